This is an optimization exercise on Yosys and OpenROAD, whose aim is a short achievable clock period and few clock cycles, not a production implementation.
Function was checked by simulation only, so behaviour that the tests miss may differ from the original.
Order is by start time. A run may have started before the one above it ended, and the first run may already hold edits.
The series may have gaps, and a smaller design here may also do less where the tests do not look.
No activity file was given, so power comes from the tool's default toggle rates.

==> run.sh <==
#!/bin/bash
# synth_recipe.tcl (not shown) runs the flow's synth.tcl, then flattens the netlist and writes it again
# the make line also repeats each setting of config.mk as NAME=value (left out here)
make -C /OpenROAD-flow-scripts/flow DESIGN_CONFIG=/design/flow/config.mk WORK_HOME=/design/flow/orfs CLKGATE_MAP_FILE= SYNTH_SCRIPT=/design/flow/synth_recipe.tcl finish
==> config.mk <==
export PLATFORM = sky130hd
export DESIGN_NAME = spark16_core
export DESIGN_NICKNAME = spark16_core
export VERILOG_FILES = /design/flow/design.v
export SDC_FILE = /design/flow/constraint.sdc
export NUM_CORES = 4
export LEC_CHECK = 0
export CAP_MARGIN = 20
export CORE_MARGIN = 2
export CORE_UTILIZATION = 40
export SLEW_MARGIN = 20
==> constraint.sdc <==
create_clock -name core_clock -period 10.0 [get_ports {clk}]
set_input_delay 2.0000 -clock core_clock [delete_from_list [all_inputs] [get_ports {clk}]]
set_output_delay 2.0000 -clock core_clock [all_outputs]
set_load 0.01 [all_outputs]
==> design.v <==
module spark16_core (
    input  wire        clk,
    input  wire        rst,           
    input  wire        load,
    input  wire [15:0] load_start,
    input  wire [15:0] load_len,
    output reg         mem_valid,
    output reg         mem_we,
    output reg  [15:0] mem_addr,
    output reg  [15:0] mem_wdata,
    input  wire        mem_ready,
    input  wire [15:0] mem_rdata,
    output wire        halted,
    output wire        faulted,
    output wire [2:0]  fault_kind,
    input  wire [3:0]  dbg_sel,
    output reg  [15:0] dbg_data
);
    localparam [2:0] F_NONE    = 3'd0;
    localparam [2:0] F_INVALID = 3'd1;    
    localparam [2:0] F_MEMOOB  = 3'd2;    
    localparam [2:0] F_BOUNDS  = 3'd3;    
    localparam [2:0] F_STACK   = 3'd4;    
    localparam [2:0] F_NOTIMPL = 3'd5;    
    localparam [1:0] S_FETCH = 2'd0;
    localparam [1:0] S_EXEC  = 2'd1;
    localparam [1:0] S_MEM   = 2'd2;
    localparam [1:0] S_DONE  = 2'd3;
    reg [15:0] rf [1:7];
    reg [15:0] pc, sp;
    reg        fz, fc, fn, fv;
    reg        halt_q;
    reg [2:0]  fault_q;
    reg [15:0] prog_start, prog_end;
    reg [1:0]  state;
    reg [15:0] ir;
    reg [15:0] maddr_q, mwdata_q;
    reg        mwe_q;
    reg        mdest_pc_q;            
    reg [2:0]  mdest_q;               
    assign halted     = halt_q;
    assign fault_kind = fault_q;
    assign faulted    = (fault_q != F_NONE);
    wire [15:0] x [0:7];
    assign x[0] = 16'h0000;
    genvar g;
    generate
        for (g = 1; g < 8; g = g + 1) begin : g_x
            assign x[g] = rf[g];
        end
    endgenerate
    wire [15:0] flags16 = {12'h000, fv, fn, fc, fz};
    wire [15:0] inst_end   = (pc >= 16'hFFFE) ? 16'hFFFF : pc + 16'd2;
    wire        bounds_bad = (pc < prog_start) || (inst_end > prog_end);
    wire        fetch_oob  = (pc == 16'hFFFF);
    wire [3:0]  op    = ir[15:12];
    wire [2:0]  rd    = ir[11:9];
    wire [2:0]  rs    = ir[8:6];
    wire [2:0]  rt    = ir[5:3];
    wire [2:0]  funct = ir[2:0];
    wire [2:0]  rti   = ir[11:9];     
    wire [7:0]  imm8  = ir[7:0];
    wire [3:0]  sub   = ir[11:8];     
    wire [2:0]  esel  = ir[7:5];      
    wire [2:0]  ert   = ir[4:2];      
    wire [15:0] sext8  = {{8{imm8[7]}}, imm8};
    wire [15:0] zext8  = {8'h00, imm8};
    wire [15:0] sext12 = {{4{ir[11]}}, ir[11:0]};
    wire [15:0] xs  = x[rs];
    wire [15:0] xt  = x[rt];
    wire [15:0] xd  = x[rd];
    wire [15:0] xi  = x[rti];
    wire [15:0] xe  = x[ert];
    reg  [15:0] alu_a, alu_b;
    reg  [2:0]  alu_op;               
    reg  [15:0] alu_r;
    reg         alu_c, alu_v;
    reg  [16:0] sum;
    reg  [3:0]  shamt;
    reg  [31:0] wide;
    always @* begin
        if (op == 4'h0) begin
            alu_a  = xs;
            alu_b  = xt;
            alu_op = funct;
        end else if (op == 4'h1) begin             
            alu_a  = xs;
            alu_b  = xt;
            alu_op = 3'd1;
        end else begin
            alu_a = xi;
            case (op)
                4'h4:    begin alu_b = sext8; alu_op = 3'd0; end    
                4'h5:    begin alu_b = zext8; alu_op = 3'd2; end    
                4'h6:    begin alu_b = zext8; alu_op = 3'd3; end    
                default: begin alu_b = sext8; alu_op = 3'd1; end    
            endcase
        end
        sum   = 17'd0;
        wide  = 32'd0;
        alu_c = 1'b0;
        alu_v = 1'b0;
        shamt = alu_b[3:0];
        case (alu_op)
            3'd0: begin
                sum   = {1'b0, alu_a} + {1'b0, alu_b};
                alu_r = sum[15:0];
                alu_c = sum[16];
                alu_v = (~alu_a[15] & ~alu_b[15] &  alu_r[15]) |
                        ( alu_a[15] &  alu_b[15] & ~alu_r[15]);
            end
            3'd1: begin
                alu_r = alu_a - alu_b;
                alu_c = (alu_a < alu_b);
                alu_v = (~alu_a[15] &  alu_b[15] &  alu_r[15]) |
                        ( alu_a[15] & ~alu_b[15] & ~alu_r[15]);
            end
            3'd2: alu_r = alu_a & alu_b;
            3'd3: alu_r = alu_a | alu_b;
            3'd4: alu_r = alu_a ^ alu_b;
            3'd5: alu_r = ~alu_a;
            3'd6: begin
                wide  = {16'h0000, alu_a} << shamt;
                alu_r = wide[15:0];
                alu_c = wide[16];                      
            end
            default: begin
                wide  = {alu_a, 16'h0000} >> shamt;
                alu_r = wide[31:16];
                alu_c = wide[15];                      
            end
        endcase
    end
    wire alu_z = (alu_r == 16'h0000);
    wire alu_n = alu_r[15];
    always @* begin
        mem_valid = 1'b0;
        mem_we    = 1'b0;
        mem_addr  = pc;
        mem_wdata = 16'h0000;
        if (state == S_FETCH) begin
            mem_valid = !bounds_bad && !fetch_oob;
        end else if (state == S_MEM) begin
            mem_valid = 1'b1;
            mem_we    = mwe_q;
            mem_addr  = maddr_q;
            mem_wdata = mwdata_q;
        end
    end
    always @* begin
        case (dbg_sel)
            4'd0, 4'd1, 4'd2, 4'd3, 4'd4, 4'd5, 4'd6, 4'd7:
                     dbg_data = x[dbg_sel[2:0]];
            4'd8:    dbg_data = pc;
            4'd9:    dbg_data = sp;
            4'd10:   dbg_data = flags16;
            4'd11:   dbg_data = prog_start;
            4'd12:   dbg_data = prog_end;
            default: dbg_data = 16'h0000;
        endcase
    end
    integer i;
    always @(posedge clk) begin
        if (rst) begin
            for (i = 1; i < 8; i = i + 1)
                rf[i] <= 16'h0000;
            pc         <= 16'h0000;
            sp         <= 16'h0000;
            fz         <= 1'b0;
            fc         <= 1'b0;
            fn         <= 1'b0;
            fv         <= 1'b0;
            halt_q     <= 1'b0;
            fault_q    <= F_NONE;
            prog_start <= 16'h0000;
            prog_end   <= 16'h0000;
            state      <= S_FETCH;
            ir         <= 16'h0000;
            maddr_q    <= 16'h0000;
            mwdata_q   <= 16'h0000;
            mwe_q      <= 1'b0;
            mdest_pc_q <= 1'b0;
            mdest_q    <= 3'd0;
        end else if (load) begin
            prog_start <= load_start;
            prog_end   <= load_start + load_len;
            pc         <= load_start;
            sp         <= 16'hFFFE;
            halt_q     <= 1'b0;
            fault_q    <= F_NONE;
            state      <= S_FETCH;
        end else begin
            case (state)
                S_FETCH: begin
                    if (bounds_bad) begin
                        fault_q <= F_BOUNDS;
                        state   <= S_DONE;
                    end else if (fetch_oob) begin
                        fault_q <= F_MEMOOB;
                        state   <= S_DONE;
                    end else if (mem_ready) begin
                        ir    <= mem_rdata;
                        pc    <= pc + 16'd2;
                        state <= S_EXEC;
                    end
                end
                S_EXEC: begin
                    state <= S_FETCH;
                    case (op)
                        4'h0: begin                            
                            if ((funct == 3'd6 || funct == 3'd7) && alu_b[3:0] == 4'd0) begin
                                if (rd != 3'd0) rf[rd] <= xs;  
                            end else begin
                                if (rd != 3'd0) rf[rd] <= alu_r;
                                fz <= alu_z;
                                fn <= alu_n;
                                fc <= alu_c;
                                fv <= alu_v;
                            end
                        end
                        4'h1: begin
                            case (funct)
                                3'd0: begin                    
                                    maddr_q    <= {13'd0, rs};
                                    mwe_q      <= 1'b0;
                                    mdest_pc_q <= 1'b0;
                                    mdest_q    <= rd;
                                    state      <= S_MEM;
                                end
                                3'd1: begin                    
                                    maddr_q  <= {13'd0, rs};
                                    mwdata_q <= xd;
                                    mwe_q    <= 1'b1;
                                    state    <= S_MEM;
                                end
                                3'd2: begin                    
                                    fz <= alu_z;
                                    fn <= alu_n;
                                    fc <= alu_c;
                                    fv <= alu_v;
                                end
                                3'd3, 3'd5: begin              
                                    if (sp == 16'hFFFF) begin
                                        fault_q <= F_STACK;
                                        state   <= S_DONE;
                                    end else begin
                                        maddr_q    <= sp;
                                        mwe_q      <= 1'b0;
                                        mdest_pc_q <= (funct == 3'd3);
                                        mdest_q    <= rd;
                                        sp         <= sp + 16'd2;
                                        state      <= S_MEM;
                                    end
                                end
                                3'd4: begin                    
                                    if (sp < 16'd2) begin
                                        fault_q <= F_STACK;
                                        state   <= S_DONE;
                                    end else begin
                                        maddr_q  <= sp - 16'd2;
                                        mwdata_q <= xs;
                                        mwe_q    <= 1'b1;
                                        sp       <= sp - 16'd2;
                                        state    <= S_MEM;
                                    end
                                end
                                default: begin                 
                                    fault_q <= F_INVALID;
                                    state   <= S_DONE;
                                end
                            endcase
                        end
                        4'h2: begin                            
                            maddr_q    <= zext8;
                            mwe_q      <= 1'b0;
                            mdest_pc_q <= 1'b0;
                            mdest_q    <= rti;
                            state      <= S_MEM;
                        end
                        4'h3: begin                            
                            maddr_q  <= zext8;
                            mwdata_q <= xi;
                            mwe_q    <= 1'b1;
                            state    <= S_MEM;
                        end
                        4'h4, 4'h5, 4'h6: begin                
                            if (rti != 3'd0) rf[rti] <= alu_r;
                            fz <= alu_z;
                            fn <= alu_n;
                            fc <= alu_c;
                            fv <= alu_v;
                        end
                        4'h7: begin                            
                            if (rti != 3'd0) rf[rti] <= {imm8, 8'h00};
                        end
                        4'h8: begin                            
                            fz <= alu_z;
                            fn <= alu_n;
                            fc <= alu_c;
                            fv <= alu_v;
                        end
                        4'h9: begin                            
                            if (sp < 16'd2) begin
                                fault_q <= F_STACK;
                                state   <= S_DONE;
                            end else begin
                                maddr_q  <= sp - 16'd2;
                                mwdata_q <= pc;
                                mwe_q    <= 1'b1;
                                sp       <= sp - 16'd2;
                                pc       <= pc + sext12;
                                state    <= S_MEM;
                            end
                        end
                        4'hA: pc <= pc + sext12;               
                        4'hB: if (fz) pc <= pc + sext12;       
                        4'hC: if (!fz) pc <= pc + sext12;      
                        4'hD: if (!fz && (fn == fv)) pc <= pc + sext12;   
                        4'hE: begin                            
                            fault_q <= F_INVALID;
                            state   <= S_DONE;
                        end
                        default: begin                         
                            case (sub)
                                4'h0: ;                        
                                4'h1, 4'h2: begin              
                                    if (esel > 3'd2) begin
                                        fault_q <= F_INVALID;
                                        state   <= S_DONE;
                                    end else if (sub == 4'h1) begin
                                        if (ert != 3'd0)
                                            rf[ert] <= (esel == 3'd0) ? pc :
                                                       (esel == 3'd1) ? sp : flags16;
                                    end else begin
                                        case (esel)
                                            3'd0: pc <= xe;
                                            3'd1: sp <= xe;
                                            default: begin
                                                fz <= xe[0];
                                                fc <= xe[1];
                                                fn <= xe[2];
                                                fv <= xe[3];
                                            end
                                        endcase
                                    end
                                end
                                4'hE: begin                    
                                    fault_q <= F_NOTIMPL;
                                    state   <= S_DONE;
                                end
                                4'hF: begin                    
                                    halt_q <= 1'b1;
                                    state  <= S_DONE;
                                end
                                default: begin                 
                                    fault_q <= F_INVALID;
                                    state   <= S_DONE;
                                end
                            endcase
                        end
                    endcase
                end
                S_MEM: begin
                    if (mem_ready) begin
                        state <= S_FETCH;
                        if (!mwe_q) begin
                            if (mdest_pc_q)
                                pc <= mem_rdata;
                            else if (mdest_q != 3'd0)
                                rf[mdest_q] <= mem_rdata;
                        end
                    end
                end
                default: ;                                     
            endcase
        end
    end
endmodule
==> impl_metrics.py, run 1 <==
metrics = {
    "outcome": {
        "status": "finished clean",
    },
    "yosys": {
        "synth_seq_area_share_pct": 23.0,
        "synth_top_area_cell": "edfxtp_1",
        "synth_fa_ha_area_share_pct": 6.16,
        "netlist_area_sq_mm": 0.0256,
        "yosysUniqueCellTypes": 108,
        "async_reset_ff_share_pct": 0,
        "syn_nets": 3414,
        "synthSimpleGateAreaFrac_pct": 19.8,
        "synth_edf_count": 112,
        "yosys_warnings": 1,
        "synth_top_cell_area_share_pct": 13.1,
        "avgSynthCellArea_sq_um": 7.92,
        "synth_comb_area_leader": "compound AO/OA/AOI/OAI gates",
        "synth_area_leaders": "edfxtp_1 13%, dfxtp_1 9.9%, mux2i_1 6.8%",
        "synth-compound-area-share_pct": 27.5,
        "synth.area.mux_share_pct": 15.2,
        "synth-xor-area-share_pct": 1.98,
        "synth_ff_type": "dfxtp_1",
        "synth_cells": 3235,
        "synth-seq-cells": 239,
    },
    "floorplanning": {
        "core_sq_mm": 0.0632,
        "dieArea_sq_mm": 0.0661,
        "io_pins": 111,
        "die_width_um": 257,
        "start_util_pct": 40.6,
        "std_cell_rows": 92,
        "die_y_um": 257,
    },
    "timing": {
        "setup_slack_ns": 1.78,
        "setup_violations": 0,
        "fin_skew_ns": 0.0359,
        "layout_min_cycle_time_ns": 8.22,
        "finalMaxSlewViolations": 0,
        "fmax_ghz": 0.122,
        "slew_headroom_pct": 19.6,
        "rsz0062_at_grt": "false",
        "tightestPinTransition_ns": 1.21,
        "hold_viol_final": 0,
        "finalSetupTns_ns": 0,
        "finalCritPeriodShare_pct": 82.2,
    },
    "routing": {
        "drc": 0,
        "wl_per_cell_um": 33.2,
        "via_per_inst": 7.00,
        "route.met3.wl_mm": 15.2,
        "first_pass_iters": 9,
        "topRoutingLayerUsed": "met4",
        "wl_met2_mm": 58.1,
        "wirelength_met1_mm": 51.6,
        "via_count": 28500,
        "initialDrtViolationCount": 4439,
        "final_antenna_net_count": 0,
        "drt-total-wl_mm": 135,
    },
    "cells_and_area": {
        "fin_cells": 4075,
        "final_core_util_pct": 45.1,
        "nNetsFinal": 3381,
        "area_delta_synth_final_pct": 11.2,
        "final_common_cell": "nor2_1",
        "drive_above_1_share_pct": 11.6,
        "fin_area_sq_mm": 0.0285,
        "fill_cells": 6343,
        "mostFrequentLayoutCells": "404 x nor2_1, 275 x nand2_1, 214 x a21oi_1",
    },
    "grt": {
        "antenna_found_initial": 1,
        "grt_overflow": 0,
        "first_global_vias": 26600,
        "grt_first_pass_wirelength_mm": 192,
        "grtUsageTotal_pct": 39.2,
        "grt_max_degree": 60,
    },
    "hold_path": {
        "hp-class": "reg -> reg",
    },
    "clock_tree": {
        "cts-resized-gates": 0,
        "post_cts_buffers": 0,
        "cts_root_buffer": "clkbuf_16",
        "htreeDepth": 1,
        "cts-hold-fix-buffers": 0,
        "clk_pin_slew_ns": 0.06,
        "cts_tree": "built",
        "cts.sink_count": 239,
        "insertion_delay_ns": 0.61,
        "cts-buffers-inserted": 31,
        "cts_buffer_depth": 3,
    },
    "pwr": {
        "p_leak_nw": 10.4,
        "ir_worst_vdd_mv": 0.138,
        "p_per_area_mw_per_mm2": 148,
    },
    "run": {
        "maxCapViolations": 0,
    },
    "placed_design": {
        "placed_area_sq_mm": 0.0274,
        "io_buffers": 110,
        "detailed_place_hpwl_mm": 100,
        "place_ws_ns": 2.54,
        "gp_congestion": 1.08,
        "dpl.cell_count": 4014,
    },
    "setup_path": {
        "worst-setup-path-type": "reg -> out",
        "cp-start-kind": "register",
        "critPathRequiredTime_ns": 8.00,
        "path_max_fanout": 14,
        "worstPathArrival_ns": 6.22,
        "endpoint_kind": "primary output",
    },
}
-- cell families (layout without fill, tap and decap cells) --
family	after synthesis	count (layout)
buffers and inverters	395	387
flip-flops	239	239
multiplexers	318	318
AO/OA/AOI/OAI	1008	1008
AND/OR/NAND/NOR	1093	1093
XOR/XNOR	58	58
other	0	2
adder cells (fa/ha/maj)	124	124
-- where the power goes --
group          internal, mW  switching (mW)
clock                 0.664           0.487
combinational         0.657            1.23
sequential             1.07           0.116
-- stage by stage --
step                      total power, mW  hold WS, ns
final                                4.23        0.497
after global routing                 4.35        0.516
after CTS                            4.14        0.500
after global placement               2.98        0.479
after detailed placement             2.99        0.489
after floorplan                      2.32        0.455
-- layout make-up --
class / instances / area [sq um] / share of cell area, %
multi-input combinational: 2601 / 18200 / 63.9
sequential: 239 / 5920 / 20.8
timing repair buffer: 203 / 1810 / 6.34
tap: 846 / 1060 / 3.71
clock buffer: 44 / 885 / 3.10
inverter: 126 / 475 / 1.67
clock inverter: 14 / 133 / 0.465
antenna: 2 / 5.00 / 0.0176
-- registers in the layout, summed over array words and instances, names as in the netlist --
register    count
prog_start     16
fn              1
mdest_pc_q      1
state           2
fv              1
fault_q         3
rf            112
pc             16
ir             16
fc              1
maddr_q        16
sp             16
mwe_q           1
mwdata_q       16
fz              1
prog_end       16
halt_q          1
mdest_q         3
-- path summary, 6_finish.rpt --
kind / from / cells after the start / endpoint / slack [ns]
max reg2reg: ir[11] / 17 / rf[3][13] / 2.85
min reg2reg: mwdata_q[1] / 2 / mwdata_q[1] / 0.50
min: mwdata_q[1] / 2 / mwdata_q[1] / 0.50
max: pc[3] / 14 / mem_valid / 1.78
-- synth_stat cells, types with 11 or more instances --
cell type / number
a211oi_1: 70
a21o_1: 47
a21oi_1: 215
a221o_1: 52
a221oi_1: 60
a22o_1: 13
a22oi_1: 38
a311oi_1: 16
a31oi_1: 24
a32oi_1: 11
and2_1: 42
and3_1: 23
buf_1: 27
buf_2: 35
buf_4: 14
clkbuf_1: 189
dfxtp_1: 127
edfxtp_1: 112
ha_1: 119
inv_1: 118
mux2_2: 94
mux2i_1: 175
mux4_2: 47
nand2_1: 275
nand2b_1: 44
nand3_1: 67
nand4_1: 21
nor2_1: 404
nor2b_1: 26
nor3_1: 94
nor4_1: 16
o211ai_1: 31
o21a_1: 25
o21ai_0: 176
o21ai_1: 11
o221ai_1: 30
o22ai_1: 43
o31ai_1: 19
o32ai_1: 12
or2_2: 20
or3_1: 17
xnor2_1: 38
xor2_1: 20
-- routing by layer --
layer / vias to the layer above / GRT usage, %
li1: 12100 / -
met1: 13800 / 49.5
met2: 2102 / 60.0
met3: 512 / 9.93
met4: 0 / 23.6
met5: - / 0
-- worst max-delay path: stages (launching register included) --
cell	delay, ns
dfxtp_1	0.71
and3_1	0.30
and3_1	0.21
nand2_1	0.08
nor3_1	0.70
nand3_1	0.58
nand2_1	0.22
ha_1	0.16
nand4_1	0.12
or2_2	0.33
o32ai_1	0.73
and3_1	0.31
and2_0	0.42
or2_2	0.19
clkdlybuf4s50_1	0.54
Testbench counts, summed over its fixed seeds: cycles 502,435.
==> inputs of run 2 (changes only) <==
==> design.v (replaced) <==
module spark16_core (
    input  wire        clk,
    input  wire        rst,           
    input  wire        load,
    input  wire [15:0] load_start,
    input  wire [15:0] load_len,
    output reg         mem_valid,
    output reg         mem_we,
    output reg  [15:0] mem_addr,
    output reg  [15:0] mem_wdata,
    input  wire        mem_ready,
    input  wire [15:0] mem_rdata,
    output wire        halted,
    output wire        faulted,
    output wire [2:0]  fault_kind,
    input  wire [3:0]  dbg_sel,
    output reg  [15:0] dbg_data
);
    localparam [2:0] F_NONE    = 3'd0;
    localparam [2:0] F_INVALID = 3'd1;    
    localparam [2:0] F_MEMOOB  = 3'd2;    
    localparam [2:0] F_BOUNDS  = 3'd3;    
    localparam [2:0] F_STACK   = 3'd4;    
    localparam [2:0] F_NOTIMPL = 3'd5;    
    localparam integer NBTB = 16;
    reg [15:0] rf [1:7];
    reg [15:0] pc, sp;                    
    reg        fz, fc, fn, fv;
    reg        halt_q;
    reg [2:0]  fault_q;
    reg [15:0] prog_start, prog_end;
    reg        run;                       
    reg        rq_data;                   
    reg        rq_sq;                     
    reg        rq_dpc;                    
    reg [2:0]  rq_dst;                    
    reg        dq_v;
    reg        dq_we;
    reg [15:0] dq_addr, dq_wdata;
    reg        dq_dpc;
    reg [2:0]  dq_dst;
    reg [15:0] nfa;                       
    reg        iv;
    reg [15:0] ir;
    reg [15:0] ipc;                       
    reg [15:0] inext;                     
    reg        end_pend;
    reg        end_halt;
    reg [2:0]  end_kind;
    reg             btb_v   [0:NBTB-1];
    reg [15:0]      btb_tag [0:NBTB-1];
    reg [15:0]      btb_tgt [0:NBTB-1];
    assign halted     = halt_q;
    assign fault_kind = fault_q;
    assign faulted    = (fault_q != F_NONE);
    wire [15:0] x [0:7];
    assign x[0] = 16'h0000;
    genvar g;
    generate
        for (g = 1; g < 8; g = g + 1) begin : g_x
            assign x[g] = rf[g];
        end
    endgenerate
    wire [15:0] flags16 = {12'h000, fv, fn, fc, fz};
    wire [3:0]  bidx     = mem_addr[4:1];
    wire        btb_hit  = btb_v[bidx] && (btb_tag[bidx] == mem_addr);
    wire [15:0] npred    = btb_hit ? btb_tgt[bidx] : mem_addr + 16'd2;
    wire acc       = mem_valid && mem_ready;
    wire fetch_acc = acc && !rq_data;
    wire data_acc  = acc && rq_data;
    wire [3:0]  op    = ir[15:12];
    wire [2:0]  rd    = ir[11:9];
    wire [2:0]  rs    = ir[8:6];
    wire [2:0]  rt    = ir[5:3];
    wire [2:0]  funct = ir[2:0];
    wire [7:0]  imm8  = ir[7:0];
    wire [3:0]  sub   = ir[11:8];
    wire [2:0]  esel  = ir[7:5];
    wire [2:0]  ert   = ir[4:2];
    wire [15:0] ipc2   = ipc + 16'd2;
    wire [15:0] target = ipc2 + {{4{ir[11]}}, ir[11:0]};
    wire [15:0] inst_end   = (ipc >= 16'hFFFE) ? 16'hFFFF : ipc2;
    wire        bounds_bad = (ipc < prog_start) || (inst_end > prog_end);
    wire        fetch_oob  = (ipc == 16'hFFFF);
    wire        dec  = iv && !dq_v && !(mem_valid && rq_data);
    wire        xen  = dec && !bounds_bad && !fetch_oob;
    wire i_ldr   = (op == 4'h1) && (funct == 3'd0);
    wire i_str   = (op == 4'h1) && (funct == 3'd1);
    wire i_ret   = (op == 4'h1) && (funct == 3'd3);
    wire i_push  = (op == 4'h1) && (funct == 3'd4);
    wire i_pop   = (op == 4'h1) && (funct == 3'd5);
    wire i_ld    = (op == 4'h2);
    wire i_st    = (op == 4'h3);
    wire i_call  = (op == 4'h9);
    wire i_mfsts = (op == 4'hF) && (sub == 4'h1 || sub == 4'h2);
    wire i_mtspc = (op == 4'hF) && (sub == 4'h2) && (esel == 3'd0);
    wire i_inv   = ((op == 4'h1) && funct[2] && funct[1]) ||
                   (op == 4'hE) ||
                   (i_mfsts && (esel > 3'd2)) ||
                   ((op == 4'hF) && (sub >= 4'h3) && (sub <= 4'hD));
    wire i_sys   = (op == 4'hF) && (sub == 4'hE);
    wire i_halt  = (op == 4'hF) && (sub == 4'hF);
    wire i_dn    = i_push || i_call;
    wire i_up    = i_pop || i_ret;
    wire i_stkof = (i_dn && (sp < 16'd2)) || (i_up && (sp == 16'hFFFF));
    wire i_jump  = (op >= 4'h9) && (op <= 4'hD);
    wire i_taken = (op == 4'h9) || (op == 4'hA) ||
                   ((op == 4'hB) && fz) ||
                   ((op == 4'hC) && !fz) ||
                   ((op == 4'hD) && !fz && (fn == fv));
    wire i_mem   = i_ldr || i_str || i_ld || i_st ||
                   ((i_dn || i_up) && !i_stkof);
    wire i_end   = bounds_bad || fetch_oob || i_inv || i_sys || i_halt || i_stkof;
    wire end_req = dec && i_end;
    wire [15:0] xe = x[ert];
    wire [15:0] actual_next = (i_jump && i_taken) ? target :
                              i_mtspc             ? xe     : ipc2;
    wire redirect = dec && (i_end || i_ret || (actual_next != inext));
    wire        x_r    = (op == 4'h0) || (op == 4'h1);
    wire        x_e    = (op == 4'hF);
    wire [2:0]  xa_sel = x_r ? rs : (x_e ? ert : rd);
    wire [15:0] xa     = x[xa_sel];
    wire [15:0] xb_r   = x[rt];
    reg  [15:0] alu_b;
    reg  [2:0]  alu_op;                   
    reg  [15:0] alu_r;
    reg         alu_c, alu_v;
    reg  [16:0] sum;
    reg  [31:0] wide;
    always @* begin
        case (op)
            4'h0:    begin alu_b = xb_r;                       alu_op = funct; end
            4'h1:    begin alu_b = xb_r;                       alu_op = 3'd1;  end
            4'h4:    begin alu_b = {{8{imm8[7]}}, imm8};       alu_op = 3'd0;  end
            4'h5:    begin alu_b = {8'h00, imm8};              alu_op = 3'd2;  end
            4'h6:    begin alu_b = {8'h00, imm8};              alu_op = 3'd3;  end
            default: begin alu_b = {{8{imm8[7]}}, imm8};       alu_op = 3'd1;  end
        endcase
        sum   = 17'd0;
        wide  = 32'd0;
        alu_c = 1'b0;
        alu_v = 1'b0;
        case (alu_op)
            3'd0: begin
                sum   = {1'b0, xa} + {1'b0, alu_b};
                alu_r = sum[15:0];
                alu_c = sum[16];
                alu_v = (~xa[15] & ~alu_b[15] &  alu_r[15]) |
                        ( xa[15] &  alu_b[15] & ~alu_r[15]);
            end
            3'd1: begin
                sum   = {1'b0, xa} - {1'b0, alu_b};
                alu_r = sum[15:0];
                alu_c = sum[16];                       
                alu_v = (~xa[15] &  alu_b[15] &  alu_r[15]) |
                        ( xa[15] & ~alu_b[15] & ~alu_r[15]);
            end
            3'd2: alu_r = xa & alu_b;
            3'd3: alu_r = xa | alu_b;
            3'd4: alu_r = xa ^ alu_b;
            3'd5: alu_r = ~xa;
            3'd6: begin
                wide  = {16'h0000, xa} << alu_b[3:0];
                alu_r = wide[15:0];
                alu_c = wide[16];                      
            end
            default: begin
                wide  = {xa, 16'h0000} >> alu_b[3:0];
                alu_r = wide[31:16];
                alu_c = wide[15];                      
            end
        endcase
    end
    wire alu_z = (alu_r == 16'h0000);
    wire alu_n = alu_r[15];
    reg         x_rf_we;
    reg  [2:0]  x_rf_sel;
    reg  [15:0] x_rf_val;
    reg         x_fl_we;
    reg  [3:0]  x_fl_val;                 
    always @* begin
        x_rf_we  = 1'b0;
        x_rf_sel = rd;
        x_rf_val = alu_r;
        x_fl_we  = 1'b0;
        x_fl_val = {alu_v, alu_n, alu_c, alu_z};
        case (op)
            4'h0: begin
                x_rf_we = 1'b1;
                if ((funct == 3'd6 || funct == 3'd7) && xb_r[3:0] == 4'd0)
                    x_rf_val = xa;                     
                else
                    x_fl_we = 1'b1;
            end
            4'h1: x_fl_we = (funct == 3'd2);           
            4'h4, 4'h5, 4'h6: begin
                x_rf_we = 1'b1;
                x_fl_we = 1'b1;
            end
            4'h7: begin                                
                x_rf_we  = 1'b1;
                x_rf_val = {imm8, 8'h00};
            end
            4'h8: x_fl_we = 1'b1;                      
            4'hF: begin
                if (sub == 4'h1 && esel <= 3'd2) begin    
                    x_rf_we  = 1'b1;
                    x_rf_sel = ert;
                    x_rf_val = (esel == 3'd0) ? ipc2 :
                               (esel == 3'd1) ? sp : flags16;
                end
                if (sub == 4'h2 && esel == 3'd2) begin    
                    x_fl_we  = 1'b1;
                    x_fl_val = {xe[3], xe[2], xe[1], xe[0]};
                end
            end
            default: ;
        endcase
    end
    reg         d_we;
    reg  [15:0] d_addr, d_wdata;
    reg  [2:0]  d_dst;
    always @* begin
        d_we    = i_str || i_st || i_dn;
        d_addr  = {8'h00, imm8};
        d_wdata = x[rd];
        d_dst   = rd;
        if (i_ldr || i_str)
            d_addr = {13'd0, rs};
        if (i_dn) begin
            d_addr  = sp - 16'd2;
            d_wdata = i_call ? ipc2 : x[rs];
        end
        if (i_up)
            d_addr  = sp;
    end
    wire d_new = xen && i_mem;
    wire [15:0] wa1  = mem_addr + 16'd1;
    wire [15:0] ipc1 = ipc + 16'd1;
    wire        smc  = mem_we && iv && ((ipc == mem_addr) || (ipc == wa1) || (ipc1 == mem_addr));
    wire [15:0] nfa_d = redirect                    ? actual_next :
                        (fetch_acc && !rq_sq)       ? npred       :
                        (data_acc && rq_dpc)        ? mem_rdata   :
                        (data_acc && smc)           ? ipc         : nfa;
    wire rq_free  = !mem_valid || mem_ready;
    wire end_now  = (end_req || end_pend) && rq_free;
    always @* begin
        case (dbg_sel)
            4'd0, 4'd1, 4'd2, 4'd3, 4'd4, 4'd5, 4'd6, 4'd7:
                     dbg_data = x[dbg_sel[2:0]];
            4'd8:    dbg_data = pc;
            4'd9:    dbg_data = sp;
            4'd10:   dbg_data = flags16;
            4'd11:   dbg_data = prog_start;
            4'd12:   dbg_data = prog_end;
            default: dbg_data = 16'h0000;
        endcase
    end
    integer i;
    always @(posedge clk) begin
        if (rst) begin
            for (i = 1; i < 8; i = i + 1)
                rf[i] <= 16'h0000;
            for (i = 0; i < NBTB; i = i + 1)
                btb_v[i] <= 1'b0;
            pc         <= 16'h0000;
            sp         <= 16'h0000;
            fz         <= 1'b0;
            fc         <= 1'b0;
            fn         <= 1'b0;
            fv         <= 1'b0;
            halt_q     <= 1'b0;
            fault_q    <= F_NONE;
            prog_start <= 16'h0000;
            prog_end   <= 16'h0000;
            run        <= 1'b1;
            mem_valid  <= 1'b1;                  
            mem_we     <= 1'b0;
            mem_addr   <= 16'h0000;
            mem_wdata  <= 16'h0000;
            rq_data    <= 1'b0;
            rq_sq      <= 1'b0;
            rq_dpc     <= 1'b0;
            rq_dst     <= 3'd0;
            dq_v       <= 1'b0;
            nfa        <= 16'h0000;
            iv         <= 1'b0;
            end_pend   <= 1'b0;
        end else if (load) begin
            for (i = 0; i < NBTB; i = i + 1)
                btb_v[i] <= 1'b0;
            prog_start <= load_start;
            prog_end   <= load_start + load_len;
            pc         <= load_start;
            sp         <= 16'hFFFE;
            halt_q     <= 1'b0;
            fault_q    <= F_NONE;
            run        <= 1'b1;
            mem_valid  <= 1'b1;
            mem_we     <= 1'b0;
            mem_addr   <= load_start;
            rq_data    <= 1'b0;
            rq_sq      <= 1'b0;
            dq_v       <= 1'b0;
            iv         <= 1'b0;
            end_pend   <= 1'b0;
        end else begin
            if (xen && !i_end) begin
                if (x_rf_we && x_rf_sel != 3'd0) rf[x_rf_sel] <= x_rf_val;
                if (x_fl_we) begin
                    fz <= x_fl_val[0];
                    fc <= x_fl_val[1];
                    fn <= x_fl_val[2];
                    fv <= x_fl_val[3];
                end
                if (i_dn) sp <= sp - 16'd2;
                if (i_up) sp <= sp + 16'd2;
                if ((op == 4'hF) && (sub == 4'h2) && (esel == 3'd1)) sp <= xe;
                if (i_jump && i_taken) begin
                    btb_v[ipc[4:1]]   <= 1'b1;
                    btb_tag[ipc[4:1]] <= ipc;
                    btb_tgt[ipc[4:1]] <= target;
                end else if (inext != ipc2) begin
                    btb_v[ipc[4:1]]   <= 1'b0;
                end
            end
            if (end_req) begin
                end_pend <= 1'b1;
                end_halt <= i_halt && !bounds_bad && !fetch_oob;
                end_kind <= bounds_bad ? F_BOUNDS :
                            fetch_oob  ? F_MEMOOB :
                            i_inv      ? F_INVALID :
                            i_sys      ? F_NOTIMPL :
                            i_halt     ? F_NONE : F_STACK;
                pc       <= (bounds_bad || fetch_oob) ? ipc : ipc2;
            end
            if (end_now) begin
                end_pend <= 1'b0;
                run      <= 1'b0;
                if (end_req) begin
                    halt_q  <= i_halt && !bounds_bad && !fetch_oob;
                    fault_q <= bounds_bad ? F_BOUNDS :
                               fetch_oob  ? F_MEMOOB :
                               i_inv      ? F_INVALID :
                               i_sys      ? F_NOTIMPL :
                               i_halt     ? F_NONE : F_STACK;
                end else begin
                    halt_q  <= end_halt;
                    fault_q <= end_kind;
                end
            end
            if (data_acc && !mem_we && !rq_dpc && rq_dst != 3'd0)
                rf[rq_dst] <= mem_rdata;
            if (fetch_acc && !rq_sq && !redirect && !end_pend) begin
                iv    <= 1'b1;
                ir    <= mem_rdata;
                ipc   <= mem_addr;
                inext <= npred;
            end else if (dec || (data_acc && smc)) begin
                iv    <= 1'b0;
            end
            nfa <= nfa_d;
            if (d_new && !rq_free) begin
                dq_v     <= 1'b1;
                dq_we    <= d_we;
                dq_addr  <= d_addr;
                dq_wdata <= d_wdata;
                dq_dpc   <= i_ret;
                dq_dst   <= d_dst;
            end else if (rq_free) begin
                dq_v     <= 1'b0;
            end
            if (rq_free) begin
                rq_sq <= 1'b0;
                if (d_new) begin
                    mem_valid <= 1'b1;
                    mem_we    <= d_we;
                    mem_addr  <= d_addr;
                    mem_wdata <= d_wdata;
                    rq_data   <= 1'b1;
                    rq_dpc    <= i_ret;
                    rq_dst    <= d_dst;
                end else if (dq_v) begin
                    mem_valid <= 1'b1;
                    mem_we    <= dq_we;
                    mem_addr  <= dq_addr;
                    mem_wdata <= dq_wdata;
                    rq_data   <= 1'b1;
                    rq_dpc    <= dq_dpc;
                    rq_dst    <= dq_dst;
                end else if (end_req || end_pend || !run) begin
                    mem_valid <= 1'b0;
                    mem_we    <= 1'b0;
                    rq_data   <= 1'b0;
                end else begin
                    mem_valid <= 1'b1;
                    mem_we    <= 1'b0;
                    mem_addr  <= nfa_d;
                    rq_data   <= 1'b0;
                end
            end else if (redirect && !rq_data) begin
                rq_sq <= 1'b1;                   
            end
        end
    end
endmodule
--- a/config.mk
+++ b/config.mk
@@ -5,7 +5,10 @@
 export SDC_FILE = /design/flow/constraint.sdc
 export NUM_CORES = 4
 export LEC_CHECK = 0
-export CAP_MARGIN = 20
+export ABC_CLOCK_PERIOD_IN_PS = 3000
+export CAP_MARGIN = 40
 export CORE_MARGIN = 2
 export CORE_UTILIZATION = 40
-export SLEW_MARGIN = 20
+export SETUP_SLACK_MARGIN = 4
+export SLEW_MARGIN = 30
+export TNS_END_PERCENT = 20
==> run 2 against run 1 <==
  * Still clean on timing, DRC and antenna
  * Global-route usage decreased by 6.4 points
  * Clock-buffer cell count increased by 68
  * Utilization increased by 2.4 points
  * Area after synthesis increased by 100%
  * Worst setup slack improved by 1.9 ns
  * Critical path depth decreased by 6
  * Sequential share of layout area increased by 19 points
==> impl_metrics.py, run 2 <==
metrics = {
    "timing": {
        "fmax_ghz": 0.158,
        "setup_violations": 0,
        "layout_min_cycle_time_ns": 6.33,
        "finalMaxSlewViolations": 0,
        "slew_headroom_pct": 36.7,
        "hold_viol_final": 0,
        "tightestPinTransition_ns": 0.946,
        "fin_skew_ns": 0.0740,
        "finalCritPeriodShare_pct": 63.3,
        "rsz0062_at_grt": "true",
        "finalSetupTns_ns": 0,
    },
    "yosys": {
        "avgSynthCellArea_sq_um": 10.7,
        "synth_top_area_cell": "edfxtp_1",
        "synth_ff_type": "edfxtp_1",
        "synth_fa_ha_area_share_pct": 3.09,
        "synth_comb_area_leader": "compound AO/OA/AOI/OAI gates",
        "synthTopCellsByCount": "729 x edfxtp_1, 473 x nor2_1, 459 x nand2_1",
        "synth_top_cell_area_share_pct": 42.1,
        "netlist_area_sq_mm": 0.0520,
        "synth_edf_count": 729,
        "synth_cells": 4866,
        "synth_area_leaders": "edfxtp_1 42%, mux4_2 9.0%, dfxtp_1 5.2%",
        "syn_nets": 5048,
        "yosysUniqueCellTypes": 105,
        "synth_most_common_cell": "edfxtp_1",
        "synth-xor-area-share_pct": 2.90,
        "synthSimpleGateAreaFrac_pct": 12.5,
        "yosys_warnings": 1,
        "synth-compound-area-share_pct": 17.0,
        "synth-seq-cells": 865,
        "async_reset_ff_share_pct": 0,
        "synth.area.mux_share_pct": 13.3,
        "synth_seq_area_share_pct": 47.3,
    },
    "placed_design": {
        "gp_congestion": 1.06,
        "detailed_place_hpwl_mm": 157,
        "dpl.cell_count": 6523,
        "io_buffers": 110,
    },
    "floorplanning": {
        "io_pins": 111,
        "std_cell_rows": 132,
        "dieArea_sq_mm": 0.133,
        "die_y_um": 365,
        "die_width_um": 365,
        "start_util_pct": 40.2,
        "core_sq_mm": 0.129,
    },
    "clock_tree": {
        "cts_buffer_depth": 3,
        "clk_pin_slew_ns": 0.06,
        "insertion_delay_ns": 0.73,
        "cts-buffers-inserted": 91,
        "cts_root_buffer": "clkbuf_16",
        "cts-hold-fix-buffers": 0,
        "cts_tree": "built",
        "cts.sink_count": 865,
        "htreeDepth": 3,
    },
    "grt": {
        "grt_max_degree": 90,
        "first_global_vias": 41100,
        "grtUsageTotal_pct": 32.7,
        "grt_overflow": 0,
        "grt_first_pass_wirelength_mm": 311,
        "antenna_found_initial": 8,
    },
    "outcome": {
        "status": "finished clean",
    },
    "pwr": {
        "p_per_area_mw_per_mm2": 149,
        "ir_worst_vdd_mv": 0.146,
        "p_leak_nw": 21.0,
    },
    "setup_path": {
        "path_max_fanout": 40,
        "endpoint_kind": "primary output",
        "worst-setup-path-type": "in -> out",
        "cp-start-kind": "input port",
        "worstPathArrival_ns": 4.33,
        "critPathRequiredTime_ns": 8.00,
    },
    "routing": {
        "via_count": 45800,
        "drc": 0,
        "first_pass_iters": 8,
        "via_per_inst": 6.68,
        "wl_per_cell_um": 33.1,
        "initialDrtViolationCount": 7893,
        "drt-total-wl_mm": 228,
        "final_antenna_net_count": 0,
    },
    "run": {
        "maxCapViolations": 0,
    },
    "cells_and_area": {
        "area_delta_synth_final_pct": 18.1,
        "drive_above_1_share_pct": 19.1,
        "nNetsFinal": 5225,
        "fin_cells": 6864,
        "mostFrequentLayoutCells": "729 x edfxtp_1, 449 x nor2_1, 436 x nand2_1",
        "final_common_cell": "edfxtp_1",
    },
    "hold_path": {
        "hp-class": "reg -> reg",
    },
}
run 2: cell count changes in the layout (fill, tap and decap cells not counted), sizes merged, moves of 35 or more:
cell,previous run,this run
edfxtp,112,729
buf,97,331
nand2,276,461
a21oi,216,381
mux4,47,208
o21ai,187,299
clkbuf,44,132
nor2,404,477
xnor2,38,103
xor2,20,69
mux2,96,54
nand3,67,106
a221o,53,18
run 2: cell type report:
class	instances	area (sq um)
clock inverters	56	591
clock buffers	112	2390
flip-flops and latches	865	24600
repair buffers	452	4400
diodes	4	10.0
multi-input cells	3493	26600
inverters	140	539
fillers	11700	68000
well taps	1742	2180
run 2: path summary, 6_finish.rpt:
check | from | to | slack (ns) | depth (start not counted)
setup / recovery | dbg_sel[1] | dbg_data[8] | 3.67 | 8
hold / removal | mem_wdata[3] | mem_wdata[3] | 0.46 | 2
setup reg to reg | ipc[2] | register | 3.82 | 19
hold reg to reg | mem_wdata[3] | mem_wdata[3] | 0.46 | 2
run 2: report_power, final:
| group | leakage (nW) | total (mW) | switching, mW | internal [mW] |
|---|---|---|---|---|
| logic | 11.7 | 1.65 | 1.03 | 0.624 |
| registers | 7.88 | 4.14 | 0.160 | 3.98 |
| clock network | 1.42 | 3.36 | 1.50 | 1.85 |
run 2: cells by family (layout without fill, tap and decap cells):
family	count (synthesis)	count (layout)
mux	425	425
xor+xnor	172	172
flops	865	865
fa+ha+maj	126	126
compound gates	1338	1340
simple gates	1427	1430
other cells	0	4
buf+inv	513	760
run 2: per-stage QoR:
step,total power [mW],hold slack [ns],worst slack (ns),utilization [%],area (sq um)
3_3_place_gp,5.65,0.448,2.44,42.6,55100
6_report,9.16,0.456,3.67,47.5,61400
2_1_floorplan,5.04,0.442,3.59,-,52000
3_5_place_dp,5.67,0.457,2.22,42.9,55500
4_1_cts,9.03,0.467,3.56,45.9,59400
5_1_grt,9.38,0.481,3.70,47.4,61400
run 2: what timing repair did:
action / in CTS / in global routing
cloned: 4 / 12
pin swaps: 17 / 39
setup endpoints to repair: 935 / 872
setup buffers: 37 / 106
resized for setup: 118 / 181
run 2: routing by layer:
| metal | up-vias | routed length [um] | global-route usage, % |
|---|---|---|---|
| li1 | 19000 | - | - |
| met1 | 22700 | 90300 | 46.0 |
| met2 | 3496 | 92000 | 45.6 |
| met3 | 692 | 32600 | 10.8 |
| met4 | 12 | 12400 | 14.5 |
| met5 | - | 203 | 0.799 |
run 2: worst max-delay path, cell delays in order:
cell             delay (ns)
buf_12                 0.18
buf_16                 0.25
mux4_2                 0.57
a21oi_4                0.25
o21ai_0                0.11
nand2_1                0.08
o221ai_1               0.26
clkdlybuf4s50_1        0.58
Testbench counts for the RTL of run 2, summed over its fixed seeds: cycles 357,152.
==> inputs of run 3 (changes only) <==
==> design.v (replaced) <==
module spark16_core (
    input  wire        clk,
    input  wire        rst,           
    input  wire        load,
    input  wire [15:0] load_start,
    input  wire [15:0] load_len,
    output reg         mem_valid,
    output reg         mem_we,
    output reg  [15:0] mem_addr,
    output reg  [15:0] mem_wdata,
    input  wire        mem_ready,
    input  wire [15:0] mem_rdata,
    output wire        halted,
    output wire        faulted,
    output wire [2:0]  fault_kind,
    input  wire [3:0]  dbg_sel,
    output reg  [15:0] dbg_data
);
    localparam [2:0] F_NONE    = 3'd0;
    localparam [2:0] F_INVALID = 3'd1;    
    localparam [2:0] F_MEMOOB  = 3'd2;    
    localparam [2:0] F_BOUNDS  = 3'd3;    
    localparam [2:0] F_STACK   = 3'd4;    
    localparam [2:0] F_NOTIMPL = 3'd5;    
    localparam integer ICB = 4;           
    localparam integer NIC = 1 << ICB;
    localparam integer DCB = 3;           
    localparam integer NDC = 1 << DCB;
    reg [15:0] rf [1:7];
    reg [15:0] pc, sp;                    
    reg        fz, fc, fn, fv;
    reg        halt_q;
    reg [2:0]  fault_q;
    reg [15:0] prog_start, prog_end;
    reg        run;                       
    reg        stop;                      
    reg        stop_halt;
    reg [2:0]  stop_kind;
    reg [15:0] fpc;                       
    reg        f_busy;                    
    reg        f_sq;                      
    reg [15:0] f_redir;                   
    reg        f_bad;                     
    reg        f_frozen;                  
    reg        fh;                        
    reg [15:0] ras;                       
    reg        iv;
    reg [15:0] ir;
    reg [15:0] ipc;                       
    reg [15:0] inext;                     
    reg [15:0] idaddr;                    
    reg [15:0] opa, opb, opc;             
    reg [2:0]  asel;                      
    reg [15:0] itarget;                   
    reg        inx_tgt;                   
    reg        inx_seq;                   
    reg        mo_v;
    reg        mo_we;
    reg [15:0] mo_addr, mo_wdata;
    reg        mo_nofill;                 
    reg        mq_v;
    reg        mq_we;
    reg [15:0] mq_addr, mq_wdata;
    reg        mq_dpc;
    reg [2:0]  mq_dst;
    reg        mq_nofill;
    reg        mo_dpc;                    
    reg [2:0]  mo_dst;                    
    reg             ic_v    [0:NIC-1];
    reg [15-ICB:0]  ic_tag  [0:NIC-1];    
    reg [15:0]      ic_data [0:NIC-1];
    reg [15:0]      ic_nxt  [0:NIC-1];    
    reg             dc_v    [0:NDC-1];
    reg [15-DCB:0]  dc_tag  [0:NDC-1];    
    reg [15:0]      dc_data [0:NDC-1];
    assign halted     = halt_q;
    assign fault_kind = fault_q;
    assign faulted    = (fault_q != F_NONE);
    wire [15:0] x [0:7];
    assign x[0] = 16'h0000;
    genvar g;
    generate
        for (g = 1; g < 8; g = g + 1) begin : g_x
            assign x[g] = rf[g];
        end
    endgenerate
    wire [15:0] flags16 = {12'h000, fv, fn, fc, fz};
    wire [ICB-1:0] fidx = fpc[ICB:1];
    wire [15-ICB:0] ftag = {fpc[15:ICB+1], fpc[0]};
    wire        f_hit  = ic_v[fidx] && (ic_tag[fidx] == ftag);
    wire        f_on   = run && !stop && !f_frozen;
    wire        f_req  = f_busy || (f_on && !fh && !mo_v);
    wire        f_acc  = f_req && mem_ready;
    wire        mo_acc = mo_v && !f_req && mem_ready;
    wire        f_csel  = !f_busy && fh;           
    wire        f_cache = f_on && f_csel && f_hit;
    wire        f_got   = f_cache || (f_acc && !f_sq && f_on);
    wire [15:0] f_word  = f_csel ? ic_data[fidx] : mem_rdata;
    wire [15:0] nx_c   = ic_nxt[fidx];
    wire        h_nx   = ic_v[nx_c[ICB:1]]    && (ic_tag[nx_c[ICB:1]]    == {nx_c[15:ICB+1], nx_c[0]});
    wire        h_ras  = ic_v[ras[ICB:1]]     && (ic_tag[ras[ICB:1]]     == {ras[15:ICB+1], ras[0]});
    wire        h_seq  = ic_v[fpc2[ICB:1]]    && (ic_tag[fpc2[ICB:1]]    == {fpc2[15:ICB+1], fpc2[0]});
    wire        h_tgt  = ic_v[itarget[ICB:1]] && (ic_tag[itarget[ICB:1]] == {itarget[15:ICB+1], itarget[0]});
    wire [3:0]  m_op    = mem_rdata[15:12];
    wire [15:0] fpc2    = fpc + 16'd2;
    wire [15:0] m_tgt   = fpc2 + {{4{mem_rdata[11]}}, mem_rdata[11:0]};
    wire        m_jump  = (m_op == 4'h9) || (m_op == 4'hA) ||
                          ((m_op >= 4'hB) && (m_op <= 4'hD) && mem_rdata[11]);
    wire [15:0] m_pred  = m_jump ? m_tgt : fpc2;
    wire [15:0] f_tgt   = fpc2 + {{4{f_word[11]}}, f_word[11:0]};
    wire        f_isret = (f_word[15:12] == 4'h1) && (f_word[2:0] == 3'd3);
    wire [15:0] f_pnext = f_isret ? ras : f_csel ? nx_c : m_pred;
    wire        h_pnext = f_isret ? h_ras : f_csel ? h_nx : (!m_jump && h_seq);
    wire [15:0] ipc2       = ipc + 16'd2;
    wire [15:0] inst_end   = (ipc >= 16'hFFFE) ? 16'hFFFF : ipc2;
    wire        bounds_bad = (ipc < prog_start) || (inst_end > prog_end);
    wire        fetch_oob  = (ipc == 16'hFFFF);
    wire [3:0]  op    = ir[15:12];
    wire [2:0]  rd    = ir[11:9];
    wire [2:0]  rs    = ir[8:6];
    wire [2:0]  rt    = ir[5:3];
    wire [2:0]  funct = ir[2:0];
    wire [7:0]  imm8  = ir[7:0];
    wire [3:0]  sub   = ir[11:8];
    wire [2:0]  esel  = ir[7:5];
    wire [2:0]  ert   = ir[4:2];
    wire [15:0] target = itarget;
    wire i_ldr   = (op == 4'h1) && (funct == 3'd0);
    wire i_str   = (op == 4'h1) && (funct == 3'd1);
    wire i_ret   = (op == 4'h1) && (funct == 3'd3);
    wire i_push  = (op == 4'h1) && (funct == 3'd4);
    wire i_pop   = (op == 4'h1) && (funct == 3'd5);
    wire i_ld    = (op == 4'h2);
    wire i_st    = (op == 4'h3);
    wire i_call  = (op == 4'h9);
    wire i_mfsts = (op == 4'hF) && (sub == 4'h1 || sub == 4'h2);
    wire i_mtspc = (op == 4'hF) && (sub == 4'h2) && (esel == 3'd0);
    wire i_mtssp = (op == 4'hF) && (sub == 4'h2) && (esel == 3'd1);
    wire i_inv   = ((op == 4'h1) && funct[2] && funct[1]) ||
                   (op == 4'hE) ||
                   (i_mfsts && (esel > 3'd2)) ||
                   ((op == 4'hF) && (sub >= 4'h3) && (sub <= 4'hD));
    wire i_sys   = (op == 4'hF) && (sub == 4'hE);
    wire i_halt  = (op == 4'hF) && (sub == 4'hF);
    wire i_dn    = i_push || i_call;
    wire i_up    = i_pop || i_ret;
    wire i_stkof = (i_dn && (sp < 16'd2)) || (i_up && (sp == 16'hFFFF));
    wire i_memop = i_ldr || i_str || i_ld || i_st || i_dn || i_up;
    wire i_end   = bounds_bad || fetch_oob || i_inv || i_sys || i_halt || i_stkof;
    wire i_jump  = (op >= 4'h9) && (op <= 4'hD);
    wire i_taken = (op == 4'h9) || (op == 4'hA) ||
                   ((op == 4'hB) && fz) ||
                   ((op == 4'hC) && !fz) ||
                   ((op == 4'hD) && !fz && (fn == fv));
    wire [2:0]  ldst  = (mo_v && !mo_we) ? mo_dst : 3'd0;
    wire [2:0]  ldst2 = (mq_v && !mq_we) ? mq_dst : 3'd0;
    wire i_uses_ld = ((ldst != 3'd0) && (
                      ((op == 4'h0) && (rd == ldst || rs == ldst || rt == ldst)) ||
                      ((op == 4'h1) && (rd == ldst || rs == ldst || rt == ldst)) ||
                      ((op >= 4'h2) && (op <= 4'h8) && (rd == ldst)) ||
                      ((op == 4'hF) && (ert == ldst)))) ||
                     ((ldst2 != 3'd0) && (
                      ((op == 4'h0) && (rd == ldst2 || rs == ldst2 || rt == ldst2)) ||
                      ((op == 4'h1) && (rd == ldst2 || rs == ldst2 || rt == ldst2)) ||
                      ((op >= 4'h2) && (op <= 4'h8) && (rd == ldst2)) ||
                      ((op == 4'hF) && (ert == ldst2))));
    wire        d_we    = i_str || i_st || i_dn;
    wire [15:0] d_addr  = idaddr;
    wire [15:0] d_wdata = i_dn ? (i_call ? ipc2 : xa) : xc;
    wire i_load  = i_ldr || i_ld || i_up;
    wire [DCB-1:0] didx = d_addr[DCB-1:0];
    wire dc_hit  = dc_v[didx] && (dc_tag[didx] == d_addr[15:DCB]);
    wire [15:0] dc_word = dc_data[didx];
    wire i_xfer  = i_memop && !(i_load && dc_hit);    
    wire ex   = iv && !stop && !(((mq_v && i_xfer) || i_uses_ld) && !i_end);
    wire xdo  = ex && !i_end;                         
    wire [15:0] xa = opa;                 
    wire [15:0] xc = opc;                 
    wire [15:0] actual_next = (i_jump && i_taken) ? target :
                              i_mtspc             ? xa     :
                              i_ret               ? dc_word : ipc2;
    wire ret_miss = i_ret && !dc_hit;
    wire mispred  = xdo && !ret_miss && (
                    (i_jump && i_taken)  ? !inx_tgt :
                    (i_mtspc || i_ret)   ? (actual_next != inext) : !inx_seq);
    wire        st_ex = xdo && d_we;
    wire [15:0] st_lo = d_addr - 16'd1;
    wire [15:0] st_hi = d_addr + 16'd1;
    wire        st_f  = st_ex && ((fpc == st_lo) || (fpc == d_addr) || (fpc == st_hi));
    wire kill     = (ex && i_end) || (xdo && ret_miss) || mispred || st_f;
    wire [15:0] new_fpc = mispred ? actual_next : fpc;
    wire ir_take  = f_got && (!iv || ex) && !kill;
    wire [15:0] sp_dn = sp - 16'd2;
    wire [15:0] sp_up = sp + 16'd2;
    wire [15:0] spn   = !iv     ? sp    :
                        i_dn    ? sp_dn :
                        i_up    ? sp_up :
                        i_mtssp ? xa    : sp;
    wire [3:0]  w_op  = f_word[15:12];
    wire        xw_now = xdo && x_rf_we && (x_rf_sel != 3'd0);
    wire        mw_now = mo_acc && !mo_we && !mo_dpc && (mo_dst != 3'd0);
    wire [2:0]  w_asel = (w_op == 4'h0 || w_op == 4'h1) ? f_word[8:6] :
                         (w_op == 4'hF)                 ? f_word[4:2] : f_word[11:9];
    wire [2:0]  w_bsel = f_word[5:3];
    wire [2:0]  w_csel = f_word[11:9];
    wire [15:0] w_opa  = (xw_now && x_rf_sel == w_asel) ? x_rf_val :
                         (mw_now && mo_dst == w_asel)   ? mem_rdata : x[w_asel];
    wire [15:0] w_opb  = (xw_now && x_rf_sel == w_bsel) ? x_rf_val :
                         (mw_now && mo_dst == w_bsel)   ? mem_rdata : x[w_bsel];
    wire [15:0] w_opc  = (xw_now && x_rf_sel == w_csel) ? x_rf_val :
                         (mw_now && mo_dst == w_csel)   ? mem_rdata : x[w_csel];
    wire [2:0]  w_fn  = f_word[2:0];
    reg  [15:0] w_daddr;
    always @* begin
        if (w_op == 4'h1 && (w_fn == 3'd4 || w_fn == 3'd3 || w_fn == 3'd5))
            w_daddr = (w_fn == 3'd4) ? spn - 16'd2 : spn;      
        else if (w_op == 4'h1)
            w_daddr = {13'd0, f_word[8:6]};                    
        else if (w_op == 4'h9)
            w_daddr = spn - 16'd2;                             
        else
            w_daddr = {8'h00, f_word[7:0]};                    
    end
    wire [15:0] xb_r = opb;               
    reg  [15:0] alu_b;
    reg  [2:0]  alu_op;                   
    reg  [15:0] alu_r;
    reg         alu_c, alu_v;
    reg  [16:0] sum;
    reg  [31:0] wide;
    always @* begin
        case (op)
            4'h0:    begin alu_b = xb_r;                       alu_op = funct; end
            4'h1:    begin alu_b = xb_r;                       alu_op = 3'd1;  end
            4'h4:    begin alu_b = {{8{imm8[7]}}, imm8};       alu_op = 3'd0;  end
            4'h5:    begin alu_b = {8'h00, imm8};              alu_op = 3'd2;  end
            4'h6:    begin alu_b = {8'h00, imm8};              alu_op = 3'd3;  end
            default: begin alu_b = {{8{imm8[7]}}, imm8};       alu_op = 3'd1;  end
        endcase
        sum   = 17'd0;
        wide  = 32'd0;
        alu_c = 1'b0;
        alu_v = 1'b0;
        case (alu_op)
            3'd0: begin
                sum   = {1'b0, xa} + {1'b0, alu_b};
                alu_r = sum[15:0];
                alu_c = sum[16];
                alu_v = (~xa[15] & ~alu_b[15] &  alu_r[15]) |
                        ( xa[15] &  alu_b[15] & ~alu_r[15]);
            end
            3'd1: begin
                sum   = {1'b0, xa} - {1'b0, alu_b};
                alu_r = sum[15:0];
                alu_c = sum[16];                       
                alu_v = (~xa[15] &  alu_b[15] &  alu_r[15]) |
                        ( xa[15] & ~alu_b[15] & ~alu_r[15]);
            end
            3'd2: alu_r = xa & alu_b;
            3'd3: alu_r = xa | alu_b;
            3'd4: alu_r = xa ^ alu_b;
            3'd5: alu_r = ~xa;
            3'd6: begin
                wide  = {16'h0000, xa} << alu_b[3:0];
                alu_r = wide[15:0];
                alu_c = wide[16];                      
            end
            default: begin
                wide  = {xa, 16'h0000} >> alu_b[3:0];
                alu_r = wide[31:16];
                alu_c = wide[15];                      
            end
        endcase
    end
    wire alu_z = (alu_r == 16'h0000);
    wire alu_n = alu_r[15];
    reg         x_rf_we;
    reg  [2:0]  x_rf_sel;
    reg  [15:0] x_rf_val;
    reg         x_fl_we;
    reg  [3:0]  x_fl_val;                 
    always @* begin
        x_rf_we  = 1'b0;
        x_rf_sel = rd;
        x_rf_val = alu_r;
        x_fl_we  = 1'b0;
        x_fl_val = {alu_v, alu_n, alu_c, alu_z};
        case (op)
            4'h0: begin
                x_rf_we = 1'b1;
                if ((funct == 3'd6 || funct == 3'd7) && xb_r[3:0] == 4'd0)
                    x_rf_val = xa;                     
                else
                    x_fl_we = 1'b1;
            end
            4'h1: begin
                x_fl_we = (funct == 3'd2);             
                if ((funct == 3'd0 || funct == 3'd5) && dc_hit) begin
                    x_rf_we  = 1'b1;                   
                    x_rf_val = dc_word;
                end
            end
            4'h2: begin                                
                x_rf_we  = dc_hit;
                x_rf_val = dc_word;
            end
            4'h4, 4'h5, 4'h6: begin
                x_rf_we = 1'b1;
                x_fl_we = 1'b1;
            end
            4'h7: begin                                
                x_rf_we  = 1'b1;
                x_rf_val = {imm8, 8'h00};
            end
            4'h8: x_fl_we = 1'b1;                      
            4'hF: begin
                if (sub == 4'h1 && esel <= 3'd2) begin    
                    x_rf_we  = 1'b1;
                    x_rf_sel = ert;
                    x_rf_val = (esel == 3'd0) ? ipc2 :
                               (esel == 3'd1) ? sp : flags16;
                end
                if (sub == 4'h2 && esel == 3'd2) begin    
                    x_fl_we  = 1'b1;
                    x_fl_val = {xa[3], xa[2], xa[1], xa[0]};
                end
            end
            default: ;
        endcase
    end
    wire        end_halt = !bounds_bad && !fetch_oob && i_halt;
    wire [2:0]  end_kind = bounds_bad ? F_BOUNDS :
                           fetch_oob  ? F_MEMOOB :
                           i_inv      ? F_INVALID :
                           i_sys      ? F_NOTIMPL :
                           i_halt     ? F_NONE : F_STACK;
    wire        bus_clear = (!mo_v || (mo_acc && !mq_v)) && (!f_req || f_acc);
    always @* begin
        mem_valid = f_req || mo_v;
        mem_we    = mo_v && !f_busy && mo_we;
        mem_addr  = (mo_v && !f_busy) ? mo_addr : fpc;
        mem_wdata = mo_wdata;
    end
    always @* begin
        case (dbg_sel)
            4'd0, 4'd1, 4'd2, 4'd3, 4'd4, 4'd5, 4'd6, 4'd7:
                     dbg_data = x[dbg_sel[2:0]];
            4'd8:    dbg_data = pc;
            4'd9:    dbg_data = sp;
            4'd10:   dbg_data = flags16;
            4'd11:   dbg_data = prog_start;
            4'd12:   dbg_data = prog_end;
            default: dbg_data = 16'h0000;
        endcase
    end
    integer i;
    always @(posedge clk) begin
        if (rst) begin
            for (i = 1; i < 8; i = i + 1)
                rf[i] <= 16'h0000;
            for (i = 0; i < NIC; i = i + 1)
                ic_v[i] <= 1'b0;
            for (i = 0; i < NDC; i = i + 1)
                dc_v[i] <= 1'b0;
            pc         <= 16'h0000;
            sp         <= 16'h0000;
            fz         <= 1'b0;
            fc         <= 1'b0;
            fn         <= 1'b0;
            fv         <= 1'b0;
            halt_q     <= 1'b0;
            fault_q    <= F_NONE;
            prog_start <= 16'h0000;
            prog_end   <= 16'h0000;
            run        <= 1'b1;
            stop       <= 1'b0;
            fpc        <= 16'h0000;
            f_busy     <= 1'b0;
            f_sq       <= 1'b0;
            f_bad      <= 1'b0;
            f_frozen   <= 1'b0;
            fh         <= 1'b0;
            ras        <= 16'h0000;
            iv         <= 1'b0;
            mo_v       <= 1'b0;
            mq_v       <= 1'b0;
            mo_we      <= 1'b0;
            mo_addr    <= 16'h0000;
            mo_wdata   <= 16'h0000;
            mo_dpc     <= 1'b0;
            mo_dst     <= 3'd0;
        end else if (load) begin
            for (i = 0; i < NIC; i = i + 1)
                ic_v[i] <= 1'b0;
            for (i = 0; i < NDC; i = i + 1)
                dc_v[i] <= 1'b0;
            prog_start <= load_start;
            prog_end   <= load_start + load_len;
            pc         <= load_start;
            sp         <= 16'hFFFE;
            halt_q     <= 1'b0;
            fault_q    <= F_NONE;
            run        <= 1'b1;
            stop       <= 1'b0;
            fpc        <= load_start;
            f_busy     <= 1'b0;
            f_sq       <= 1'b0;
            f_bad      <= 1'b0;
            f_frozen   <= 1'b0;
            fh         <= 1'b0;
            iv         <= 1'b0;
        end else begin
            if (mo_acc) begin
                mo_v <= 1'b0;
                if (!mo_we) begin
                    if (mo_dpc) begin
                        fpc      <= mem_rdata;    
                        f_frozen <= 1'b0;
                    end else if (mo_dst != 3'd0) begin
                        rf[mo_dst] <= mem_rdata;
                    end
                    if (!mo_nofill && !st_ex) begin
                        dc_v[mo_addr[DCB-1:0]]    <= 1'b1;
                        dc_tag[mo_addr[DCB-1:0]]  <= mo_addr[15:DCB];
                        dc_data[mo_addr[DCB-1:0]] <= mem_rdata;
                    end
                end
                if (mq_v) begin                  
                    mo_v      <= 1'b1;
                    mo_we     <= mq_we;
                    mo_addr   <= mq_addr;
                    mo_wdata  <= mq_wdata;
                    mo_dpc    <= mq_dpc;
                    mo_dst    <= mq_dst;
                    mo_nofill <= mq_nofill || st_ex;
                    mq_v      <= 1'b0;
                end
            end else if (st_ex) begin
                mo_nofill <= 1'b1;
            end
            if (st_ex)
                mq_nofill <= 1'b1;
            f_busy <= f_req && !mem_ready;
            if (f_acc) begin
                f_sq  <= 1'b0;
                f_bad <= 1'b0;
                if (!f_bad && !st_ex) begin
                    ic_v[fidx]    <= 1'b1;
                    ic_tag[fidx]  <= ftag;
                    ic_data[fidx] <= mem_rdata;
                    ic_nxt[fidx]  <= m_pred;
                end
            end else if (f_req && st_ex) begin
                f_bad <= 1'b1;
            end
            if (kill) begin
                if (f_req && !mem_ready) begin
                    f_sq    <= 1'b1;
                    f_redir <= new_fpc;
                    fh      <= 1'b0;
                end else begin
                    fpc <= new_fpc;
                    fh  <= mispred && i_jump && i_taken && h_tgt;
                end
            end else if (f_acc && f_sq) begin
                fpc <= f_redir;
                fh  <= 1'b0;
            end else if (ir_take) begin
                fpc <= f_pnext;
                fh  <= h_pnext;
            end else begin
                fh  <= f_hit || f_acc;
            end
            if (mo_acc && !mo_we && mo_dpc)
                fh  <= 1'b0;                     
            if (ir_take) begin
                iv    <= 1'b1;
                ir    <= f_word;
                ipc   <= fpc;
                inext <= f_pnext;
                idaddr <= w_daddr;
                opa    <= w_opa;
                opb    <= w_opb;
                opc    <= w_opc;
                asel   <= w_asel;
                itarget <= f_tgt;
                inx_tgt <= (f_pnext == f_tgt);
                inx_seq <= (f_pnext == fpc2);
            end else begin
                if (ex)
                    iv <= 1'b0;
                if (mw_now && mo_dst == asel) opa <= mem_rdata;
                if (mw_now && mo_dst == rt)   opb <= mem_rdata;
                if (mw_now && mo_dst == rd)   opc <= mem_rdata;
            end
            if (ex && i_end) begin
                pc <= (bounds_bad || fetch_oob) ? ipc : ipc2;
                if (bus_clear) begin
                    run     <= 1'b0;
                    halt_q  <= end_halt;
                    fault_q <= end_kind;
                end else begin
                    stop      <= 1'b1;
                    stop_halt <= end_halt;
                    stop_kind <= end_kind;
                end
            end
            if (stop && bus_clear) begin
                stop    <= 1'b0;
                run     <= 1'b0;
                halt_q  <= stop_halt;
                fault_q <= stop_kind;
            end
            if (xdo) begin
                if (x_rf_we && x_rf_sel != 3'd0) rf[x_rf_sel] <= x_rf_val;
                if (x_fl_we) begin
                    fz <= x_fl_val[0];
                    fc <= x_fl_val[1];
                    fn <= x_fl_val[2];
                    fv <= x_fl_val[3];
                end
                if (i_dn) sp <= sp_dn;
                if (i_up) sp <= sp_up;
                if (i_mtssp) sp <= xa;
                if (ret_miss) f_frozen <= 1'b1;
                if (i_call) ras <= ipc2;
                if (i_xfer) begin
                    if (!mo_v || mo_acc) begin
                        mo_v      <= 1'b1;
                        mo_we     <= d_we;
                        mo_addr   <= d_addr;
                        mo_wdata  <= d_wdata;
                        mo_dpc    <= i_ret;
                        mo_dst    <= rd;
                        mo_nofill <= 1'b0;
                    end else begin
                        mq_v      <= 1'b1;
                        mq_we     <= d_we;
                        mq_addr   <= d_addr;
                        mq_wdata  <= d_wdata;
                        mq_dpc    <= i_ret;
                        mq_dst    <= rd;
                        mq_nofill <= 1'b0;
                    end
                end
                if (d_we) begin
                    for (i = 0; i < NIC; i = i + 1)
                        if (((st_lo[ICB:1] == i) && (ic_tag[i] == {st_lo[15:ICB+1], st_lo[0]})) ||
                            ((d_addr[ICB:1] == i) && (ic_tag[i] == {d_addr[15:ICB+1], d_addr[0]})) ||
                            ((st_hi[ICB:1] == i) && (ic_tag[i] == {st_hi[15:ICB+1], st_hi[0]})))
                            ic_v[i] <= 1'b0;
                    for (i = 0; i < NDC; i = i + 1)
                        if (((st_lo[DCB-1:0] == i) && (dc_tag[i] == st_lo[15:DCB])) ||
                            ((st_hi[DCB-1:0] == i) && (dc_tag[i] == st_hi[15:DCB])))
                            dc_v[i] <= 1'b0;
                    dc_v[didx]    <= 1'b1;
                    dc_tag[didx]  <= d_addr[15:DCB];
                    dc_data[didx] <= d_wdata;
                end
                if (mispred)
                    ic_nxt[ipc[ICB:1]] <= actual_next;
            end
        end
    end
endmodule
==> run 3 against run 2 <==
  * Still clean
  * Synthesized cell count grew 89%
  * Die area grew 88%
  * Via count grew 90%
  * Cell area grew 83%
  * Area after synthesis grew 89%
  * Clock power grew 88%
  * Global-route usage grew 5.0 points
  * Utilization shrank 1.4 points
  * Clock skew grew 0.041 ns
  * Critical path depth grew 9
  * Fmax grew 0.61%
  * Combinational power grew to 2.8 times the previous value
  * Critical path type is now reg -> reg
  * Critical endpoint is now inx_tgt
  * Largest cell class unchanged
==> impl_metrics.py, run 3 <==
metrics = {
    "timing": {
        "hold_viol_final": 0,
        "finalSetupTns_ns": 0,
        "finalCritPeriodShare_pct": 62.9,
        "tightestPinTransition_ns": 1.13,
        "setup_violations": 0,
        "rsz0062_at_grt": "true",
        "slew_headroom_pct": 24.7,
        "fin_skew_ns": 0.115,
        "fmax_ghz": 0.159,
        "finalMaxSlewViolations": 0,
        "layout_min_cycle_time_ns": 6.29,
    },
    "setup_path": {
        "path_max_fanout": 61,
        "startpoint": "fpc[1]",
        "r2r_slack_ns": 3.71,
        "worst-setup-path-type": "reg -> reg",
        "cp-endpoint": "inx_tgt",
        "cp-start-kind": "register",
        "r2r_cells": 17,
        "rr_endpoint": "inx_tgt",
        "r2r-start": "fpc[1]",
        "critPathRequiredTime_ns": 10.70,
        "endpoint_kind": "register",
        "worstPathArrival_ns": 6.98,
    },
    "floorplanning": {
        "core_sq_mm": 0.243,
        "die_width_um": 499,
        "start_util_pct": 40.3,
        "dieArea_sq_mm": 0.249,
        "std_cell_rows": 181,
        "die_y_um": 499,
        "io_pins": 111,
    },
    "cells_and_area": {
        "final_common_cell": "edfxtp_1",
        "fill_cells": 22200,
        "drive_above_1_share_pct": 17.8,
        "mostFrequentLayoutCells": "1240 x edfxtp_1, 846 x nand2_1, 548 x mux2i_1",
        "area_delta_synth_final_pct": 14.2,
        "nNetsFinal": 9412,
        "fin_area_sq_mm": 0.112,
    },
    "routing": {
        "wl_per_cell_um": 38.7,
        "via_per_inst": 6.94,
        "final_antenna_net_count": 0,
        "initialDrtViolationCount": 14700,
        "drc": 0,
        "first_pass_iters": 11,
        "drt-total-wl_mm": 486,
        "via_count": 87200,
    },
    "outcome": {
        "status": "finished clean",
    },
    "yosys": {
        "async_reset_ff_share_pct": 0,
        "synth_area_leaders": "edfxtp_1 38%, mux4_2 10%, mux2i_1 5.7%",
        "netlist_area_sq_mm": 0.0981,
        "synth_top_cell_area_share_pct": 38.0,
        "synth_most_common_cell": "edfxtp_1",
        "syn_nets": 9400,
        "synth_ff_type": "edfxtp_1",
        "yosys_warnings": 1,
        "synth_top_area_cell": "edfxtp_1",
        "yosysUniqueCellTypes": 114,
        "synthTopCellsByCount": "1240 x edfxtp_1, 860 x nand2_1, 559 x xnor2_1",
        "synth_edf_count": 1240,
        "synth-seq-cells": 1426,
        "avgSynthCellArea_sq_um": 10.7,
        "synth_cells": 9196,
        "synth_seq_area_share_pct": 41.8,
    },
    "clock_tree": {
        "cts.sink_count": 1426,
        "cts-buffers-inserted": 164,
        "cts_tree": "built",
        "htreeDepth": 4,
        "clk_pin_slew_ns": 0.06,
        "cts-hold-fix-buffers": 0,
        "cts_root_buffer": "clkbuf_16",
        "insertion_delay_ns": 0.90,
        "cts_buffer_depth": 3,
    },
    "grt": {
        "grtUsageTotal_pct": 37.7,
        "antenna_found_initial": 46,
        "grt_overflow": 0,
        "grt_first_pass_wirelength_mm": 664,
        "grt_max_degree": 76,
        "first_global_vias": 81300,
    },
    "pwr": {
        "p_leak_nw": 38.6,
        "p_per_area_mw_per_mm2": 158,
        "ir_worst_vdd_mv": 0.146,
    },
    "placed_design": {
        "detailed_place_hpwl_mm": 347,
        "placed_area_sq_mm": 0.104,
        "io_buffers": 110,
        "gp_congestion": 1.06,
    },
    "run": {
        "maxCapViolations": 0,
    },
    "hold_path": {
        "hp-class": "reg -> reg",
    },
}
## run 3: changes by cell type in the layout (fill, tap and decap cells not counted), moves of 239 or more
cell | previous run | this run
xnor2_1 | 99 | 545
mux2i_1 | 163 | 548
edfxtp_1 | 729 | 1240
nand2_1 | 436 | 846
xor2_1 | 67 | 394
mux4_2 | 208 | 447
## run 3: cell families after synthesis
kind of cell	after synthesis	synth area share, %
AND/OR/NAND/NOR	2442	12.2
AO/OA/AOI/OAI	2128	14.5
flip-flops	1426	41.8
multiplexers	1093	17.0
buffers and inverters	999	4.14
XOR/XNOR	959	8.56
adder cells (fa/ha/maj)	149	1.94
## run 3: report_power, final
part / total [mW] / internal, mW / leakage (nW) / switching (mW)
registers: 6.80 / 6.64 / 13.1 / 0.165
logic: 4.57 / 1.56 / 22.8 / 3.00
clock network: 6.32 / 3.57 / 2.71 / 2.75
## run 3: cell type report
class                      instances  area [sq um]  area share, %
sequential                      1426         41000           36.6
clock buffer                     199          4320           3.85
inverter                         216           838          0.748
clock inverter                   104          1290           1.15
multi-input combinational       6773         54700           48.8
antenna                           18          45.0         0.0402
tap                             3202          4010           3.58
timing repair buffer             627          5820           5.19
## run 3: metrics by stage
step | power (mW) | worst slack (ns) | hold WS, ns | utilization (%) | cells
after global routing | 18.0 | 3.70 | 0.463 | 46.0 | 12500
after floorplan | 9.41 | 3.82 | 0.403 | - | 9196
after global placement | 11.1 | 1.85 | 0.428 | 42.5 | 12100
after CTS | 17.5 | 3.80 | 0.442 | 45.7 | 12500
after detailed placement | 11.2 | 2.03 | 0.431 | 42.9 | 12200
final | 17.7 | 3.71 | 0.444 | 46.0 | 12600
## run 3: worst min path at each step
stage | start | to | slack [ns] | cells after the start
floorplan | fpc[4] | ipc[4] | 0.40 | 0
global placement | run | run | 0.43 | 2
detailed placement | run | run | 0.43 | 2
CTS | run | run | 0.44 | 2
global route | run | run | 0.46 | 2
finish | run | run | 0.44 | 2
## run 3: critical path, cell delays in order (launching register included)
cell and delay [ns]:
dfxtp_4 0.39, buf_4 0.21, buf_12 0.39, inv_1 0.32
buf_4 0.34, ha_4 0.60, ha_1 0.36, nor2b_1 0.17
o31a_1 0.27, o21a_1 0.22, or3_1 0.37, a31oi_4 0.43
a21oi_1 0.18, mux2i_1 0.44, xnor2_1 0.15, or4_1 0.49
or4_1 0.49, nor4_2 0.24
## run 3: repair_timing
action,4_1_cts,5_1_grt
pin swaps,11,13
cloned,4,1
resized for setup,155,65
setup buffers,39,20
endpoints found under the setup margin,2041,906
## run 3: metal layers
layer  track usage (%)  routed length (um)  vias up  part of all wire, %
met5            0.0386                 195        -                0.040
met1              48.3              179000    43500                   37
li1                  -                   -    35200                    -
met4              25.9               41000       28                  8.4
met2              54.8              204000     6959                   42
met3              11.2               61700     1566                   13
Testbench counts for the RTL of run 3, summed over its fixed seeds: cycles 259,534.

## separate check: timing with driven ports
Ports are ideal in the flow. The routed layouts listed here were re-timed in OpenROAD.
Step 1, drivers: a clkbuf_16 drives clk and a buf_2 each remaining input, both assumed.
Step 2 adds t to the input delays and takes it off the output delays; t is the mean of the earliest and latest rising clock arrival at the registers after step 1. Input paths then give back, and output paths get back, about the clock's delay inside the block.
Slacks: ideal / step 1 / step 2; pairs: ideal / step 1.
| run | t (ns) | slack for setup (ns) | slew at the worst register clock pin (ns) |
|---|---|---|---|
| run 1 | 0.659 | 1.778 / 1.715 / 2.374 | 0.07 / 0.07 |
| run 2 | 0.774 | 3.675 / 3.596 / 3.596 | 0.07 / 0.07 |
| run 3 | 0.943 | 3.713 / 3.713 / 2.787 | 0.07 / 0.07 |
After both steps setup and hold are still met in every run listed. The setup slack of run 3, which loses most, moves by 0.000 ns with the drivers and by -0.926 ns with both steps.
